Background: an optimization exercise with open tools, aiming at small area and a short achievable clock period. Do not read the settings as production practice. Only simulation tests tie the RTL to the original design; equivalence was not proved. Order is by start time. A run may have started before the one above it ended, and the first run may already hold edits. Some runs may be left out. An edit can pass the tests and still lose a function that they never use. Power is estimated from default activity; no workload was simulated.

## design/flow/config.mk

```make
export PLATFORM = sky130hd
export DESIGN_NAME = mips8_engine
export DESIGN_NICKNAME = mips8_engine
export VERILOG_FILES = /design/flow/design.v
export SDC_FILE = /design/flow/constraint.sdc
export NUM_CORES = 4
export LEC_CHECK = 0
export CAP_MARGIN = 20
export CORE_MARGIN = 2
export CORE_UTILIZATION = 40
export SETUP_SLACK_MARGIN = 4.0
export SLEW_MARGIN = 20
```

## design/flow/constraint.sdc

```tcl
create_clock -name core_clock -period 11.0 [get_ports {clk}]
set_input_delay 2.2000 -clock core_clock [delete_from_list [all_inputs] [get_ports {clk}]]
set_output_delay 2.2000 -clock core_clock [all_outputs]
set_load 0.01 [all_outputs]
```

## design/flow/design.v

```verilog
module mips8_engine (
    input  wire        clk,
    input  wire        reset,
    input  wire        host_rf_we,
    input  wire [4:0]  host_rf_idx,
    input  wire [31:0] host_rf_wdata,
    input  wire        host_rf_wpresent,
    output wire [31:0] host_rf_rdata,
    output wire        host_rf_rpresent,
    output wire        imem_req,
    output wire [31:0] imem_addr,
    input  wire        imem_valid,
    input  wire [63:0] imem_data,
    output wire        dmem_re,
    output wire        dmem_we,
    output wire [31:0] dmem_addr,
    output wire [31:0] dmem_wdata,
    input  wire [31:0] dmem_rdata,
    input  wire        dmem_present,
    output wire [7:0]  report_occ,
    output wire        report_stall,
    output wire        finished,
    output wire [2:0]  fault_code,
    output wire [31:0] fault_value,
    output wire [63:0] fault_word
);
    localparam [2:0] F_NONE    = 3'd0;
    localparam [2:0] F_ILLEGAL = 3'd1;
    localparam [2:0] F_REGABS  = 3'd2;
    localparam [2:0] F_MEMABS  = 3'd3;
    localparam [2:0] F_FETCH   = 3'd4;
    reg [31:0] rf      [0:31];
    reg [31:0] rf_present;
    reg [31:0] fetch_ptr;
    reg        finished_r;
    reg [2:0]  fault_code_r;
    reg        fault_rt;         
    reg        if1_v;
    reg [63:0] if1_instr;
    reg        if2_v;
    reg [63:0] if2_instr;
    reg        id_v;
    reg        id_stall;         
    reg        id_sub;
    reg        id_load;
    reg        id_store;
    reg        id_branch;
    reg        id_alu_reg;       
    reg        id_we;            
    reg        id_rr2;           
    reg [4:0]  id_rs;
    reg [4:0]  id_rt;
    reg [4:0]  id_wreg;
    reg [31:0] id_k;             
    reg [31:0] id_v1;            
    reg        id_p1;            
    reg [3:0]  id_s1;            
    reg [31:0] id_v2;            
    reg        id_p2;
    reg [3:0]  id_s2;
    reg        ex_v;
    reg        ex_we;
    reg        ex_load;
    reg        ex_store;
    reg [4:0]  ex_wreg;
    reg [31:0] ex_alu;
    reg [31:0] ex_opval2;
    reg        m1_v, m2_v, m3_v;
    reg        m1_we, m2_we, m3_we;
    reg [4:0]  m1_wreg, m2_wreg, m3_wreg;
    reg [31:0] m1_val, m2_val, m3_val;
    wire running = !reset && !finished_r && (fault_code_r == F_NONE);
    wire wb_v  = m3_v && m3_we;           
    wire wb_we = running && wb_v;          
    assign dmem_re    = running && ex_v && ex_load;
    assign dmem_we    = running && ex_v && ex_store;
    assign dmem_addr  = ex_alu;
    assign dmem_wdata = ex_opval2;
    wire mem_fault = dmem_re && !dmem_present;
    wire stall_cycle = id_v && id_stall;
    wire exec        = id_v && !id_stall;
    wire [31:0] opval1 = ({32{id_s1[0]}} & ex_alu)
                       | ({32{id_s1[1]}} & m1_val)
                       | ({32{id_s1[2]}} & m2_val)
                       | ({32{id_s1[3]}} & m3_val)
                       | ({32{id_s1 == 4'd0}} & id_v1);
    wire        pres1  = (id_s1 != 4'd0) || id_p1;
    wire [31:0] opval2 = ({32{id_s2[0]}} & ex_alu)
                       | ({32{id_s2[1]}} & m1_val)
                       | ({32{id_s2[2]}} & m2_val)
                       | ({32{id_s2[3]}} & m3_val)
                       | ({32{id_s2 == 4'd0}} & id_v2);
    wire        pres2  = (id_s2 != 4'd0) || id_p2;
    wire reg_fault1 = exec && !pres1;
    wire reg_fault2 = exec && id_rr2 && !pres2;
    wire reg_fault  = reg_fault1 || reg_fault2;
    wire [31:0] alu_b   = id_alu_reg ? opval2 : id_k;
    wire [31:0] alu_res = id_sub ? (opval1 - alu_b) : (opval1 + alu_b);
    wire        taken   = exec && id_branch && (opval1 != 32'd0);
    wire [7:0]  d_rd  = if2_instr[55:48];
    wire [7:0]  d_rs  = if2_instr[47:40];
    wire [7:0]  d_rt  = if2_instr[39:32];
    wire [31:0] d_imm = if2_instr[31:0];
    wire f_add_r = (if2_instr & 64'hFF00_0000_FFFF_FFFF) == 64'h0000_0000_0000_0000;
    wire f_add_l = (if2_instr & 64'hFF00_00FF_0000_0000) == 64'h0800_0000_0000_0000;
    wire f_sub_r = (if2_instr & 64'hFF00_0000_FFFF_FFFF) == 64'h1000_0000_0000_0000;
    wire f_sub_l = (if2_instr & 64'hFF00_00FF_0000_0000) == 64'h1800_0000_0000_0000;
    wire f_load  = (if2_instr & 64'hFFFF_0000_0000_0000) == 64'h2000_0000_0000_0000;
    wire f_store = (if2_instr & 64'hFFFF_0000_0000_0000) == 64'h3000_0000_0000_0000;
    wire f_bnz   = (if2_instr & 64'hFFFF_00FF_0000_0000) == 64'h4000_0000_0000_0000;
    wire d_arith  = f_add_r || f_add_l || f_sub_r || f_sub_l;
    wire d_reg2   = f_add_r || f_sub_r || f_store;           
    wire d_uses_rt = f_add_r || f_sub_r || f_load || f_store;
    wire d_regs_ok = (d_rs[7:5] == 3'd0)
                  && (!d_arith   || d_rd[7:5] == 3'd0)
                  && (!d_uses_rt || d_rt[7:5] == 3'd0);
    wire d_legal  = (d_arith || f_load || f_store || f_bnz) && d_regs_ok;
    wire [4:0] d_wreg = f_load ? d_rt[4:0] : d_rd[4:0];
    wire       d_we   = d_arith || f_load;
    wire [31:0] if2_pc    = fetch_ptr + {31'h7FFF_FFFF, !if1_v};
    wire [31:0] id_target = if2_pc + d_imm;
    wire illegal_fault = !stall_cycle && running && if2_v && !d_legal;
    wire e_hit  = exec && id_load &&
                  (id_wreg == d_rs[4:0] || (d_reg2 && id_wreg == d_rt[4:0]));
    wire m1_hit = ex_v && ex_load &&
                  (ex_wreg == d_rs[4:0] || (d_reg2 && ex_wreg == d_rt[4:0]));
    wire d_stall = e_hit || m1_hit;
    wire [4:0]  r1_idx  = stall_cycle ? id_rs : d_rs[4:0];
    wire [4:0]  r2_idx  = finished_r ? host_rf_idx :
                          stall_cycle ? id_rt : d_rt[4:0];
    wire [31:0] rf_rd1  = rf[r1_idx];
    wire        rf_rp1  = rf_present[r1_idx];
    wire [4:0]  r2_pipe = stall_cycle ? id_rt : d_rt[4:0];
    wire [31:0] oh2     = finished_r ? (32'd1 << host_rf_idx) : (32'd1 << r2_pipe);
    reg  [31:0] rf_rd2;
    reg         rf_rp2;
    integer     k;
    always @(*) begin
        rf_rd2 = 32'd0;
        rf_rp2 = 1'b0;
        for (k = 0; k < 32; k = k + 1) begin
            rf_rd2 = rf_rd2 | ({32{oh2[k]}} & rf[k]);
            rf_rp2 = rf_rp2 | (oh2[k] & rf_present[k]);
        end
    end
    assign host_rf_rdata    = rf_rd2;
    assign host_rf_rpresent = rf_rp2;
    function [3:0] fsel;
        input [4:0] r;
        begin
            if (exec && id_we && !id_load && id_wreg == r) fsel = 4'b0001;
            else if (ex_v && ex_we && ex_wreg == r)        fsel = 4'b0010;
            else if (m1_v && m1_we && m1_wreg == r)        fsel = 4'b0100;
            else if (m2_v && m2_we && m2_wreg == r)        fsel = 4'b1000;
            else                                           fsel = 4'b0000;
        end
    endfunction
    wire        wb_hit1 = wb_v && m3_wreg == r1_idx;
    wire        wb_hit2 = wb_v && m3_wreg == r2_idx;
    wire [31:0] n_v1    = wb_hit1 ? m3_val : rf_rd1;
    wire        n_p1    = wb_hit1 || rf_rp1;
    wire [31:0] n_v2    = wb_hit2 ? m3_val : rf_rd2;
    wire        n_p2    = wb_hit2 || rf_rp2;
    wire [3:0]  n_s1    = fsel(r1_idx);
    wire [3:0]  n_s2    = fsel(r2_idx);
    wire [31:0] fp = taken ? id_k : fetch_ptr;
    assign imem_req  = running && !stall_cycle && !mem_fault && !reg_fault && !illegal_fault;
    assign imem_addr = fp;
    wire fetch_fault = imem_req && fp[31];
    wire fetch_ok    = !fp[31] && imem_valid;
    wire any_fault = mem_fault || reg_fault || illegal_fault || fetch_fault;
    wire adv       = running && !any_fault;      
    wire adv_front = adv && !stall_cycle;        
    assign report_stall  = running && stall_cycle;
    assign report_occ[0] = running && (stall_cycle ? if1_v : fetch_ok);
    assign report_occ[1] = running && (stall_cycle ? if2_v : (if1_v && !taken));
    assign report_occ[2] = running && (stall_cycle ? 1'b1  : (if2_v && !taken));
    assign report_occ[3] = running && exec;
    assign report_occ[4] = running && ex_v;
    assign report_occ[5] = running && m1_v;
    assign report_occ[6] = running && m2_v;
    assign report_occ[7] = running && m3_v;
    assign finished    = finished_r;
    assign fault_code  = fault_code_r;
    reg [31:0] fault_value_c;
    always @(*) begin
        case (fault_code_r)
            F_ILLEGAL: fault_value_c = if2_pc;
            F_REGABS:  fault_value_c = {27'd0, fault_rt ? id_rt : id_rs};
            F_MEMABS:  fault_value_c = ex_alu;
            default:   fault_value_c = fetch_ptr;
        endcase
    end
    assign fault_value = fault_value_c;
    assign fault_word  = if2_instr;
    always @(posedge clk) begin
        if (reset && host_rf_we) begin
            rf[host_rf_idx]         <= host_rf_wdata;
            rf_present[host_rf_idx] <= host_rf_wpresent;
        end else if (wb_we) begin
            rf[m3_wreg]         <= m3_val;
            rf_present[m3_wreg] <= 1'b1;
        end
    end
    always @(posedge clk) begin
        if (reset) begin
            fault_code_r <= F_NONE;
        end else if (running && any_fault) begin
            fault_rt <= !reg_fault1;
            if (mem_fault)
                fault_code_r <= F_MEMABS;
            else if (reg_fault)
                fault_code_r <= F_REGABS;
            else if (illegal_fault)
                fault_code_r <= F_ILLEGAL;
            else
                fault_code_r <= F_FETCH;
        end
    end
    wire next_id_v  = if2_v && !taken;
    wire next_if2_v = if1_v && !taken;
    always @(posedge clk) begin
        m3_v    <= !reset && m2_v;
        m3_we   <= m2_we;
        m3_wreg <= m2_wreg;
        m3_val  <= m2_val;
        m2_v    <= !reset && m1_v;
        m2_we   <= m1_we;
        m2_wreg <= m1_wreg;
        m2_val  <= m1_val;
        m1_v    <= !reset && ex_v;
        m1_we   <= ex_we;
        m1_wreg <= ex_wreg;
        m1_val  <= ex_load ? dmem_rdata : ex_alu;
        ex_v      <= !reset && exec;       
        ex_we     <= id_we;
        ex_load   <= id_load;
        ex_store  <= id_store;
        ex_wreg   <= id_wreg;
        ex_opval2 <= opval2;
    end
    always @(posedge clk) begin
        if (adv)
            ex_alu <= alu_res;
    end
    always @(posedge clk) begin
        if (adv) begin
            id_v1 <= n_v1;
            id_p1 <= n_p1;
            id_s1 <= n_s1;
            id_v2 <= n_v2;
            id_p2 <= n_p2;
            id_s2 <= n_s2;
        end
    end
    always @(posedge clk) begin
        if (reset) begin
            fetch_ptr  <= 32'd0;
            finished_r <= 1'b0;
            if1_v <= 1'b0;
            if2_v <= 1'b0;
            id_v  <= 1'b0;
        end else if (running) begin
            if (any_fault) begin
                if (fetch_fault)
                    fetch_ptr <= fp;
            end else if (stall_cycle) begin
                id_stall <= 1'b0;
                finished_r <= 1'b0;
            end else begin
                id_v      <= next_id_v;
                id_stall  <= d_stall;
                id_sub    <= f_sub_r || f_sub_l;
                id_load   <= f_load;
                id_store  <= f_store;
                id_branch <= f_bnz;
                id_alu_reg <= f_add_r || f_sub_r;
                id_we     <= d_we;
                id_rr2    <= d_reg2;
                id_rs     <= d_rs[4:0];
                id_rt     <= d_rt[4:0];
                id_wreg   <= d_wreg;
                id_k      <= f_bnz ? id_target : d_imm;
                if2_v     <= next_if2_v;
                if2_instr <= if1_instr;
                if1_v <= fetch_ok;
                if (fetch_ok) begin
                    if1_instr <= imem_data;
                    fetch_ptr <= fp + 32'd1;
                end else begin
                    fetch_ptr <= fp;
                end
                finished_r <= !fetch_ok && !m2_v && !m1_v && !ex_v && !exec
                              && !next_id_v && !next_if2_v;
            end
        end
    end
endmodule
```

## design/flow/run.sh

```bash
#!/bin/bash
# synth_recipe.tcl (not shown) runs the flow's synth.tcl, then flattens the netlist and writes it again
# the make line also repeats each setting of config.mk as NAME=value (left out here)
make -C /OpenROAD-flow-scripts/flow DESIGN_CONFIG=/design/flow/config.mk WORK_HOME=/design/flow/orfs CLKGATE_MAP_FILE= SYNTH_SCRIPT=/design/flow/synth_recipe.tcl finish
```

==> summary.txt, run 1 <==
* Outcome: finished clean
* Clk Latency, worst-skew pair at between 0.8 and 0.9 ns
* Syn_area_per_cell at approximately 11 µm²
* GR Util All Layers at between 30% and 40%
* Top cells by count, synth: nand2_1, edfxtp_1, nand3_1, a22oi_1, clkbuf_1
* Leak at around 31 nW
* Max Cap Viol at 0
* Clock Power Share at a little under a third
* I/O pin count at 380
* DIE AREA at between 150000 and 200000 µm²
* Switch share at approximately a third
* Grt ovf at 0
* H-Tree Depth at 4
* Peak supply drop at 0.169 mV
* Die width at approximately 430 µm
* Most common cell in the synthesized netlist: nand2_1
* CP bufs+invs at 6
* Initial antenna violation count at 15
* CTS clock-pin slew for the worst setup and hold paths at 0.06 ns
* Critical Path End Type: primary output
* Final non-filler cell area at between 80000 and 90000 µm²
* Synthesized net count at between 6000 and 7000
* Period Utilization, post-route at 64.2%
* Layout area overhead at 21.1%
* Antenna Violating Nets Remaining at 0
* Final WL at ~340000 µm
* Global-route wire length before repair at about 470000 µm
* Area leader, netlist: edfxtp_1
* Via-per-instance ratio at approximately 6.7
* PwrDens at a little over 200 nW/µm²
* CP max-delay cell: or4_4
* Num CTS Buffers at between 150 and 200
* Largest register FFs at 1024
* Setup violators final at 0
* Port buffer count at 379
* Setup TNS at 0 ns
* Vias at around 65000
* CP most frequent cell: buf_12
* Setup CP Type: primary input to primary output
* Yosys reg bits at approximately 1500
* Clock sink count at 1543
* Fmax achieved at 142 MHz
* Pre-Repair DR Iteration Count at 14
* RSZ-0062 raised after global routing: true
* Cells after Synth at around 6700
* CP Launch Type: primary input
* Critical path, cell by cell: buf_12 -> nand2b_4 -> o31ai_4 -> buf_6 -> nor2b_4 -> nand2_4 -> nor2_4 -> buf_12 -> buf_4 -> buf_12 -> a22o_1 -> a221oi_2 -> nand3_1 -> or4_4 -> buf_6
* Vias in the first global route at about 60000
* Share of post-route cells with drive strength above 1 at roughly 13%
* Prevailing post-synth register cell: edfxtp_1
* Root Driver: clkbuf_16
* Crit-path max cell delay at 0.59 ns
* P_sw at 6.23 mW
* Wirelength per Cell at about 35 µm
* Area share of the largest cell type after synthesis at roughly 55%
* CP arrival at 4.87 ns
* Top delay family on crit path: simple AND/OR/NAND/NOR gates
* Async set or reset register ratio after synthesis at 0%
* Post-synthesis cell area at 74000 µm²
* Largest Register: rf
* Slew Viols, Final at 0
* Final Skew at 0.0651 ns
* Worst Max-Slew Pin Slew at roughly 1.4 ns
* Crit path required time at around 8.8 ns
* Initial Utilization at between 40% and 50%
* Internal power at around 12 mW
* Core area at between 150000 and 200000 µm²
* CTS tree: done
* DP HPWL at 207000 µm
* # DRC at 0
* Regs by FF count: rf (1024), if1_instr (64), if2_instr (64)
* Die H at 434 µm
* Post-synth EDFFs at around 1300
* CP max FO at 6
* Seq/Total Area, Yosys at 60.0%
* Worst rel slew slack at under 10%
* DRT iter0 DRCs at between 10000 and 15000
* Hold Path Class: register to register
* GP Congestion at just under 1
* Fin crit period at about 7.1 ns
* Layout filler cell count at 16300
* Sequential power share at roughly two fifths
* Combinational power share at between 20% and 30%
* Nets at 7343
* Synth unique cells at 81
* Synth Warn # at 1
* Top post-synthesis cells by area: edfxtp_1, nand2_1, dfxtp_1
* Largest net degree at the start of global routing at 138
* Row cnt at ~160
* Post-placement cell area at 81000 µm²
* Final Hold Violating Endpoints at 0
* CTS Buffer Depth at 3
## stage by stage
stage | hold WS [ns] | power, mW | setup WS (ns) | utilization [%] | std cells
final | 0.339 | 18.4 | 3.93 | 48.8 | 9740
after floorplan | 0.323 | 9.93 | 4.29 | - | 6721
after detailed placement | 0.342 | 12.2 | 2.10 | 44.2 | 9245
after global routing | 0.354 | 18.9 | 3.91 | 48.8 | 9734
after global placement | 0.338 | 12.1 | 2.01 | 44.1 | 9242
after CTS | 0.339 | 18.2 | 3.90 | 48.4 | 9698
## kinds of logic after synthesis
family | synth area share [%]
AO/OA/AOI/OAI | 14.3
multiplexers | 2.49
XOR/XNOR | 2.55
buffers and inverters | 2.97
flip-flops | 60.0
AND/OR/NAND/NOR | 16.5
adder cells (fa/ha/maj) | 1.27
## layout by cell type, fill, tap and decap left out, drive strengths merged, types with 44 or more instances in the layout
master,netlist,final
nand2,1364,1364
edfxtp,1346,1346
nand3,652,652
a22oi,485,485
buf,66,343
clkdlybuf4s50,0,317
clkbuf,412,213
dfxtp,197,197
o21ai,194,194
nor2,187,189
a311oi,167,167
a21oi,153,153
xor2,108,108
inv,98,108
xnor2,107,107
a221oi,107,107
mux2,106,106
nand4,98,98
and3,97,97
a22o,96,96
clkinv,3,75
ha,72,72
a31oi,70,70
mux2i,63,63
nor3,46,46
o211ai,45,45
nor4,44,44
## layout make-up
cell class	count	area [µm²]	area share (%)
Sequential cell	1543	44400	49.5
Tap cell	2464	3080	3.44
Antenna cell	7	17.5	0.0196
Inverter	101	404	0.451
Clock inverter	113	1320	1.47
Timing Repair Buffer	715	7180	8.02
Clock buffer	194	4290	4.79
Multi-Input combinational cell	4603	28900	32.3
## power by group through the flow
stage                     clock network, mW  logic (mW)  registers [mW]
after CTS                              5.89        4.73            7.57
after global placement                    0        4.42            7.69
after floorplan                           0        2.54            7.39
after global routing                   6.11        5.20            7.62
final                                  5.87        4.96            7.61
after detailed placement                  0        4.47            7.69
## what timing repair did
item | CTS | global route
setup buffers | 137 | 29
cloned | 9 | 4
setup endpoints to repair | 81 | 44
resized for setup | 328 | 98
hold buffers | 0 | 0
pin swaps | 82 | 43
## worst register-to-register path, delay by kind of cell (launching register included)
family,cells,cell delay [ns]
XOR/XNOR,2,0.25
AO/OA/AOI/OAI,11,3.92
AND/OR/NAND/NOR,3,0.94
buffers and inverters,1,0.23
multiplexers,1,0.23
flip-flops,1,0.66
adder cells (fa/ha/maj),1,0.41
## path summary, 6_finish.rpt
path	cells after the start	startpoint	end	slack (ns)
max	15	host_rf_idx[4]	host_rf_rpresent	3.93
min	0	id_store	ex_store	0.34
max reg2reg	19	id_s2[1]	ex_alu[30]	4.12
min reg2reg	0	id_store	ex_store	0.34
## metal layers
metal  vias to the layer above  wire length, µm  track usage (%)  share of wire [%]
met5                         -               83            0.234              0.024
met4                         8            27500             22.6                8.1
met3                      1381            49800             11.6                 15
met2                      5796           146000             52.0                 43
met1                     31700           118000             43.5                 35
li1                      26400                -                -                  -
==> inputs of run 2 (changes only) <==
--- a/design/flow/design.v
+++ b/design/flow/design.v
@@ -34,7 +34,6 @@
     reg [31:0] fetch_ptr;
     reg        finished_r;
     reg [2:0]  fault_code_r;
-    reg        fault_rt;         
     reg        if1_v;
     reg [63:0] if1_instr;
     reg        if2_v;
@@ -54,10 +53,11 @@
     reg [31:0] id_k;             
     reg [31:0] id_v1;            
     reg        id_p1;            
-    reg [3:0]  id_s1;            
+    reg [4:0]  id_s1;            
+    reg        id_nz1;           
     reg [31:0] id_v2;            
     reg        id_p2;
-    reg [3:0]  id_s2;
+    reg [4:0]  id_s2;
     reg        ex_v;
     reg        ex_we;
     reg        ex_load;
@@ -69,6 +69,7 @@
     reg        m1_we, m2_we, m3_we;
     reg [4:0]  m1_wreg, m2_wreg, m3_wreg;
     reg [31:0] m1_val, m2_val, m3_val;
+    reg        m1_nz, m2_nz, m3_nz;    
     wire running = !reset && !finished_r && (fault_code_r == F_NONE);
     wire wb_v  = m3_v && m3_we;           
     wire wb_we = running && wb_v;          
@@ -83,20 +84,24 @@
                        | ({32{id_s1[1]}} & m1_val)
                        | ({32{id_s1[2]}} & m2_val)
                        | ({32{id_s1[3]}} & m3_val)
-                       | ({32{id_s1 == 4'd0}} & id_v1);
-    wire        pres1  = (id_s1 != 4'd0) || id_p1;
+                       | ({32{id_s1[4]}} & id_v1);
+    wire        pres1  = !id_s1[4] || id_p1;
     wire [31:0] opval2 = ({32{id_s2[0]}} & ex_alu)
                        | ({32{id_s2[1]}} & m1_val)
                        | ({32{id_s2[2]}} & m2_val)
                        | ({32{id_s2[3]}} & m3_val)
-                       | ({32{id_s2 == 4'd0}} & id_v2);
-    wire        pres2  = (id_s2 != 4'd0) || id_p2;
+                       | ({32{id_s2[4]}} & id_v2);
+    wire        pres2  = !id_s2[4] || id_p2;
     wire reg_fault1 = exec && !pres1;
     wire reg_fault2 = exec && id_rr2 && !pres2;
     wire reg_fault  = reg_fault1 || reg_fault2;
     wire [31:0] alu_b   = id_alu_reg ? opval2 : id_k;
-    wire [31:0] alu_res = id_sub ? (opval1 - alu_b) : (opval1 + alu_b);
-    wire        taken   = exec && id_branch && (opval1 != 32'd0);
+    wire [31:0] alu_res = opval1 + (alu_b ^ {32{id_sub}}) + {31'd0, id_sub};
+    wire        ex_nz   = ex_alu != 32'd0;
+    wire        nz1     = (id_s1[0] && ex_nz) || (id_s1[1] && m1_nz) ||
+                          (id_s1[2] && m2_nz) || (id_s1[3] && m3_nz) ||
+                          (id_s1[4] && id_nz1);
+    wire        taken   = exec && id_branch && nz1;
     wire [7:0]  d_rd  = if2_instr[55:48];
     wire [7:0]  d_rs  = if2_instr[47:40];
     wire [7:0]  d_rt  = if2_instr[39:32];
@@ -145,14 +150,14 @@
     end
     assign host_rf_rdata    = rf_rd2;
     assign host_rf_rpresent = rf_rp2;
-    function [3:0] fsel;
+    function [4:0] fsel;
         input [4:0] r;
         begin
-            if (exec && id_we && !id_load && id_wreg == r) fsel = 4'b0001;
-            else if (ex_v && ex_we && ex_wreg == r)        fsel = 4'b0010;
-            else if (m1_v && m1_we && m1_wreg == r)        fsel = 4'b0100;
-            else if (m2_v && m2_we && m2_wreg == r)        fsel = 4'b1000;
-            else                                           fsel = 4'b0000;
+            if (exec && id_we && !id_load && id_wreg == r) fsel = 5'b00001;
+            else if (ex_v && ex_we && ex_wreg == r)        fsel = 5'b00010;
+            else if (m1_v && m1_we && m1_wreg == r)        fsel = 5'b00100;
+            else if (m2_v && m2_we && m2_wreg == r)        fsel = 5'b01000;
+            else                                           fsel = 5'b10000;
         end
     endfunction
     wire        wb_hit1 = wb_v && m3_wreg == r1_idx;
@@ -161,8 +166,9 @@
     wire        n_p1    = wb_hit1 || rf_rp1;
     wire [31:0] n_v2    = wb_hit2 ? m3_val : rf_rd2;
     wire        n_p2    = wb_hit2 || rf_rp2;
-    wire [3:0]  n_s1    = fsel(r1_idx);
-    wire [3:0]  n_s2    = fsel(r2_idx);
+    wire        n_nz1   = wb_hit1 ? m3_nz : (rf_rd1 != 32'd0);
+    wire [4:0]  n_s1    = fsel(r1_idx);
+    wire [4:0]  n_s2    = fsel(r2_idx);
     wire [31:0] fp = taken ? id_k : fetch_ptr;
     assign imem_req  = running && !stall_cycle && !mem_fault && !reg_fault && !illegal_fault;
     assign imem_addr = fp;
@@ -182,17 +188,11 @@
     assign report_occ[7] = running && m3_v;
     assign finished    = finished_r;
     assign fault_code  = fault_code_r;
-    reg [31:0] fault_value_c;
-    always @(*) begin
-        case (fault_code_r)
-            F_ILLEGAL: fault_value_c = if2_pc;
-            F_REGABS:  fault_value_c = {27'd0, fault_rt ? id_rt : id_rs};
-            F_MEMABS:  fault_value_c = ex_alu;
-            default:   fault_value_c = fetch_ptr;
-        endcase
-    end
-    assign fault_value = fault_value_c;
+    assign fault_value = fetch_ptr;
     assign fault_word  = if2_instr;
+    wire [31:0] fault_val = mem_fault     ? ex_alu :
+                            reg_fault     ? {27'd0, reg_fault1 ? id_rs : id_rt} :
+                            illegal_fault ? if2_pc : fp;
     always @(posedge clk) begin
         if (reset && host_rf_we) begin
             rf[host_rf_idx]         <= host_rf_wdata;
@@ -206,7 +206,6 @@
         if (reset) begin
             fault_code_r <= F_NONE;
         end else if (running && any_fault) begin
-            fault_rt <= !reg_fault1;
             if (mem_fault)
                 fault_code_r <= F_MEMABS;
             else if (reg_fault)
@@ -232,6 +231,9 @@
         m1_we   <= ex_we;
         m1_wreg <= ex_wreg;
         m1_val  <= ex_load ? dmem_rdata : ex_alu;
+        m1_nz   <= ex_load ? (dmem_rdata != 32'd0) : ex_nz;
+        m2_nz   <= m1_nz;
+        m3_nz   <= m2_nz;
         ex_v      <= !reset && exec;       
         ex_we     <= id_we;
         ex_load   <= id_load;
@@ -240,18 +242,14 @@
         ex_opval2 <= opval2;
     end
     always @(posedge clk) begin
-        if (adv)
-            ex_alu <= alu_res;
-    end
-    always @(posedge clk) begin
-        if (adv) begin
-            id_v1 <= n_v1;
-            id_p1 <= n_p1;
-            id_s1 <= n_s1;
-            id_v2 <= n_v2;
-            id_p2 <= n_p2;
-            id_s2 <= n_s2;
-        end
+        ex_alu <= alu_res;
+        id_v1  <= n_v1;
+        id_p1  <= n_p1;
+        id_nz1 <= n_nz1;
+        id_s1  <= n_s1;
+        id_v2  <= n_v2;
+        id_p2  <= n_p2;
+        id_s2  <= n_s2;
     end
     always @(posedge clk) begin
         if (reset) begin
@@ -262,8 +260,7 @@
             id_v  <= 1'b0;
         end else if (running) begin
             if (any_fault) begin
-                if (fetch_fault)
-                    fetch_ptr <= fp;
+                fetch_ptr <= fault_val;
             end else if (stall_cycle) begin
                 id_stall <= 1'b0;
                 finished_r <= 1'b0;
--- a/design/flow/config.mk
+++ b/design/flow/config.mk
@@ -7,6 +7,6 @@
 export LEC_CHECK = 0
 export CAP_MARGIN = 20
 export CORE_MARGIN = 2
-export CORE_UTILIZATION = 40
-export SETUP_SLACK_MARGIN = 4.0
+export CORE_UTILIZATION = 50
+export SETUP_SLACK_MARGIN = 4.5
 export SLEW_MARGIN = 20
==> run 2 against run 1 <==
Global-route usage rose by 9.2 points. Maximum frequency is 3.3% higher. Largest power group unchanged. Still clean on timing, DRC and antenna. Setup slack better by 0.23 ns. Sequential power decreased by 1%.
==> summary.txt, run 2 <==
* Area leader, netlist: edfxtp_1 (unchanged)
* Regs by FF count: rf (1024), if1_instr (64), if2_instr (64) (unchanged)
* Final non-filler cell area at 89500 µm² (was 89600 µm²)
* Area share of the largest cell type after synthesis at 51.5% (was 54.6%)
* Internal power at 12.3 mW (was 12.2 mW)
* CP max FO at 6 (unchanged)
* Antenna Violating Nets Remaining at 0 (unchanged)
* Layout area overhead at 23.9% (was 21.1%)
* GP Congestion at 0.991 (was 0.986)
* P_sw at 6.15 mW (was 6.23 mW)
* Leak at 31.8 nW (was 31.4 nW)
* I/O pin count at 380 (unchanged)
* Post-synthesis cell area at 72200 µm² (was 74000 µm²)
* GR Util All Layers at 44.2% (was 35.0%)
* CP arrival at 4.64 ns (was 4.87 ns)
* Switch share at 33.4% (was 33.8%)
* Pre-Repair DR Iteration Count at 10 (was 14)
* Fin crit period at 6.84 ns (was 7.07 ns)
* Sequential power share at 40.8% (was 41.3%)
* Slew Viols, Final at 0 (unchanged)
* Setup violators final at 0 (unchanged)
* Cells after Synth at 5941 (was 6721)
* Prevailing post-synth register cell: edfxtp_1 (unchanged)
* CP max-delay cell: or4_4 (unchanged)
* Place WS at 1.95 ns (was 2.10 ns)
* Die width at 384 µm (was 434 µm)
* H-Tree Depth at 4 (unchanged)
* Top post-synthesis cells by area: edfxtp_1, dfxtp_1, nand2_1 (was edfxtp_1, nand2_1, dfxtp_1)
* Wirelength per Cell at 39.1 µm (was 35.0 µm)
* Row cnt at 139 (was 157)
* Outcome: finished clean (unchanged)
* DRT iter0 DRCs at 11200 (was 11700)
* Hold WS at 0.351 ns (was 0.339 ns)
* Via-per-instance ratio at 7.22 (was 6.70)
* Peak supply drop at 0.189 mV (was 0.169 mV)
* Fmax achieved at 146 MHz (was 142 MHz)
* Worst Max-Slew Pin Slew at 1.37 ns (was 1.41 ns)
* Final Util at 62.4% (was 48.8%)
* Combinational power share at 27.9% (was 26.9%)
* Hold Path Class: register to register (unchanged)
* CTS tree: done (unchanged)
* PwrDens at 206 nW/µm² (about the same)
* Max Cap Viol at 0 (unchanged)
* Clk Latency, worst-skew pair at 0.82 ns (was 0.86 ns)
* Initial antenna violation count at 15 (unchanged)
* Post-placement cell area at 78500 µm² (was 81000 µm²)
* Largest Register: rf (unchanged)
* Power, Total at 18.4 mW (about the same)
* Most common cell in the synthesized netlist: edfxtp_1 (was nand2_1)
* Synth unique cells at 99 (was 81)
* Final Skew at 0.0432 ns (was 0.0651 ns)
* Crit path required time at 8.80 ns (about the same)
* Syn_area_per_cell at 12.2 µm² (was 11.0 µm²)
* Synth Warn # at 1 (unchanged)
* Final Non-Filler Cells at 8641 (was 9740)
* Nets at 6797 (was 7343)
* RSZ-0062 raised after global routing: true (unchanged)
* Core area at 143000 µm² (was 183000 µm²)
* Root Driver: clkbuf_16 (unchanged)
* DP HPWL at 198000 µm (was 207000 µm)
* Clock Power Share at 31.3% (was 31.8%)
* Setup TNS at 0 ns (unchanged)
* Crit-path max cell delay at 0.60 ns (was 0.59 ns)
* Most common cell after layout, fill and taps aside: edfxtp_1 (unchanged)
* Critical path, cell by cell: buf_12 -> nor2b_4 -> a31o_4 -> or2_4 -> buf_12 -> buf_8 -> nor2_4 -> buf_12 -> clkbuf_16 -> buf_12 -> a22oi_2 -> nand4_1 -> or4_4 -> buf_6 (was buf_12 -> nand2b_4 -> o31ai_4 -> buf_6 -> nor2b_4 -> nand2_4 -> nor2_4 -> buf_12 -> buf_4 -> buf_12 -> a22o_1 -> a221oi_2 -> nand3_1 -> or4_4 -> buf_6)
* Initial Utilization at 50.3% (was 40.3%)
* Largest register FFs at 1024 (unchanged)
* CTS clock-pin slew for the worst setup and hold paths at 0.06 ns (about the same)
* Vias in the first global route at 57700 (was 60100)
* Num CTS Buffers at 166 (unchanged)
* Seq/Total Area, Yosys at 60.1% (was 60.0%)
* Final Hold Violating Endpoints at 0 (unchanged)
* Top cells by count, synth: edfxtp_1, nand2_1, a22oi_1, dfxtp_1, nor2_1 (was nand2_1, edfxtp_1, nand3_1, a22oi_1, clkbuf_1)
* CTS Buffer Depth at 3 (unchanged)
* Setup CP Type: primary input to primary output (unchanged)
* # DRC at 0 (unchanged)
* Final worst setup slack at 4.16 ns (was 3.93 ns)
* Die H at 384 µm (was 434 µm)
* Period Utilization, post-route at 62.2% (was 64.2%)
* Largest net degree at the start of global routing at 152 (was 138)
* Post-synth EDFFs at 1239 (was 1346)
* Worst rel slew slack at 8.54% (was 5.30%)
* Cell count after placement at 7992 (was 9245)
* Port buffer count at 379 (unchanged)
* Grt ovf at 0 (unchanged)
* DIE AREA at 148000 µm² (was 188000 µm²)
* Yosys reg bits at 1548 (was 1543)
* CP Launch Type: primary input (unchanged)
* Async set or reset register ratio after synthesis at 0% (unchanged)
* Synthesized net count at 6152 (was 6934)
* Global-route wire length before repair at 456000 µm (was 466000 µm)
* Vias at 62400 (was 65300)
* Clock sink count at 1548 (was 1543)
* Share of post-route cells with drive strength above 1 at 19.7% (was 13.5%)
* Most frequent cells in the layout: edfxtp_1, nand2_1, a22oi_1, clkdlybuf4s50_1, dfxtp_1 (was edfxtp_1, nand2_1, nand3_1, a22oi_1, clkdlybuf4s50_1)
* Critical Path End Type: primary output (unchanged)
* CP most frequent cell: buf_12 (unchanged)
* Final WL at 338000 µm (was 341000 µm)
==> run 2: changes by cell type in the layout (fill, tap and decap cells not counted), moves of 70 or more <==
cell / change
and3_1: -71
dfxtp_1: +111
nand3_1: -564
mux2_2: +133
nand2_1: -444
buf_12: +70
edfxtp_1: -107
o22ai_1: +97
nor2_1: +107
a22oi_1: -99
mux2i_1: +174
a311oi_1: -161
==> run 2: worst paths after layout <==
path,from,to,slack [ns],cells after the start
max reg2reg,if1_v,id_k[30],5.20,19
min reg2reg,id_store,ex_store,0.35,0
max,host_rf_idx[1],host_rf_rdata[14],4.16,14
min,id_store,ex_store,0.35,0
==> run 2: cells by family after synthesis <==
family / count (synthesis) / share of synthesized area (%)
simple gates: 1721 / 10.9
fa+ha+maj: 72 / 1.27
buf+inv: 452 / 2.96
mux: 467 / 6.92
compound gates: 1473 / 15.4
xor+xnor: 208 / 2.52
flops: 1548 / 60.1
==> run 2: layer usage <==
| metal | GRT usage, % | part of all wire (%) | up-vias |
|---|---|---|---|
| met3 | 16.5 | 15 | 1562 |
| met2 | 64.4 | 42 | 5943 |
| met1 | 54.4 | 34 | 30200 |
| met5 | 0.455 | 0.049 | - |
| li1 | - | - | 24600 |
| met4 | 30.5 | 8.6 | 14 |
==> run 2: layout make-up <==
type                            count  area, µm²
Antenna cell                       11       27.5
Clock buffer                      215       4500
Clock inverter                     94        990
Fill cell                       11100      54000
Inverter                           54        221
Multi-Input combinational cell   3948      28300
Sequential cell                  1548      43400
Tap cell                         1903       2380
Timing Repair Buffer              868       9600
==> run 2: power by group through the flow <==
| stage | clock (mW) | combinational, mW | sequential (mW) |
|---|---|---|---|
| 2_1_floorplan | 0 | 2.43 | 7.33 |
| 3_3_place_gp | 0 | 4.38 | 7.60 |
| 3_5_place_dp | 0 | 4.41 | 7.61 |
| 4_1_cts | 5.75 | 4.81 | 7.49 |
| 5_1_grt | 5.98 | 5.33 | 7.54 |
| 6_report | 5.76 | 5.14 | 7.53 |
==> run 2: what timing repair did <==
action | 4_1_cts | 5_1_grt
hold buffers | 0 | 0
pin swaps | 112 | 102
setup buffers | 216 | 81
cloned | 22 | 3
setup endpoints to repair | 95 | 34
resized for setup | 517 | 104
==> run 2: critical path, delay by kind of cell <==
kind / cells / cell delay, ns
buffers and inverters: 7 / 0.99
AOI/OAI and AO/OA: 2 / 0.32
and+or+nand+nor: 5 / 1.09
==> inputs of run 3 (changes only) <==
--- a/design/flow/design.v
+++ b/design/flow/design.v
@@ -31,8 +31,16 @@
     localparam [2:0] F_FETCH   = 3'd4;
     reg [31:0] rf      [0:31];
     reg [31:0] rf_present;
+    wire [1023:0] rf_flat;
+    genvar gi;
+    generate
+        for (gi = 0; gi < 32; gi = gi + 1) begin : g_flat
+            assign rf_flat[32*gi +: 32] = rf[gi];
+        end
+    endgenerate
     reg [31:0] fetch_ptr;
     reg        finished_r;
+    reg        stopped_r;        
     reg [2:0]  fault_code_r;
     reg        if1_v;
     reg [63:0] if1_instr;
@@ -69,8 +77,9 @@
     reg        m1_we, m2_we, m3_we;
     reg [4:0]  m1_wreg, m2_wreg, m3_wreg;
     reg [31:0] m1_val, m2_val, m3_val;
+    reg        ex_nz;                  
     reg        m1_nz, m2_nz, m3_nz;    
-    wire running = !reset && !finished_r && (fault_code_r == F_NONE);
+    wire running = !reset && !stopped_r;
     wire wb_v  = m3_v && m3_we;           
     wire wb_we = running && wb_v;          
     assign dmem_re    = running && ex_v && ex_load;
@@ -96,8 +105,10 @@
     wire reg_fault2 = exec && id_rr2 && !pres2;
     wire reg_fault  = reg_fault1 || reg_fault2;
     wire [31:0] alu_b   = id_alu_reg ? opval2 : id_k;
-    wire [31:0] alu_res = opval1 + (alu_b ^ {32{id_sub}}) + {31'd0, id_sub};
-    wire        ex_nz   = ex_alu != 32'd0;
+    wire [31:0] alu_bx  = alu_b ^ {32{id_sub}};
+    wire [31:0] alu_res;
+    m8_add32 u_alu_add (.a(opval1), .b(alu_bx), .cin(id_sub), .s(alu_res));
+    wire        alu_zero = ((opval1 ^ alu_bx) ^ {opval1[30:0] | alu_bx[30:0], id_sub}) == 32'd0;
     wire        nz1     = (id_s1[0] && ex_nz) || (id_s1[1] && m1_nz) ||
                           (id_s1[2] && m2_nz) || (id_s1[3] && m3_nz) ||
                           (id_s1[4] && id_nz1);
@@ -133,21 +144,29 @@
     wire [4:0]  r1_idx  = stall_cycle ? id_rs : d_rs[4:0];
     wire [4:0]  r2_idx  = finished_r ? host_rf_idx :
                           stall_cycle ? id_rt : d_rt[4:0];
-    wire [31:0] rf_rd1  = rf[r1_idx];
-    wire        rf_rp1  = rf_present[r1_idx];
+    wire [31:0] oh1;
+    wire [31:0] rf_rd1;
+    wire        rf_rp1;
+    m8_dec5 u_dec1 (.a(r1_idx), .y(oh1));
+    mips8_rf_sel u_rd1 (
+        .rf_flat (rf_flat),
+        .rf_pres (rf_present),
+        .line    (oh1),
+        .rdata   (rf_rd1),
+        .rpresent(rf_rp1)
+    );
     wire [4:0]  r2_pipe = stall_cycle ? id_rt : d_rt[4:0];
-    wire [31:0] oh2     = finished_r ? (32'd1 << host_rf_idx) : (32'd1 << r2_pipe);
-    reg  [31:0] rf_rd2;
-    reg         rf_rp2;
-    integer     k;
-    always @(*) begin
-        rf_rd2 = 32'd0;
-        rf_rp2 = 1'b0;
-        for (k = 0; k < 32; k = k + 1) begin
-            rf_rd2 = rf_rd2 | ({32{oh2[k]}} & rf[k]);
-            rf_rp2 = rf_rp2 | (oh2[k] & rf_present[k]);
-        end
-    end
+    wire [31:0] rf_rd2;
+    wire        rf_rp2;
+    mips8_rf_read2 u_rd2 (
+        .rf_flat (rf_flat),
+        .rf_pres (rf_present),
+        .host    (finished_r),
+        .host_idx(host_rf_idx),
+        .pipe_idx(r2_pipe),
+        .rdata   (rf_rd2),
+        .rpresent(rf_rp2)
+    );
     assign host_rf_rdata    = rf_rd2;
     assign host_rf_rpresent = rf_rp2;
     function [4:0] fsel;
@@ -193,19 +212,28 @@
     wire [31:0] fault_val = mem_fault     ? ex_alu :
                             reg_fault     ? {27'd0, reg_fault1 ? id_rs : id_rt} :
                             illegal_fault ? if2_pc : fp;
+    wire        host_we = reset && host_rf_we;
+    wire [31:0] rf_wsel = host_we ? (32'd1 << host_rf_idx) :
+                          wb_we   ? (32'd1 << m3_wreg) : 32'd0;
+    wire [31:0] rf_wd   = reset ? host_rf_wdata : m3_val;
+    wire        rf_wp   = !reset || host_rf_wpresent;
+    integer     w;
     always @(posedge clk) begin
-        if (reset && host_rf_we) begin
-            rf[host_rf_idx]         <= host_rf_wdata;
-            rf_present[host_rf_idx] <= host_rf_wpresent;
-        end else if (wb_we) begin
-            rf[m3_wreg]         <= m3_val;
-            rf_present[m3_wreg] <= 1'b1;
+        for (w = 0; w < 32; w = w + 1) begin
+            if (rf_wsel[w]) begin
+                rf[w]         <= rf_wd;
+                rf_present[w] <= rf_wp;
+            end
         end
     end
     always @(posedge clk) begin
         if (reset) begin
             fault_code_r <= F_NONE;
-        end else if (running && any_fault) begin
+            stopped_r    <= 1'b0;
+        end else if (running) begin
+            stopped_r <= any_fault || (!stall_cycle && fin_cond);
+        end
+        if (!reset && running && any_fault) begin
             if (mem_fault)
                 fault_code_r <= F_MEMABS;
             else if (reg_fault)
@@ -218,6 +246,8 @@
     end
     wire next_id_v  = if2_v && !taken;
     wire next_if2_v = if1_v && !taken;
+    wire fin_cond   = !fetch_ok && !m2_v && !m1_v && !ex_v && !exec
+                      && !next_id_v && !next_if2_v;
     always @(posedge clk) begin
         m3_v    <= !reset && m2_v;
         m3_we   <= m2_we;
@@ -232,6 +262,7 @@
         m1_wreg <= ex_wreg;
         m1_val  <= ex_load ? dmem_rdata : ex_alu;
         m1_nz   <= ex_load ? (dmem_rdata != 32'd0) : ex_nz;
+        ex_nz   <= !alu_zero;
         m2_nz   <= m1_nz;
         m3_nz   <= m2_nz;
         ex_v      <= !reset && exec;       
@@ -287,9 +318,130 @@
                 end else begin
                     fetch_ptr <= fp;
                 end
-                finished_r <= !fetch_ok && !m2_v && !m1_v && !ex_v && !exec
-                              && !next_id_v && !next_if2_v;
+                finished_r <= fin_cond;
             end
         end
     end
 endmodule
+module mips8_rf_read2 (
+    input  wire [1023:0] rf_flat,
+    input  wire [31:0]   rf_pres,
+    input  wire          host,
+    input  wire [4:0]    host_idx,
+    input  wire [4:0]    pipe_idx,
+    output wire [31:0]   rdata,
+    output wire          rpresent
+);
+    wire [3:0] ha, pa;
+    wire [7:0] hb, pb;
+    m8_dec2 u_ha (.en(host),  .a(host_idx[1:0]), .y(ha));
+    m8_dec2 u_pa (.en(!host), .a(pipe_idx[1:0]), .y(pa));
+    m8_dec3 u_hb (.a(host_idx[4:2]), .y(hb));
+    m8_dec3 u_pb (.a(pipe_idx[4:2]), .y(pb));
+    wire [31:0] line;
+    genvar i;
+    generate
+        for (i = 0; i < 32; i = i + 1) begin : g_line
+            m8_a22o u_l (.a1(ha[i % 4]), .a2(hb[i / 4]), .b1(pa[i % 4]), .b2(pb[i / 4]),
+                         .y(line[i]));
+        end
+    endgenerate
+    mips8_rf_sel u_sel (
+        .rf_flat (rf_flat),
+        .rf_pres (rf_pres),
+        .line    (line),
+        .rdata   (rdata),
+        .rpresent(rpresent)
+    );
+endmodule
+module m8_dec2 (input wire en, input wire [1:0] a, output wire [3:0] y);
+    assign y = en ? (4'd1 << a) : 4'd0;
+endmodule
+module m8_dec3 (input wire [2:0] a, output wire [7:0] y);
+    assign y = 8'd1 << a;
+endmodule
+module m8_a22o (input wire a1, input wire a2, input wire b1, input wire b2, output wire y);
+    assign y = (a1 & a2) | (b1 & b2);
+endmodule
+module m8_ao8 (input wire [7:0] l, input wire [7:0] d, output wire y);
+    assign y = |(l & d);
+endmodule
+module m8_nor2 (input wire a, input wire b, output wire y);
+    assign y = !(a | b);
+endmodule
+module m8_nand2 (input wire a, input wire b, output wire y);
+    assign y = !(a & b);
+endmodule
+module mips8_rf_sel (
+    input  wire [1023:0] rf_flat,
+    input  wire [31:0]   rf_pres,
+    input  wire [31:0]   line,
+    output wire [31:0]   rdata,
+    output wire          rpresent
+);
+    genvar i, b;
+    generate
+        for (b = 0; b < 33; b = b + 1) begin : g_bit
+            wire [31:0] d;
+            if (b < 32) begin : g_d
+                for (i = 0; i < 32; i = i + 1) begin : g_r
+                    assign d[i] = rf_flat[32*i + b];
+                end
+            end else begin : g_p
+                assign d = rf_pres;
+            end
+            wire [3:0]  u;
+            wire [1:0]  v;
+            for (i = 0; i < 4; i = i + 1) begin : g_u
+                m8_ao8 u_u (.l(line[8*i +: 8]), .d(d[8*i +: 8]), .y(u[i]));
+            end
+            m8_nor2  u_v0 (.a(u[0]), .b(u[1]), .y(v[0]));
+            m8_nor2  u_v1 (.a(u[2]), .b(u[3]), .y(v[1]));
+            if (b < 32) begin : g_o
+                m8_nand2 u_o (.a(v[0]), .b(v[1]), .y(rdata[b]));
+            end else begin : g_op
+                m8_nand2 u_o (.a(v[0]), .b(v[1]), .y(rpresent));
+            end
+        end
+    endgenerate
+endmodule
+module m8_dec5 (input wire [4:0] a, output wire [31:0] y);
+    assign y = 32'd1 << a;
+endmodule
+module m8_add32 (input wire [31:0] a, input wire [31:0] b, input wire cin,
+                 output wire [31:0] s);
+    wire [31:0] p = a ^ b;
+    wire [31:0] g0 = {a[31:1] & b[31:1], (a[0] & b[0]) | (p[0] & cin)};
+    wire [31:0] gu [0:5];
+    wire [31:0] pu [0:5];
+    assign gu[0] = g0;
+    assign pu[0] = p;
+    genvar l, i;
+    generate
+        for (l = 1; l <= 5; l = l + 1) begin : g_up
+            for (i = 0; i < 32; i = i + 1) begin : g_b
+                if ((i % (1 << l)) == (1 << l) - 1) begin : g_node
+                    assign gu[l][i] = gu[l-1][i] | (pu[l-1][i] & gu[l-1][i - (1 << (l-1))]);
+                    assign pu[l][i] = pu[l-1][i] & pu[l-1][i - (1 << (l-1))];
+                end else begin : g_pass
+                    assign gu[l][i] = gu[l-1][i];
+                    assign pu[l][i] = pu[l-1][i];
+                end
+            end
+        end
+    endgenerate
+    wire [31:0] gd [0:5];
+    assign gd[5] = gu[5];
+    generate
+        for (l = 4; l >= 0; l = l - 1) begin : g_dn
+            for (i = 0; i < 32; i = i + 1) begin : g_b
+                if (i >= (1 << (l+1)) && (i % (1 << (l+1))) == (1 << l) - 1) begin : g_node
+                    assign gd[l][i] = gu[l][i] | (pu[l][i] & gd[l+1][i - (1 << l)]);
+                end else begin : g_pass
+                    assign gd[l][i] = gd[l+1][i];
+                end
+            end
+        end
+    endgenerate
+    assign s = p ^ {gd[0][30:0], cin};
+endmodule
==> design/flow/flow/run.sh (new file) <==
#!/bin/bash
# The standard layout (standard.sh: standard synthesis, floorplan,
# placement, CTS, routing, finish), with one change: before global placement
# flow/pre_gpl.tcl marks the delay cells and clock buffers don't-use for that
# step, so buffer_ports puts a buf_1 (not a delay cell) on every input and
# output port. Each tool's log is kept under orfs/logs/ as usual; make's own
# output goes to flow_make.log.
set -euo pipefail
export PRE_GLOBAL_PLACE_TCL="$PWD/flow/pre_gpl.tcl"
bash standard.sh finish > flow_make.log 2>&1
==> design/flow/flow/pre_gpl.tcl (new file) <==
# Before global placement: keep buffer_ports from picking delay cells or clock
# buffers for the port buffers, so it puts a buf_1 on every port.
set_dont_use {sky130_fd_sc_hd__clkdlybuf4s* sky130_fd_sc_hd__dlygate* sky130_fd_sc_hd__dlymetal* sky130_fd_sc_hd__clkbuf_*}
==> design/flow/standard.sh (new file) <==
#!/bin/bash
# synth_recipe.tcl (not shown) runs the flow's synth.tcl, then flattens the netlist and writes it again
# the make line also repeats each setting of config.mk as NAME=value (left out here)
make -C /OpenROAD-flow-scripts/flow DESIGN_CONFIG=/design/flow/config.mk WORK_HOME=/design/flow/orfs CLKGATE_MAP_FILE= SYNTH_SCRIPT=/design/flow/synth_recipe.tcl "${@:-finish}"
--- a/design/flow/config.mk
+++ b/design/flow/config.mk
@@ -7,6 +7,10 @@
 export LEC_CHECK = 0
 export CAP_MARGIN = 20
 export CORE_MARGIN = 2
-export CORE_UTILIZATION = 50
+export CORE_UTILIZATION = 60
+export CTS_CLUSTER_DIAMETER = 80
+export CTS_CLUSTER_SIZE = 20
 export SETUP_SLACK_MARGIN = 4.5
 export SLEW_MARGIN = 20
+export SYNTH_HIERARCHICAL = 1
+export SYNTH_MINIMUM_KEEP_SIZE = 0
removed: design/flow/run.sh
==> run 3 against run 2 <==
Power fell by 27%. Clock power fell by 38%. Final area is 15% lower. Cell count fell by 17%. Area after synthesis down 6.3%. Die area is 22% lower. Register-to-register slack worse by 0.52 ns. Critical path type unchanged.
==> summary.txt, run 3 <==
* Outcome: finished clean (unchanged)
* Die width at 340 µm (was 384 µm)
* Nets at 5867 (was 6797)
* Slew Viols, Final at 0 (unchanged)
* Root Driver: clkbuf_16 (unchanged)
* Antenna Violating Nets Remaining at 0 (unchanged)
* Final WL at 251000 µm (was 338000 µm)
* Grt ovf at 0 (unchanged)
* Critical Path End Type: primary output (unchanged)
* Largest register FFs at 1024 (unchanged)
* Period Utilization, post-route at 60.0% (was 62.2%)
* Die H at 340 µm (was 384 µm)
* Row cnt at 123 (was 139)
* CTS tree: done (unchanged)
* Global-route wire length before repair at 349000 µm (was 456000 µm)
* Hold Path Class: register to register (unchanged)
* Regs by FF count: rf (1024), if1_instr (64), if2_instr (64) (unchanged)
* Share of post-route cells with drive strength above 1 at 11.8% (was 19.7%)
* CP Launch Type: primary input (unchanged)
* Fmax achieved at 152 MHz (was 146 MHz)
* Prevailing post-synth register cell: edfxtp_1 (unchanged)
* Via-per-instance ratio at 7.40 (was 7.22)
* Peak supply drop at 0.176 mV (was 0.189 mV)
* Adder-cell share of the synthesized area at 2.25% (was 1.27%)
* Post-CTS Hold Buffers at 0 (unchanged)
* Setup CP Type: primary input to primary output (unchanged)
* PwrDens at 177 nW/µm² (was 206 nW/µm²)
* Clock sink count at 1550 (was 1548)
* DP HPWL at 169000 µm (was 198000 µm)
* Layout area overhead at 12.5% (was 23.9%)
* Final Skew at 0.0304 ns (was 0.0432 ns)
* Async set or reset register ratio after synthesis at 0% (unchanged)
* Most common cell after layout, fill and taps aside: edfxtp_1 (unchanged)
* DIE AREA at 116000 µm² (was 148000 µm²)
* Area leader, netlist: edfxtp_1 (unchanged)
* Pre-Repair DR Iteration Count at 7 (was 10)
* Largest Register: rf (unchanged)
* Syn_area_per_cell at 13.3 µm² (was 12.2 µm²)
* Largest family of logic cells by synthesized area: compound AO/OA/AOI/OAI gates (unchanged)
* Top cells by count, synth: edfxtp_1, a22oi_1, nand2_1, nand4_1, dfxtp_1 (was edfxtp_1, nand2_1, a22oi_1, dfxtp_1, nor2_1)
* Synth Warn # at 9 (was 1)
* CTS clock-pin slew for the worst setup and hold paths at 0.08 ns (was 0.06 ns)
* Post-synth EDFFs at 1242 (was 1239)
* Post-placement cell area at 71900 µm² (was 78500 µm²)
* Setup TNS at 0 ns (unchanged)
* Synthesized net count at 5353 (was 6152)
* H-Tree Depth at 3 (was 4)
* Leak at 25.3 nW (was 31.8 nW)
* Yosys reg bits at 1550 (was 1548)
* # DRC at 0 (unchanged)
* Final Non-Filler Cells at 7168 (was 8641)
* Core area at 112000 µm² (was 143000 µm²)
* Cells after Synth at 5103 (was 5941)
* GR Util All Layers at 41.8% (was 44.2%)
* Area share of the largest cell type after synthesis at 55.1% (was 51.5%)
* CP max FO at 8 (was 6)
* RSZ-0062 raised after global routing: true (unchanged)
* Worst Max-Slew Pin Slew at 1.27 ns (was 1.37 ns)
* Initial antenna violation count at 10 (was 15)
* Synth unique cells at 94 (was 99)
* Final non-filler cell area at 76200 µm² (was 89500 µm²)
* Most common cell in the synthesized netlist: edfxtp_1 (unchanged)
* CTS Buffer Depth at 3 (unchanged)
* Setup violators final at 0 (unchanged)
* Largest net degree at the start of global routing at 76 (was 152)
* Wirelength per Cell at 35.1 µm (was 39.1 µm)
* Clk Latency, worst-skew pair at 0.74 ns (was 0.82 ns)
* Final Hold Violating Endpoints at 0 (unchanged)
* CP arrival at 4.40 ns (was 4.64 ns)
* DRT iter0 DRCs at 8952 (was 11200)
* Initial Utilization at 60.4% (was 50.3%)
* Post-synthesis cell area at 67700 µm² (was 72200 µm²)
* Simple-Gate Fraction of Synth Area at 9.13% (was 10.9%)
* Max Cap Viol at 0 (unchanged)
* Multiplexer share of the synthesized area at 3.15% (was 6.92%)
* Vias in the first global route at 48900 (was 57700)
* I/O pin count at 380 (unchanged)
* Num CTS Buffers at 89 (was 166)
* Vias at 53100 (was 62400)
* XOR/XNOR share of the synthesized area at 3.01% (was 2.52%)
* GP Congestion at 1.01 (was 0.991)
* Crit path required time at 8.80 ns (about the same)
* Seq/Total Area, Yosys at 64.2% (was 60.1%)
* Top post-synthesis cells by area: edfxtp_1, a22oi_1, dfxtp_1 (was edfxtp_1, dfxtp_1, nand2_1)
* Compound-gate portion of the synthesized area at 16.8% (was 15.4%)
* Cell count after placement at 6990 (was 7992)
* Hold WS at 0.347 ns (was 0.351 ns)
* Port buffer count at 379 (unchanged)
* Fin crit period at 6.60 ns (was 6.84 ns)
* Most frequent cells in the layout: edfxtp_1, a22oi_1, buf_1, nand4_1, dfxtp_1 (was edfxtp_1, nand2_1, a22oi_1, clkdlybuf4s50_1, dfxtp_1)
* Worst rel slew slack at 15.7% (was 8.54%)
run 3: cell count changes after synthesis, sizes merged, moves of 120 or more:
cell and change:
a22oi +690, nand2 -572, mux2i -185, buf -158
nand4 +232, a221oi -187, clkbuf -120
run 3: cell families (layout without fill, tap and decap cells):
family                   count (synthesis)  in the layout
AND/OR/NAND/NOR                       1211           1212
other                                    0              1
buffers and inverters                  254            816
XOR/XNOR                               233            233
multiplexers                           193            193
adder cells (fa/ha/maj)                111            111
AO/OA/AOI/OAI                         1551           1552
flip-flops                            1550           1550
run 3: critical path, cell delays in order:
cell     delay, ns
buf_12        0.11
and3b_2       0.24
a22o_4        0.32
buf_12        0.16
buf_12        0.16
a22oi_1       0.19
nand4_1       0.30
nor2_4        0.36
nand2_2       0.16
buf_1         0.17
run 3: what timing repair did:
| item | 4_1_cts | 5_1_grt |
|---|---|---|
| pin swaps | 33 | 51 |
| gates cloned | 3 | 7 |
| setup buffers | 8 | 15 |
| setup endpoints to repair | 140 | 68 |
| endpoints found under the hold margin | 0 | 0 |
| resized for setup | 224 | 99 |
run 3: layout make-up:
cell class / instances / area (µm²)
Inverter: 133 / 517
Timing Repair inverter: 1 / 5.00
Tap cell: 1500 / 1880
Clock inverter: 14 / 173
Sequential cell: 1550 / 43500
Antenna cell: 1 / 2.50
Multi-Input combinational cell: 3301 / 24600
Timing Repair Buffer: 541 / 3030
Fill cell: 8131 / 36000
Clock buffer: 127 / 2480
run 3: Yosys stat by module, one instance, submodules excluded, excerpt:
module / area, µm² / flops+latches / cells / copies in the design
m8_nand2: 3.75 / 0 / 1 / 66
m8_dec3: 65.1 / 0 / 8 / 2
m8_ao8: 36.3 / 0 / 5 / 264
mips8_rf_read2: 3.75 / 0 / 1 / 1
m8_nor2: 3.75 / 0 / 1 / 132
m8_a22o: 8.76 / 0 / 1 / 32
mips8_engine: 55400 / 1550 / 3335 / 1
run 3: routing by layer:
| metal | routed length, µm | part of all wire, % | GRT usage [%] |
|---|---|---|---|
| met1 | 90400 | 36 | 57.8 |
| met2 | 109000 | 43 | 61.7 |
| met3 | 38500 | 15 | 12.7 |
| met4 | 13300 | 5.3 | 17.6 |
| met5 | 68 | 0.027 | 0 |
run 3: stage by stage:
stage	power (mW)	worst slack, ns	utilization, %
2_1_floorplan	8.64	4.85	-
5_1_grt	13.8	4.42	67.9
3_5_place_dp	9.83	2.29	64.1
4_1_cts	13.3	4.49	67.3
6_report	13.5	4.40	67.9
3_3_place_gp	9.79	2.49	64.0
run 3: worst paths after layout:
kind	startpoint	end	slack, ns	cells past startpoint
min reg2reg	id_store	ex_store	0.35	0
max	host_rf_idx[1]	host_rf_rdata[8]	4.40	10
max reg2reg	id_v	id_nz1	4.68	14
min	id_store	ex_store	0.35	0
run 3: report_power, final:
part	leakage [nW]	total (mW)	internal, mW	switching (mW)
registers	13.9	7.44	6.94	0.505
clock network	1.30	3.56	1.63	1.93
logic	10.2	2.47	0.764	1.71
total	25.3	13.5	9.33	4.15
==> inputs of run 4 (changes only) <==
--- a/design/flow/design.v
+++ b/design/flow/design.v
@@ -106,8 +106,7 @@
     wire reg_fault  = reg_fault1 || reg_fault2;
     wire [31:0] alu_b   = id_alu_reg ? opval2 : id_k;
     wire [31:0] alu_bx  = alu_b ^ {32{id_sub}};
-    wire [31:0] alu_res;
-    m8_add32 u_alu_add (.a(opval1), .b(alu_bx), .cin(id_sub), .s(alu_res));
+    wire [31:0] alu_res = opval1 + alu_bx + {31'd0, id_sub};
     wire        alu_zero = ((opval1 ^ alu_bx) ^ {opval1[30:0] | alu_bx[30:0], id_sub}) == 32'd0;
     wire        nz1     = (id_s1[0] && ex_nz) || (id_s1[1] && m1_nz) ||
                           (id_s1[2] && m2_nz) || (id_s1[3] && m3_nz) ||
@@ -408,40 +407,3 @@
 module m8_dec5 (input wire [4:0] a, output wire [31:0] y);
     assign y = 32'd1 << a;
 endmodule
-module m8_add32 (input wire [31:0] a, input wire [31:0] b, input wire cin,
-                 output wire [31:0] s);
-    wire [31:0] p = a ^ b;
-    wire [31:0] g0 = {a[31:1] & b[31:1], (a[0] & b[0]) | (p[0] & cin)};
-    wire [31:0] gu [0:5];
-    wire [31:0] pu [0:5];
-    assign gu[0] = g0;
-    assign pu[0] = p;
-    genvar l, i;
-    generate
-        for (l = 1; l <= 5; l = l + 1) begin : g_up
-            for (i = 0; i < 32; i = i + 1) begin : g_b
-                if ((i % (1 << l)) == (1 << l) - 1) begin : g_node
-                    assign gu[l][i] = gu[l-1][i] | (pu[l-1][i] & gu[l-1][i - (1 << (l-1))]);
-                    assign pu[l][i] = pu[l-1][i] & pu[l-1][i - (1 << (l-1))];
-                end else begin : g_pass
-                    assign gu[l][i] = gu[l-1][i];
-                    assign pu[l][i] = pu[l-1][i];
-                end
-            end
-        end
-    endgenerate
-    wire [31:0] gd [0:5];
-    assign gd[5] = gu[5];
-    generate
-        for (l = 4; l >= 0; l = l - 1) begin : g_dn
-            for (i = 0; i < 32; i = i + 1) begin : g_b
-                if (i >= (1 << (l+1)) && (i % (1 << (l+1))) == (1 << l) - 1) begin : g_node
-                    assign gd[l][i] = gu[l][i] | (pu[l][i] & gd[l+1][i - (1 << l)]);
-                end else begin : g_pass
-                    assign gd[l][i] = gd[l+1][i];
-                end
-            end
-        end
-    endgenerate
-    assign s = p ^ {gd[0][30:0], cin};
-endmodule
--- a/design/flow/config.mk
+++ b/design/flow/config.mk
@@ -10,7 +10,7 @@
 export CORE_UTILIZATION = 60
 export CTS_CLUSTER_DIAMETER = 80
 export CTS_CLUSTER_SIZE = 20
-export SETUP_SLACK_MARGIN = 4.5
+export SETUP_SLACK_MARGIN = 4.9
 export SLEW_MARGIN = 20
 export SYNTH_HIERARCHICAL = 1
 export SYNTH_MINIMUM_KEEP_SIZE = 0
==> run 4 against run 3 <==
Still clean. Synthesized cell count grew 1.5%. Setup slack gained 0.062 ns. Cell count grew 3.7%. Wire length grew 5.9%. Critical path depth shrank 1. Area after synthesis grew 0.40%. Via count grew 5.5%. First-iteration DRC count grew 25%. Hold slack gained 0.016 ns. Global-route usage grew 2.5 points. Die area grew 0.39%. Critical endpoint is now host_rf_rdata[12]. Largest power group unchanged.
==> summary.txt, run 4 <==
* Outcome: finished clean (unchanged)
* Final Skew at 0.0303 ns (was 0.0304 ns)
* Simple-Gate Fraction of Synth Area at 9.47% (was 9.13%)
* P_sw at 4.62 mW (was 4.15 mW)
* Crit path required time at 8.80 ns (about the same)
* Synth Warn # at 8 (was 9)
* I/O pin count at 380 (unchanged)
* DP HPWL at 175000 µm (was 169000 µm)
* Fmax achieved at 153 MHz (was 152 MHz)
* Adder-cell share of the synthesized area at 1.81% (was 2.25%)
* Largest Register: rf (unchanged)
* Clk Latency, worst-skew pair at 0.73 ns (was 0.74 ns)
* Root Driver: clkbuf_16 (unchanged)
* Setup CP Type: primary input to primary output (unchanged)
* Synth unique cells at 90 (was 94)
* Internal power at 9.72 mW (was 9.33 mW)
* Die H at 341 µm (was 340 µm)
* Leak at 26.6 nW (was 25.3 nW)
* CP arrival at 4.34 ns (was 4.40 ns)
* CTS clock-pin slew for the worst setup and hold paths at 0.08 ns (about the same)
* RSZ-0062 raised after global routing: true (unchanged)
* CP Launch Type: primary input (unchanged)
* Yosys reg bits at 1550 (unchanged)
* XOR/XNOR share of the synthesized area at 3.12% (was 3.01%)
* Vias in the first global route at 51700 (was 48900)
* Most common cell in the synthesized netlist: edfxtp_1 (unchanged)
* CP max FO at 33 (was 8)
* Share of post-route cells with drive strength above 1 at 15.9% (was 11.8%)
* Critical Path End Type: primary output (unchanged)
* Port buffer count at 379 (unchanged)
* CP most frequent cell: buf_12 (unchanged)
* Period Utilization, post-route at 59.4% (was 60.0%)
* Crit-path max cell delay at 0.39 ns (was 0.36 ns)
* Async set or reset register ratio after synthesis at 0% (unchanged)
* Nets at 6104 (was 5867)
* Multi-input gate area at 25400 µm² (was 24600 µm²)
* Final Hold Violating Endpoints at 0 (unchanged)
* Area share of the largest cell type after synthesis at 54.9% (was 55.1%)
* GP Congestion at 0.991 (was 1.01)
* Via-per-instance ratio at 7.53 (was 7.40)
* # DRC at 0 (unchanged)
* Vias at 56000 (was 53100)
* Multiplexer share of the synthesized area at 2.95% (was 3.15%)
* Hold Path Depth at 0 (unchanged)
* Peak supply drop at 0.165 mV (was 0.176 mV)
* H-Tree Depth at 3 (unchanged)
* Critical path, cell by cell: buf_12 -> and3b_4 -> a22o_1 -> buf_12 -> a22oi_2 -> nand4_1 -> nor2_2 -> nand2_2 -> buf_6 (was buf_12 -> and3b_2 -> a22o_4 -> buf_12 -> buf_12 -> a22oi_1 -> nand4_1 -> nor2_4 -> nand2_2 -> buf_1)
* DIE AREA at 116000 µm² (about the same)
* Most common cell after layout, fill and taps aside: edfxtp_1 (unchanged)
* Final Util at 70.2% (was 67.9%)
* PwrDens at 182 nW/µm² (was 177 nW/µm²)
* Switch share at 32.2% (was 30.8%)
* CP max-delay cell: nand4_1 (was nor2_4)
* Layout area overhead at 16.1% (was 12.5%)
* Synthesized net count at 5416 (was 5353)
* Num CTS Buffers at 90 (was 89)
* Wirelength per Cell at 35.8 µm (was 35.1 µm)
* Final worst setup slack at 4.46 ns (was 4.40 ns)
* Prevailing post-synth register cell: edfxtp_1 (unchanged)
* Hold Path Class: register to register (unchanged)
* Worst rel slew slack at 15.5% (was 15.7%)
* Setup TNS at 0 ns (unchanged)
* CTS tree: done (unchanged)
* R2R depth at 33 (was 14)
* Worst Max-Slew Pin Slew at 1.27 ns (about the same)
* CTS Buffer Depth at 3 (unchanged)
* Compound-gate portion of the synthesized area at 17.2% (was 16.8%)
* Largest net degree at the start of global routing at 82 (was 76)
* Antenna Violating Nets Remaining at 0 (unchanged)
* Largest family of logic cells by synthesized area: compound AO/OA/AOI/OAI gates (unchanged)
* Sequential power share at 52.6% (was 55.2%)
* Grt ovf at 0 (unchanged)
* Top post-synthesis cells by area: edfxtp_1, a22oi_1, dfxtp_1 (unchanged)
* Top cells by count, synth: edfxtp_1, a22oi_1, nor2_1, nand4_1, nand2_1 (was edfxtp_1, a22oi_1, nand2_1, nand4_1, dfxtp_1)
* Setup violators final at 0 (unchanged)
* Area leader, netlist: edfxtp_1 (unchanged)
* Largest register FFs at 1024 (unchanged)
* Initial Utilization at 60.4% (about the same)
* DRT iter0 DRCs at 11200 (was 8952)
* Clock sink count at 1550 (unchanged)
* Fin crit period at 6.54 ns (was 6.60 ns)
* Syn_area_per_cell at 13.1 µm² (was 13.3 µm²)
* Slew Viols, Final at 0 (unchanged)
* Seq/Total Area, Yosys at 63.9% (was 64.2%)
* Combinational power share at 22.6% (was 18.4%)
* Register area at 43500 µm² (unchanged)
* Die width at 341 µm (was 340 µm)
* Clock Power Share at 24.7% (was 26.4%)
* Core area at 112000 µm² (about the same)
* Pre-Repair DR Iteration Count at 9 (was 7)
* Row cnt at 123 (unchanged)
* Post-synth EDFFs at 1242 (unchanged)
* Max Cap Viol at 0 (unchanged)
* Post-synthesis cell area at 68000 µm² (was 67700 µm²)
* Initial antenna violation count at 17 (was 10)
* GR Util All Layers at 44.2% (was 41.8%)
* Most frequent cells in the layout: edfxtp_1, a22oi_1, buf_1, nand4_1, dfxtp_1 (unchanged)
* Final WL at 266000 µm (was 251000 µm)
* Global-route wire length before repair at 371000 µm (was 349000 µm)
* Place WS at 3.11 ns (was 2.29 ns)
* Regs by FF count: rf (1024), if1_instr (64), if2_instr (64) (unchanged)
* Cells after Synth at 5180 (was 5103)
* Layout filler cell count at 7977 (was 8131)
## run 4: cell types whose count changed after synthesis, sizes merged, moves of 14 or more
cell	previous run	this run
nor4	37	51
a221oi	5	22
xor2	147	122
fa	18	2
a211oi	31	16
inv	132	114
xnor2	86	120
nor2	292	326
nand2	340	318
## run 4: final cells by class
cell class                 instances  area share, %
antenna                           12         0.0380
clock buffer                     128           3.10
clock inverter                    16          0.219
inverter                         114          0.548
multi-input combinational       3381           32.2
sequential                      1550           55.1
tap                             1500           2.38
timing repair buffer             731           6.45
## run 4: modules after synthesis, one instance, submodules excluded, excerpt
module          flip-flops and latches  cells inside  times used
mips8_engine                      1550          3558           1
m8_dec5                              0            47           1
m8_nand2                             0             1          66
m8_a22o                              0             1          32
m8_dec2                              0             4           2
mips8_rf_read2                       0             1           1
m8_dec3                              0             8           2
m8_ao8                               0             5         264
m8_nor2                              0             1         132
## run 4: stage by stage
stage	std cells	instance area, µm²	power [mW]	hold slack, ns
2_1_floorplan	5180	68000	9.00	0.323
3_3_place_gp	7050	71900	10.3	0.328
3_5_place_dp	7053	72000	10.3	0.337
4_1_cts	7371	77600	14.0	0.361
5_1_grt	7428	78900	14.7	0.366
6_report	7432	78900	14.3	0.363
## run 4: worst max-delay path: cells and delay by family
family	cells	cell delay, ns
compound gates	2	0.50
buf+inv	3	0.43
simple gates	4	1.13
## run 4: cells by family (layout without fill, tap and decap cells)
group / Yosys count / after routing
AOI/OAI and AO/OA: 1589 / 1597
DFF: 1550 / 1550
and+or+nand+nor: 1262 / 1263
buffers and inverters: 258 / 989
xor gates and xnor gates: 242 / 242
muxes: 182 / 182
adders and majority gates: 97 / 97
other: 0 / 12
## run 4: routing by layer
layer | track usage, % | vias to the layer above | routed length, µm
met4 | 24.9 | 10 | 19400
met3 | 14.1 | 1117 | 41600
met5 | 0.286 | - | 75
met2 | 63.7 | 5307 | 113000
met1 | 59.6 | 27100 | 92500
li1 | - | 22400 | -
## run 4: worst paths after layout
| kind | endpoint | slack (ns) | from |
|---|---|---|---|
| setup reg to reg | id_p2 | 4.54 | id_v |
| hold / removal | m3_nz | 0.36 | m2_nz |
| setup / recovery | host_rf_rdata[12] | 4.46 | host_rf_idx[1] |
| hold reg to reg | m3_nz | 0.36 | m2_nz |
## run 4: timing repair
item	CTS	global route
setup buffers	158	41
pin swaps	122	133
endpoints found under the setup margin	79	80
gates cloned	16	2
gates resized for setup	394	198
hold buffers	0	0
## run 4: power by group through the flow
stage,registers (mW),clock network [mW],logic (mW)
5_1_grt,7.56,3.74,3.38
2_1_floorplan,7.39,0,1.61
3_5_place_dp,7.65,0,2.69
6_report,7.55,3.54,3.24
4_1_cts,7.52,3.54,2.96
3_3_place_gp,7.65,0,2.66
==> inputs of run 5 (changes only) <==
--- a/design/flow/design.v
+++ b/design/flow/design.v
@@ -106,7 +106,8 @@
     wire reg_fault  = reg_fault1 || reg_fault2;
     wire [31:0] alu_b   = id_alu_reg ? opval2 : id_k;
     wire [31:0] alu_bx  = alu_b ^ {32{id_sub}};
-    wire [31:0] alu_res = opval1 + alu_bx + {31'd0, id_sub};
+    wire [31:0] alu_res;
+    m8_add32 u_alu_add (.a(opval1), .b(alu_bx), .cin(id_sub), .s(alu_res));
     wire        alu_zero = ((opval1 ^ alu_bx) ^ {opval1[30:0] | alu_bx[30:0], id_sub}) == 32'd0;
     wire        nz1     = (id_s1[0] && ex_nz) || (id_s1[1] && m1_nz) ||
                           (id_s1[2] && m2_nz) || (id_s1[3] && m3_nz) ||
@@ -407,3 +408,40 @@
 module m8_dec5 (input wire [4:0] a, output wire [31:0] y);
     assign y = 32'd1 << a;
 endmodule
+module m8_add32 (input wire [31:0] a, input wire [31:0] b, input wire cin,
+                 output wire [31:0] s);
+    wire [31:0] p = a ^ b;
+    wire [31:0] g0 = {a[31:1] & b[31:1], (a[0] & b[0]) | (p[0] & cin)};
+    wire [31:0] gu [0:5];
+    wire [31:0] pu [0:5];
+    assign gu[0] = g0;
+    assign pu[0] = p;
+    genvar l, i;
+    generate
+        for (l = 1; l <= 5; l = l + 1) begin : g_up
+            for (i = 0; i < 32; i = i + 1) begin : g_b
+                if ((i % (1 << l)) == (1 << l) - 1) begin : g_node
+                    assign gu[l][i] = gu[l-1][i] | (pu[l-1][i] & gu[l-1][i - (1 << (l-1))]);
+                    assign pu[l][i] = pu[l-1][i] & pu[l-1][i - (1 << (l-1))];
+                end else begin : g_pass
+                    assign gu[l][i] = gu[l-1][i];
+                    assign pu[l][i] = pu[l-1][i];
+                end
+            end
+        end
+    endgenerate
+    wire [31:0] gd [0:5];
+    assign gd[5] = gu[5];
+    generate
+        for (l = 4; l >= 0; l = l - 1) begin : g_dn
+            for (i = 0; i < 32; i = i + 1) begin : g_b
+                if (i >= (1 << (l+1)) && (i % (1 << (l+1))) == (1 << l) - 1) begin : g_node
+                    assign gd[l][i] = gu[l][i] | (pu[l][i] & gd[l+1][i - (1 << l)]);
+                end else begin : g_pass
+                    assign gd[l][i] = gd[l+1][i];
+                end
+            end
+        end
+    endgenerate
+    assign s = p ^ {gd[0][30:0], cin};
+endmodule
--- a/design/flow/config.mk
+++ b/design/flow/config.mk
@@ -10,7 +10,7 @@
 export CORE_UTILIZATION = 60
 export CTS_CLUSTER_DIAMETER = 80
 export CTS_CLUSTER_SIZE = 20
-export SETUP_SLACK_MARGIN = 4.9
+export SETUP_SLACK_MARGIN = 4.7
 export SLEW_MARGIN = 20
 export SYNTH_HIERARCHICAL = 1
 export SYNTH_MINIMUM_KEEP_SIZE = 0
==> run 5 against run 4 <==
Die area shrank 0.39%. Area after synthesis shrank 0.39%. Register-to-register slack worse by 0.14 ns. Via count is 2.4% lower. Sequential power is 1% lower. Combinational power down 18%. Sequential share of layout area is 0.098 points higher. Clock skew rose by 0.0044 ns. Hold slack got worse by 0.017 ns. Sequential cell count unchanged. Cell count shrank 1.7%. Clock power about the same. Largest power group unchanged.
==> summary.txt, run 5 <==
* Outcome: finished clean (unchanged)
* Row cnt at 123 (unchanged)
* CP max-delay cell: nor2_4 (was nand4_1)
* Wirelength per Cell at 36.0 µm (was 35.8 µm)
* Crit path launch: host_rf_idx[0] (was host_rf_idx[1])
* Met3 GRT Util at 14.4% (was 14.1%)
* Fmax achieved at 149 MHz (was 153 MHz)
* # DRC at 0 (unchanged)
* I/O pin count at 380 (unchanged)
* DRT iter0 DRCs at 9949 (was 11200)
* Crit path required time at 11.61 ns (was 8.80 ns)
* Multi-input gate area at 25300 µm² (was 25400 µm²)
* Setup violators final at 0 (unchanged)
* Cells after Synth at 5103 (was 5180)
* Critical register-to-register path endpoint: id_v2[21] (was id_p2)
* Prevailing post-synth register cell: edfxtp_1 (unchanged)
* H-Tree Depth at 3 (unchanged)
* Most common cell in the synthesized netlist: edfxtp_1 (unchanged)
* Port buffer count at 379 (unchanged)
* Layout filler cell count at 7778 (was 7977)
* Area leader, netlist: edfxtp_1 (unchanged)
* Syn_area_per_cell at 13.3 µm² (was 13.1 µm²)
* Leak at 26.5 nW (was 26.6 nW)
* Top delay family on crit path: buffers and inverters (was simple AND/OR/NAND/NOR gates)
* Area share of the largest cell type after synthesis at 55.1% (was 54.9%)
* Initial antenna violation count at 13 (was 17)
* DIE AREA at 116000 µm² (about the same)
* Top cells by count, synth: edfxtp_1, a22oi_1, nand2_1, nand4_1, dfxtp_1 (was edfxtp_1, a22oi_1, nor2_1, nand4_1, nand2_1)
* Critical Path End Type: register (was primary output)
* Reg-to-reg critical path startpoint: id_v (unchanged)
* Synth unique cells at 94 (was 90)
* Num CTS Buffers at 89 (was 90)
* Final worst setup slack at 4.30 ns (was 4.46 ns)
* Clk Latency, worst-skew pair at 0.74 ns (was 0.73 ns)
* Register area at 43500 µm² (unchanged)
* Routing usage on met1 at 58.8% (was 59.6%)
* Async set or reset register ratio after synthesis at 0% (unchanged)
* Crit-path max cell delay at 0.44 ns (was 0.39 ns)
* Largest register FFs at 1024 (unchanged)
* Root Driver: clkbuf_16 (unchanged)
* Most common cell after layout, fill and taps aside: edfxtp_1 (unchanged)
* Fin crit period at 6.70 ns (was 6.54 ns)
* Vias in the first global route at 50100 (was 51700)
* Synth Warn # at 9 (was 8)
* Hold Path Depth at 0 (unchanged)
* PwrDens at 174 nW/µm² (was 182 nW/µm²)
* Hold Path Class: register to register (unchanged)
* WP depth at 32 (was 9)
* Seq/Total Area, Yosys at 64.2% (was 63.9%)
* Initial Utilization at 60.4% (about the same)
* Cell count after placement at 6990 (was 7053)
* Slew Viols, Final at 0 (unchanged)
* CP arrival at 7.30 ns (was 4.34 ns)
* Largest Register: rf (unchanged)
* Final Skew at 0.0347 ns (was 0.0303 ns)
* CP most frequent cell: buf_4 (was buf_12)
* Global routing's busiest layer: met2 (unchanged)
* Max Cap Viol at 0 (unchanged)
* Place WS at 2.29 ns (was 3.11 ns)
* Period Utilization, post-route at 60.9% (was 59.4%)
* Die H at 340 µm (was 341 µm)
* Pre-Repair DR Iteration Count at 13 (was 9)
* Vias at 54600 (was 56000)
* Layout area overhead at 16.4% (was 16.1%)
* Reg-to-reg slack, setup at 4.40 ns (was 4.54 ns)
* DP HPWL at 169000 µm (was 175000 µm)
* Final Hold Violating Endpoints at 0 (unchanged)
* CP bufs+invs at 25 (was 3)
* Global-route wire length before repair at 361000 µm (was 371000 µm)
* Core area at 112000 µm² (about the same)
* R2R depth at 34 (was 33)
* Top post-synthesis cells by area: edfxtp_1, a22oi_1, dfxtp_1 (unchanged)
* Die width at 340 µm (was 341 µm)
* Grt met2 use at 63.8% (was 63.7%)
* Worst Max-Slew Pin Slew at 1.22 ns (was 1.27 ns)
* Setup TNS at 0 ns (unchanged)
* Worst setup path endpoint: id_v2[21] (was host_rf_rdata[12])
* Setup CP Type: primary input to register (was primary input to primary output)
* GR Util All Layers at 43.5% (was 44.2%)
* CP Launch Type: primary input (unchanged)
* RSZ-0062 raised after global routing: true (unchanged)
* Clock sink count at 1550 (unchanged)
* Synthesized net count at 5353 (was 5416)
* Largest net degree at the start of global routing at 76 (was 82)
* GP Congestion at 1.01 (was 0.991)
* Nets at 5997 (was 6104)
* Via-per-instance ratio at 7.48 (was 7.53)
* Power, Total at 13.7 mW (was 14.3 mW)
* Worst rel slew slack at 18.4% (was 15.5%)
* Yosys reg bits at 1550 (unchanged)
* Post-synth EDFFs at 1242 (unchanged)
* Regs by FF count: rf (1024), if1_instr (64), if2_instr (64) (unchanged)
* Final WL at 263000 µm (was 266000 µm)
* Antenna Violating Nets Remaining at 0 (unchanged)
* Final Non-Filler Cells at 7303 (was 7432)
* CP max FO at 7 (was 33)
* Peak supply drop at 0.175 mV (was 0.165 mV)
* CTS tree: done (unchanged)
* Share of post-route cells with drive strength above 1 at 16.2% (was 15.9%)
* CTS clock-pin slew for the worst setup and hold paths at 0.08 ns (about the same)
* CTS Buffer Depth at 3 (unchanged)
* Post-synthesis cell area at 67700 µm² (was 68000 µm²)
* Grt ovf at 0 (unchanged)
* Most frequent cells in the layout: edfxtp_1, a22oi_1, buf_1, nand4_1, dfxtp_1 (unchanged)
run 5: cell count changes after synthesis, sizes merged, moves of 14 or more:
cell    delta
a221oi    -17
inv       +18
nand2     +22
xor2      +25
xnor2     -34
fa        +16
nor4      -14
nor2      -34
a211oi    +15
run 5: repair_timing:
item,CTS,global route
hold endpoints to repair,0,0
pin swaps,159,149
hold buffers,0,0
setup buffers,81,46
gates cloned,26,9
resized for setup,467,122
endpoints found under the setup margin,215,111
run 5: report_power, final:
part	total, mW	internal [mW]	switching (mW)
clock network	3.57	1.63	1.94
registers	7.45	6.94	0.509
logic	2.66	0.882	1.78
run 5: layer usage:
| metal | routed length [µm] | vias to the layer above |
|---|---|---|
| met5 | 74 | - |
| met4 | 16600 | 10 |
| met3 | 41400 | 963 |
| met2 | 113000 | 4843 |
| met1 | 91800 | 26800 |
| li1 | - | 22000 |
run 5: layout make-up:
| cell class | instances | area share, % |
|---|---|---|
| sequential | 1550 | 55.2 |
| multi-input combinational | 3302 | 32.1 |
| timing repair buffer | 670 | 6.28 |
| clock buffer | 127 | 3.15 |
| tap | 1500 | 2.38 |
| inverter | 133 | 0.656 |
| clock inverter | 14 | 0.219 |
| antenna | 6 | 0.0191 |
| timing repair inverter | 1 | 0.00635 |
run 5: worst min path at each step:
stage / to / from / slack, ns
after global routing: ex_store / id_store / 0.36
after floorplan: ex_store / id_store / 0.32
after detailed placement: ex_store / id_store / 0.33
after global placement: ex_store / id_store / 0.33
final: ex_store / id_store / 0.35
after CTS: ex_store / id_store / 0.35
run 5: modules after synthesis, one instance, submodules excluded, excerpt:
module / cell area, µm² / cells / times used / flip-flops and latches
m8_nand2: 3.75 / 1 / 66 / 0
m8_dec3: 65.1 / 8 / 2 / 0
m8_nor2: 3.75 / 1 / 132 / 0
m8_a22o: 8.76 / 1 / 32 / 0
m8_ao8: 36.3 / 5 / 264 / 0
mips8_engine: 55400 / 3335 / 1 / 1550
m8_add32: 1310 / 146 / 1 / 0
mips8_rf_read2: 3.75 / 1 / 1 / 0
m8_dec2: 37.5 / 4 / 2 / 0
m8_dec5: 214 / 47 / 1 / 0
run 5: through the flow:
stage	util, %	instance area [µm²]	hold slack (ns)
2_1_floorplan	-	67700	0.323
3_3_place_gp	64.0	71800	0.328
3_5_place_dp	64.1	71900	0.327
4_1_cts	69.2	77600	0.346
5_1_grt	70.2	78800	0.360
6_report	70.2	78800	0.346
run 5: kinds of logic after synthesis:
logic type / Yosys count / synth area share, %
AO/OA/AOI/OAI: 1551 / 16.8
flip-flops: 1550 / 64.2
AND/OR/NAND/NOR: 1211 / 9.13
buffers and inverters: 254 / 1.48
XOR/XNOR: 233 / 3.01
multiplexers: 193 / 3.15
adder cells (fa/ha/maj): 111 / 2.25
run 5: worst register-to-register path, delay by kind of cell, from the launching register on:
kind / cells / cell delay [ns]
compound gates: 2 / 0.56
mux: 1 / 0.28
simple gates: 7 / 2.15
flops: 1 / 0.51
buf+inv: 24 / 2.98
==> inputs of run 6 (changes only) <==
--- a/design/flow/config.mk
+++ b/design/flow/config.mk
@@ -7,7 +7,7 @@
 export LEC_CHECK = 0
 export CAP_MARGIN = 20
 export CORE_MARGIN = 2
-export CORE_UTILIZATION = 60
+export CORE_UTILIZATION = 70
 export CTS_CLUSTER_DIAMETER = 80
 export CTS_CLUSTER_SIZE = 20
 export SETUP_SLACK_MARGIN = 4.7
==> run 6 against run 5 <==
Die area fell by 14%. Clock-buffer cell count rose by 7. First-iteration DRC count rose by 30%. Utilization rose by 11 points. Hold slack improved by 0.013 ns. Maximum frequency rose by 0.81%. Global-route usage rose by 6.2 points. Setup slack improved by 0.054 ns. Final area fell by 1.1%. Area after synthesis did not move.
==> summary.txt, run 6 <==
* Crit-path max cell delay at 0.42 ns (was 0.44 ns)
* Prevailing post-synth register cell: edfxtp_1 (unchanged)
* CTS clock-pin slew for the worst setup and hold paths at 0.08 ns (about the same)
* Metal2 WL at 111000 µm (was 113000 µm)
* Synthesized net count at 5353 (unchanged)
* Worst rel slew slack at 10.7% (was 18.4%)
* Via-per-instance ratio at 8.04 (was 7.48)
* CP most frequent cell: buf_6 (was buf_4)
* Peak supply drop at 0.189 mV (was 0.175 mV)
* GP Congestion at 1.01 (about the same)
* WP depth at 10 (was 32)
* Most common cell in the synthesized netlist: edfxtp_1 (unchanged)
* Fmax achieved at 150 MHz (was 149 MHz)
* Most frequent cells in the layout: edfxtp_1, a22oi_1, buf_1, nand4_1, dfxtp_1 (unchanged)
* Layout filler cell count at 5417 (was 7778)
* Multiplexer share of the synthesized area at 3.15% (unchanged)
* Wirelength per Cell at 37.4 µm (was 36.0 µm)
* Final Hold Violating Endpoints at 0 (unchanged)
* Fin crit period at 6.64 ns (was 6.70 ns)
* Nets at 5975 (was 5997)
* Max Cap Viol at 0 (unchanged)
* Crit path launch: host_rf_idx[2] (was host_rf_idx[0])
* DIE AREA at 99200 µm² (was 116000 µm²)
* Setup TNS at 0 ns (unchanged)
* Layout area overhead at 15.1% (was 16.4%)
* Slew Viols, Final at 0 (unchanged)
* Root Driver: clkbuf_16 (unchanged)
* Vias in the first global route at 51900 (was 50100)
* Top delay family on crit path: simple AND/OR/NAND/NOR gates (was buffers and inverters)
* Hold Path Class: register to register (unchanged)
* Global-route wire length before repair at 353000 µm (was 361000 µm)
* Num CTS Buffers at 88 (was 89)
* Critical path, cell by cell: buf_6 -> nor3b_4 -> a22o_4 -> buf_6 -> a22oi_2 -> nand4_1 -> nor2_4 -> nand2_2 -> buf_6 -> buf_6
* Largest Register: rf (unchanged)
* DP HPWL at 162000 µm (was 169000 µm)
* Yosys reg bits at 1550 (unchanged)
* Clk Latency, worst-skew pair at 0.73 ns (was 0.74 ns)
* Initial Utilization at 70.3% (was 60.4%)
* Grt ovf at 0 (unchanged)
* Area leader, netlist: edfxtp_1 (unchanged)
* Clock sink count at 1550 (unchanged)
* Worst Max-Slew Pin Slew at 1.34 ns (was 1.22 ns)
* Reg-to-reg slack, setup at 4.44 ns (was 4.40 ns)
* I/O pin count at 380 (unchanged)
* Outcome: finished clean (unchanged)
* CP arrival at 4.44 ns (was 7.30 ns)
* CP max FO at 13 (was 7)
* Simple-Gate Fraction of Synth Area at 9.13% (unchanged)
* Leak at 26.2 nW (was 26.5 nW)
* Setup violators final at 0 (unchanged)
* R2R depth at 34 (unchanged)
* Compound-gate portion of the synthesized area at 16.8% (unchanged)
* Adder-cell share of the synthesized area at 2.25% (unchanged)
* XOR/XNOR share of the synthesized area at 3.01% (unchanged)
* M1 WL at 81500 µm (was 91800 µm)
* Final WL at 265000 µm (was 263000 µm)
* Die H at 315 µm (was 340 µm)
* Top post-synthesis cells by area: edfxtp_1, a22oi_1, dfxtp_1 (unchanged)
* Initial antenna violation count at 18 (was 13)
* Die width at 315 µm (was 340 µm)
* PwrDens at 174 nW/µm² (about the same)
* CTS tree: done (unchanged)
* Post-CTS Hold Buffers at 0 (unchanged)
* Pre-Repair DR Iteration Count at 14 (was 13)
* Core area at 96300 µm² (was 112000 µm²)
* Area share of the largest cell type after synthesis at 55.1% (unchanged)
* Post-synth EDFFs at 1242 (unchanged)
* Final Util at 81.0% (was 70.2%)
* CTS Buffer Depth at 3 (unchanged)
* Antenna Violating Nets Remaining at 0 (unchanged)
* CP max-delay cell: nand4_1 (was nor2_4)
* Seq/Total Area, Yosys at 64.2% (unchanged)
* Async set or reset register ratio after synthesis at 0% (unchanged)
* Synth unique cells at 94 (unchanged)
* Top layer reached by signal wires: met5 (unchanged)
* DR WL met3 at 48400 µm (was 41400 µm)
* GR Util All Layers at 49.8% (was 43.5%)
* Share of post-route cells with drive strength above 1 at 15.2% (was 16.2%)
* Top cells by count, synth: edfxtp_1, a22oi_1, nand2_1, nand4_1, dfxtp_1 (unchanged)
* H-Tree Depth at 3 (unchanged)
* Setup CP Type: primary input to primary output (was primary input to register)
* Largest family of logic cells by synthesized area: compound AO/OA/AOI/OAI gates (unchanged)
* Syn_area_per_cell at 13.3 µm² (unchanged)
* Port buffer count at 379 (unchanged)
* Most common cell after layout, fill and taps aside: edfxtp_1 (unchanged)
* Row cnt at 114 (was 123)
* Crit path required time at 8.80 ns (was 11.61 ns)
* Cells after Synth at 5103 (unchanged)
* Post-synthesis cell area at 67700 µm² (unchanged)
* Worst setup path endpoint: host_rf_rdata[24] (was id_v2[21])
* CP bufs+invs at 4 (was 25)
* Critical Path End Type: primary output (was register)
* Regs by FF count: rf (1024), if1_instr (64), if2_instr (64) (unchanged)
* RSZ-0062 raised after global routing: true (unchanged)
* # DRC at 0 (unchanged)
* Largest net degree at the start of global routing at 74 (was 76)
* Final Skew at 0.0307 ns (was 0.0347 ns)
* Vias at 56800 (was 54600)
* Largest register FFs at 1024 (unchanged)
* Reg-to-reg critical path startpoint: id_v (unchanged)
* CP Launch Type: primary input (unchanged)
* Period Utilization, post-route at 60.4% (was 60.9%)
* DRT iter0 DRCs at 12900 (was 9949)
* Synth Warn # at 9 (unchanged)
* Critical register-to-register path endpoint: id_v2[24] (was id_v2[21])
-- run 6: worst min-delay path by stage --
stage | start | end | slack [ns] | cells after the start
floorplan | id_store | ex_store | 0.32 | 0
global placement | id_store | ex_store | 0.33 | 0
detailed placement | m2_nz | m3_nz | 0.35 | 0
CTS | m2_nz | m3_nz | 0.36 | 0
global route | m2_nz | m3_nz | 0.37 | 0
finish | m2_nz | m3_nz | 0.36 | 0
-- run 6: area by class of cell --
cell class	instances	area, µm²	share of cell area (%)
sequential	1550	43500	55.8
clock inverter	8	106	0.136
inverter	133	520	0.668
multi-input combinational	3308	25200	32.4
tap	1276	1600	2.05
antenna	19	47.5	0.0610
timing repair inverter	1	5.00	0.00642
timing repair buffer	643	4530	5.81
clock buffer	134	2450	3.14
-- run 6: kinds of logic (layout without fill, tap and decap cells) --
| kind of cell | count (synthesis) | in the layout |
|---|---|---|
| other cells | 0 | 19 |
| flops | 1550 | 1550 |
| simple gates | 1211 | 1214 |
| mux | 193 | 193 |
| fa+ha+maj | 111 | 111 |
| buf+inv | 254 | 919 |
| xor+xnor | 233 | 233 |
| compound gates | 1551 | 1557 |
-- run 6: power by group --
part           switching (mW)  internal [mW]
sequential              0.514           6.94
clock                    1.92           1.55
combinational            1.78          0.862
total                    4.21           9.35
-- run 6: routing by layer --
metal  vias to the layer above  global-route usage [%]
met5                         -                   0.193
met3                      1535                    19.1
met4                         8                    32.5
met2                      6214                    71.5
met1                     27100                    63.4
li1                      22000                       -
-- run 6: stage by stage --
step | std cells | worst slack (ns) | hold slack [ns] | total power [mW] | cell area [µm²]
3_3_place_gp | 6761 | 2.16 | 0.326 | 9.71 | 71400
5_1_grt | 7061 | 4.50 | 0.367 | 13.8 | 77900
2_1_floorplan | 5103 | 4.85 | 0.323 | 8.64 | 67700
4_1_cts | 6980 | 4.64 | 0.356 | 13.2 | 75800
6_report | 7072 | 4.36 | 0.360 | 13.6 | 78000
3_5_place_dp | 6766 | 1.92 | 0.346 | 9.77 | 71500
-- run 6: Yosys stat by module (local to each module, per instance), excerpt --
module / copies in the design / cell area (µm²) / cells
mips8_engine: 1 / 55400 / 3335
m8_add32: 1 / 1310 / 146
m8_dec2: 2 / 37.5 / 4
mips8_rf_read2: 1 / 3.75 / 1
m8_dec5: 1 / 214 / 47
m8_a22o: 32 / 8.76 / 1
m8_nor2: 132 / 3.75 / 1
m8_ao8: 264 / 36.3 / 5
m8_nand2: 66 / 3.75 / 1
m8_dec3: 2 / 65.1 / 8
-- run 6: timing repair --
| action | CTS | global route |
|---|---|---|
| setup buffers | 59 | 50 |
| pin swaps | 66 | 171 |
| cloned | 13 | 18 |
| gates resized for setup | 290 | 272 |
| endpoints found under the setup margin | 266 | 47 |

[static timing again, ports no longer ideal]
Ports are ideal in the flow. The routed layouts listed here were re-timed in OpenROAD. Step 1, drivers: a clkbuf_16 drives clk and a buf_2 each remaining input, both assumed. Step 2, shift: input delay + t, output delay - t, t = (earliest + latest rising clock arrival at the registers) / 2. This alone moves slack from input paths to output paths. Slacks: ideal ports / drivers / drivers and shift; pairs: ideal ports / drivers.
run | t, ns | setup WS [ns] | hold WS [ns] | latest minus earliest clock arrival (ns) | worst data-port slew with drivers (ns)
run 1 | 0.913 | 3.934 / 3.847 / 3.638 | 0.339 / 0.339 / 0.339 | 0.072 / 0.071 | 0.08
run 2 | 0.883 | 4.163 / 4.101 / 4.099 | 0.351 / 0.351 / 0.351 | 0.043 / 0.044 | 0.14
run 3 | 0.802 | 4.401 / 4.238 / 4.033 | 0.347 / 0.347 / 0.347 | 0.035 / 0.035 | 0.17
run 4 | 0.790 | 4.463 / 4.399 / 3.721 | 0.363 / 0.363 / 0.363 | 0.041 / 0.040 | 0.10
run 5 | 0.805 | 4.302 / 4.251 / 3.494 | 0.346 / 0.346 / 0.346 | 0.042 / 0.042 | 0.10
run 6 | 0.799 | 4.355 / 4.234 / 3.530 | 0.360 / 0.360 / 0.360 | 0.035 / 0.035 | 0.17
After both steps every run listed still meets setup and hold. The setup slack of run 6, which loses most, moves by -0.121 ns with the drivers and by -0.825 ns with both steps.
